This is an optimization exercise on Yosys and OpenROAD, whose aim is small area and few clock cycles per item, not a production implementation.
At most, simulation tests tie the RTL to the original design; equivalence was not proved.
Runs are listed by start time; runs that overlapped did not see each other's results, and the first one shown may already differ from the original design.
The series may have gaps, and a smaller design here may also do less where the tests do not look.
No functional check of the RTL was part of runs 1 and 2.
No driver is modelled on the clock port, so clocking that relies on it looks cheaper here than on a real chip.
Power figures rest on the tool's default switching activity, not on a simulated workload.

<file path="flow/design.v">
module lcc_core (
    input  wire        clk,
    input  wire        rst,         
    input  wire        cmd_valid,
    output wire        cmd_ready,
    input  wire [7:0]  cmd,
    input  wire [15:0] din,
    output reg         rsp_valid,
    output reg  [15:0] dout,
    output reg  [1:0]  rsp
);
    localparam [1:0] RSP_OK        = 2'b00;
    localparam [1:0] RSP_MALFORMED = 2'b01;
    localparam [1:0] RSP_ILLEGAL   = 2'b10;
    localparam [3:0] OP_NOP      = 4'h0;
    localparam [3:0] OP_MAN_ENC  = 4'h1;
    localparam [3:0] OP_MAN_DEC  = 4'h2;
    localparam [3:0] OP_MAN_CHK  = 4'h3;
    localparam [3:0] OP_MAN_DECC = 4'h4;
    localparam [3:0] OP_DM_ENC   = 4'h5;
    localparam [3:0] OP_DM_DEC   = 4'h6;
    localparam [3:0] OP_BMC_ENC  = 4'h7;
    localparam [3:0] OP_BMC_DEC  = 4'h8;
    localparam [3:0] OP_BMC_CHK  = 4'h9;
    localparam [3:0] OP_TRANS    = 4'hA;
    localparam [3:0] OP_CSRR     = 4'hB;
    localparam [3:0] OP_CSRW     = 4'hC;
    reg        pol;
    reg        prev;
    reg        err;
    reg        ill;
    reg [15:0] cnt;
    assign cmd_ready = ~rst;
    wire accept = cmd_valid & cmd_ready;
    wire [3:0] op = cmd[7:4];
    wire [1:0] w  = cmd[3:2];
    wire [1:0] z  = cmd[1:0];
    wire [3:0] k  = cmd[3:0];
    reg legal;
    always @* begin
        case (op)
            OP_NOP:  legal = (k == 4'd0);
            OP_CSRR: legal = (k <= 4'd4);
            OP_CSRW: legal = (k <= 4'd3);
            OP_MAN_ENC, OP_MAN_DEC, OP_MAN_CHK, OP_DM_ENC, OP_DM_DEC,
            OP_BMC_ENC, OP_BMC_DEC, OP_BMC_CHK:
                     legal = (z == 2'b00) && (w != 2'b11);
            OP_MAN_DECC, OP_TRANS:
                     legal = (z == 2'b00) && (w == 2'b10);
            default: legal = 1'b0;
        endcase
    end
    reg [3:0] nbits;
    always @* begin
        case (w)
            2'b00:   nbits = 4'd1;
            2'b01:   nbits = 4'd4;
            default: nbits = 4'd8;
        endcase
    end
    integer j;
    reg [15:0] man_enc_out;
    always @* begin
        man_enc_out = 16'h0000;
        for (j = 0; j < 8; j = j + 1)
            if (j < nbits) begin
                man_enc_out[2*j+1] = ~(din[j] ^ pol);
                man_enc_out[2*j]   =   din[j] ^ pol;
            end
    end
    reg [15:0] man_dec_out;
    reg        man_bad;
    always @* begin
        man_dec_out = 16'h0000;
        man_bad     = 1'b0;
        for (j = 0; j < 8; j = j + 1)
            if (j < nbits) begin
                man_dec_out[j] = din[2*j] ^ pol;
                if (din[2*j+1] == din[2*j])
                    man_bad = 1'b1;
            end
    end
    reg [7:0] decc_data;
    reg       decc_valid;
    always @* begin
        decc_data  = 8'h00;
        decc_valid = 1'b1;
        for (j = 0; j < 8; j = j + 1) begin
            decc_data[j] = din[2*j] ^ pol;
            if (din[2*j+1] == din[2*j])
                decc_valid = 1'b0;
        end
    end
    reg [15:0] dm_enc_out;
    reg        dm_enc_prev;
    reg        dm_s0;
    always @* begin
        dm_enc_out  = 16'h0000;
        dm_enc_prev = prev;
        dm_s0       = 1'b0;
        for (j = 7; j >= 0; j = j - 1)
            if (j < nbits) begin
                dm_s0 = din[j] ? dm_enc_prev : ~dm_enc_prev;
                dm_enc_out[2*j+1] = dm_s0;
                dm_enc_out[2*j]   = ~dm_s0;
                dm_enc_prev       = ~dm_s0;
            end
    end
    reg [15:0] dm_dec_out;
    reg        dm_dec_prev;
    always @* begin
        dm_dec_out  = 16'h0000;
        dm_dec_prev = prev;
        for (j = 7; j >= 0; j = j - 1)
            if (j < nbits) begin
                dm_dec_out[j] = (dm_dec_prev == din[2*j+1]);
                dm_dec_prev   = din[2*j];
            end
    end
    reg [15:0] bmc_enc_out;
    reg        bmc_enc_prev;
    reg        bmc_s0;
    reg        bmc_s1;
    always @* begin
        bmc_enc_out  = 16'h0000;
        bmc_enc_prev = prev;
        bmc_s0       = 1'b0;
        bmc_s1       = 1'b0;
        for (j = 7; j >= 0; j = j - 1)
            if (j < nbits) begin
                bmc_s0 = ~bmc_enc_prev;
                bmc_s1 = din[j] ? ~bmc_s0 : bmc_s0;
                bmc_enc_out[2*j+1] = bmc_s0;
                bmc_enc_out[2*j]   = bmc_s1;
                bmc_enc_prev       = bmc_s1;
            end
    end
    reg [15:0] bmc_dec_out;
    always @* begin
        bmc_dec_out = 16'h0000;
        for (j = 0; j < 8; j = j + 1)
            if (j < nbits)
                bmc_dec_out[j] = din[2*j+1] ^ din[2*j];
    end
    reg bmc_chk_prev;
    reg bmc_bad;
    always @* begin
        bmc_chk_prev = prev;
        bmc_bad      = 1'b0;
        for (j = 7; j >= 0; j = j - 1)
            if (j < nbits) begin
                if (din[2*j+1] == bmc_chk_prev)
                    bmc_bad = 1'b1;
                bmc_chk_prev = din[2*j];
            end
    end
    wire [7:0] trans_mask = din[7:0] ^ {prev, din[7:1]};
    reg [15:0] csr_rdata;
    always @* begin
        case (k)
            4'd0:    csr_rdata = {15'd0, pol};
            4'd1:    csr_rdata = {15'd0, prev};
            4'd2:    csr_rdata = {14'd0, ill, err};
            4'd3:    csr_rdata = cnt;
            default: csr_rdata = err ? cnt : 16'h0000;
        endcase
    end
    wire [15:0] cnt_inc = (cnt == 16'hFFFF) ? cnt : cnt + 16'd1;
    reg        pol_n, prev_n, err_n, ill_n;
    reg [15:0] cnt_n;
    reg [15:0] dout_n;
    reg [1:0]  rsp_n;
    reg        chk_valid;
    reg        do_account;
    always @* begin
        pol_n      = pol;
        prev_n     = prev;
        err_n      = err;
        ill_n      = ill;
        cnt_n      = cnt;
        dout_n     = 16'h0000;
        rsp_n      = RSP_OK;
        chk_valid  = 1'b1;
        do_account = 1'b0;
        if (!legal) begin
            ill_n = 1'b1;
            rsp_n = RSP_ILLEGAL;
        end else begin
            case (op)
                OP_MAN_ENC: dout_n = man_enc_out;
                OP_MAN_DEC: begin
                    dout_n = man_dec_out;
                    rsp_n  = man_bad ? RSP_MALFORMED : RSP_OK;
                end
                OP_MAN_CHK: begin
                    chk_valid  = ~man_bad;
                    do_account = 1'b1;
                    rsp_n      = man_bad ? RSP_MALFORMED : RSP_OK;
                end
                OP_MAN_DECC: begin
                    chk_valid  = decc_valid;
                    do_account = 1'b1;
                    dout_n     = decc_valid ? {8'h00, decc_data} : 16'h0000;
                    rsp_n      = decc_valid ? RSP_OK : RSP_MALFORMED;
                end
                OP_DM_ENC: begin
                    dout_n = dm_enc_out;
                    prev_n = dm_enc_prev;
                end
                OP_DM_DEC: begin
                    dout_n = dm_dec_out;
                    prev_n = dm_dec_prev;
                end
                OP_BMC_ENC: begin
                    dout_n = bmc_enc_out;
                    prev_n = bmc_enc_prev;
                end
                OP_BMC_DEC: begin
                    dout_n = bmc_dec_out;
                    prev_n = din[0];
                end
                OP_BMC_CHK: begin
                    chk_valid  = ~bmc_bad;
                    do_account = 1'b1;
                    prev_n     = bmc_chk_prev;
                    rsp_n      = bmc_bad ? RSP_MALFORMED : RSP_OK;
                end
                OP_TRANS: dout_n = {8'h00, trans_mask};
                OP_CSRR:  dout_n = csr_rdata;
                OP_CSRW: begin
                    case (k)
                        4'd0: pol_n  = din[0];
                        4'd1: prev_n = din[0];
                        4'd2: begin
                            err_n = din[0];
                            ill_n = din[1];
                        end
                        default: cnt_n = din;
                    endcase
                end
                default: ;   
            endcase
            if (do_account) begin
                if (!chk_valid)
                    err_n = 1'b1;
                else if (!err)
                    cnt_n = cnt_inc;
            end
        end
    end
    always @(posedge clk) begin
        if (rst) begin
            pol       <= 1'b0;
            prev      <= 1'b0;
            err       <= 1'b0;
            ill       <= 1'b0;
            cnt       <= 16'h0000;
            rsp_valid <= 1'b0;
        end else begin
            rsp_valid <= accept;
            if (accept) begin
                pol  <= pol_n;
                prev <= prev_n;
                err  <= err_n;
                ill  <= ill_n;
                cnt  <= cnt_n;
                dout <= dout_n;
                rsp  <= rsp_n;
            end
        end
    end
endmodule
</file>
<file path="flow/run.sh">
#!/bin/bash
# synth_recipe.tcl (not shown) runs the flow's synth.tcl, then flattens the netlist and writes it again
# the make line also repeats each setting of config.mk as NAME=value (left out here)
make -C /OpenROAD-flow-scripts/flow DESIGN_CONFIG=/design/flow/config.mk WORK_HOME=/design/flow/orfs CLKGATE_MAP_FILE= SYNTH_SCRIPT=/design/flow/synth_recipe.tcl finish
</file>
<file path="flow/config.mk">
export PLATFORM = sky130hd
export DESIGN_NAME = lcc_core
export DESIGN_NICKNAME = lcc_core
export VERILOG_FILES = /design/flow/design.v
export SDC_FILE = /design/flow/constraint.sdc
export NUM_CORES = 4
export LEC_CHECK = 0
export CAP_MARGIN = 20
export CORE_MARGIN = 2
export CORE_UTILIZATION = 40
export SLEW_MARGIN = 20
</file>
<file path="flow/constraint.sdc">
create_clock -name core_clock -period 3.5 [get_ports {clk}]
set_input_delay 0.7000 -clock core_clock [delete_from_list [all_inputs] [get_ports {clk}]]
set_output_delay 0.7000 -clock core_clock [all_outputs]
set_load 0.01 [all_outputs]
</file>
==> reports/qor.yml, run 1 <==
logic_synthesis:
  yosys_warnings: 1
  synthMuxAreaShare_pct: 1.61
  synth-simple-area-share_pct: 22.9
  synth_xor_area_share_pct: 14.5
  ys_types: 75
  synthesis.area_sq_um: 3880
  synth-compound-area-share_pct: 30.2
  syn_inst: 486
  synth_fa_ha_area_share_pct: 0.645
  synth_edf_count: 18
  synth_seq_area_share_pct: 24.8
  synth_fp_nets: 515
  synth_comb_area_leader: "compound AO/OA/AOI/OAI gates"
  async_reset_ff_share_pct: 0
  synth_seq_cells: 39
  synthFlopType: "dfxtp_1"
  avgSynthCellArea_sq_um: 7.98
route:
  wl_um: 14600
  wire_per_inst_um: 21.0
  drtAntennaViolNets: 0
  dr.pass1.iters: 6
  drt_iter0_drc: 344
  dr_total_vias: 4180
  drc: 0
  vias_per_cell: 6.02
worst_setup_path:
  crit_fanout: 9
  reg2reg_depth: 9
  worstPathArrival_ns: 3.51
  crit_type: "input port to flop"
  regToRegStartpoint: "prev$_SDFFE_PP0P_"
  worstSetupStartpoint: "cmd[2]"
  worstPathRequired_ns: 3.75
  cp-start-kind: "input port"
  crit_end: "cnt[10]$_SDFFE_PP0P_"
  rrSetupSlack_ns: 1.04
  cp-end-kind: "flop"
  r2r_end: "cnt[10]$_SDFFE_PP0P_"
timing:
  finalHoldViolations: 0
  post-route-period-util_pct: 93.4
  min_period_ns: 3.27
  fmax_mhz: 306
  slew_headroom_pct: 58.0
  fin_setup_tns_ns: 0
  grt_setup_unrepaired: "false"
  skew_ns: 0.00507
  worst_pin_slew_ns: 0.628
  drv_slew: 0
  setup_viol: 0
  holdWs_ns: 0.598
power:
  power.leakage_nw: 1.75
  p_int_mw: 0.925
  p_seq_share_pct: 36.0
  switching_share_pct: 32.8
  power_frac_comb_pct: 35.4
  power_density_nw_per_um2: 280
  totalPowerFinal_mw: 1.38
  peakVddDrop_v: 0.000214
  power.share.clock_pct: 28.6
  p_switching_mw: 0.452
global_routing:
  antenna_found_initial: 0
  grt_pass1_wl_um: 22500
  grt_max_degree: 20
  grt_util_all_layers_pct: 28.7
  globalRoute.totalOverflow: 0
  grt_pass1_vias: 4052
final_layout:
  antenna_cells: 0
  nNetsFinal: 593
  syn_to_final_growth_pct: 26.7
  final_area_sq_um: 4910
  final_cell_mix: "buf_4, nor2_1, clkdlybuf4s50_1"
  layout_commonest_cell: "buf_4"
  drive_gt1_share_pct: 16.6
placement:
  detailed_place_hpwl_um: 11500
  numPortBuffers: 46
  placed_area_sq_um: 4800
  place_congestion: 1.05
cts:
  cts_buffers: 5
  htreeDepth: 2
  post_cts_buffers: 0
  clkLatencyLatePin_ns: 0.30
  cts_tree: "built"
  ctsResizeCount: 0
  path_clk_slew_ns: 0.09
  cts_root_buf: "clkbuf_8"
  clkSinkCount: 39
  cts_buffer_depth: 2
  cts-hold-fix-buffers: 0
die:
  fp-row-count: 35
  fp.dieH_um: 102
  io_pins: 47
  die-area_sq_um: 10500
  initial_core_util_pct: 41.6
  die_x_um: 102
  coreArea_sq_um: 9330
hold_path:
  hold_depth: 2
  hp-class: "flop to flop"
run_status:
  outcome: "no timing/DRC/antenna violations"
run:
  drv_cap: 0
flip-flops by register name, indices dropped and copies added, names as in the netlist:
| register | count |
|---|---|
| dout | 16 |
| prev | 1 |
| pol | 1 |
| rsp | 2 |
| rsp_valid | 1 |
| ill | 1 |
| err | 1 |
| cnt | 16 |
logic make-up after synthesis:
family,after synthesis
compound gates,159
simple gates,181
buf+inv,44
flops,39
xor+xnor,56
fa+ha+maj,2
mux,5
cell usage after synthesis, drive strengths merged, types with 3 or more instances:
library cell / instances / area (sq um)
xor2: 20 / 183
a221oi: 8 / 76.3
a31oi: 6 / 52.6
nor2b: 11 / 68.8
clkbuf: 15 / 56.3
dfxtp: 21 / 420
o22a: 10 / 87.6
o211ai: 6 / 45.0
and2: 6 / 40.0
o21a: 5 / 37.5
a221o: 3 / 30.0
xnor2: 35 / 359
nor3: 13 / 65.1
o21ai: 32 / 160
o22ai: 7 / 43.8
a211oi: 20 / 175
mux2i: 5 / 62.6
o2bb2ai: 3 / 26.3
nand4: 4 / 25.0
nand3: 13 / 70.1
nor2: 58 / 230
nand2: 42 / 160
o221ai: 4 / 35.0
a22oi: 5 / 37.5
or3: 4 / 25.0
inv: 9 / 33.8
a21boi: 3 / 33.8
nand2b: 9 / 56.3
and3: 13 / 81.3
a21oi: 29 / 145
edfxtp: 18 / 541
buf: 19 / 114
worst min path at each step:
stage / start / endpoint / slack, ns
final: cnt[13]$_SDFFE_PP0P_ / cnt[13]$_SDFFE_PP0P_ / 0.60
after global routing: cnt[14]$_SDFFE_PP0P_ / cnt[14]$_SDFFE_PP0P_ / 0.62
after CTS: cnt[13]$_SDFFE_PP0P_ / cnt[13]$_SDFFE_PP0P_ / 0.59
after detailed placement: cnt[13]$_SDFFE_PP0P_ / cnt[13]$_SDFFE_PP0P_ / 0.58
after global placement: cnt[13]$_SDFFE_PP0P_ / cnt[13]$_SDFFE_PP0P_ / 0.57
after floorplan: cnt[13]$_SDFFE_PP0P_ / cnt[13]$_SDFFE_PP0P_ / 0.48
per-stage QoR:
stage	worst slack [ns]	cells	utilization (%)
2_1_floorplan	0.367	486	-
3_3_place_gp	0.00383	686	51.5
3_5_place_dp	-0.0821	686	51.5
4_1_cts	0.223	694	52.7
5_1_grt	0.0555	694	52.7
6_report	0.230	694	52.7
per-layer routing:
metal | GRT usage, % | share of wire, % | up-vias
met1 | 38.0 | 43 | 2004
met4 | 7.79 | 1.9 | 0
met5 | 0 | 0 | -
met3 | 5.75 | 8.2 | 19
li1 | - | - | 1956
met2 | 47.4 | 47 | 201
critical path: stages:
cell and delay, ns:
clkdlybuf4s50_1 0.52, nor2_2 0.07, inv_2 0.05, ha_1 0.21, mux2i_4 0.30, a211oi_2 0.10
o21ai_0 0.25, nand3_2 0.15, o31ai_4 0.37, buf_4 0.19, nand2_2 0.10, a21boi_4 0.30
o22a_1 0.19
final cells by class:
| class | instances | area (sq um) |
|---|---|---|
| clock inverter | 3 | 43.8 |
| timing repair buffer | 105 | 928 |
| clock buffer | 5 | 68.8 |
| sequential | 39 | 961 |
| tap | 129 | 161 |
| fill | 906 | 4410 |
| multi-input combinational | 403 | 2710 |
| inverter | 10 | 37.5 |
power by group through the flow:
| stage | clock network [mW] | registers, mW | logic (mW) |
|---|---|---|---|
| floorplan | 0 | 0.512 | 0.275 |
| global placement | 0 | 0.506 | 0.476 |
| detailed placement | 0 | 0.506 | 0.478 |
| CTS | 0.401 | 0.496 | 0.481 |
| global route | 0.412 | 0.497 | 0.523 |
| finish | 0.394 | 0.496 | 0.487 |
==> inputs of run 2 (changes only) <==
==> flow/design.v (replaced) <==
module lcc_core (
    input  wire        clk,
    input  wire        rst,         
    input  wire        cmd_valid,
    output wire        cmd_ready,
    input  wire [7:0]  cmd,
    input  wire [15:0] din,
    output reg         rsp_valid,
    output reg  [15:0] dout,
    output reg  [1:0]  rsp
);
    reg        pol;
    reg        prev;
    reg        err;
    reg        ill;
    reg [15:0] cnt;
    assign cmd_ready = ~rst;
    wire accept = cmd_valid & ~rst;
    wire [3:0] op = cmd[7:4];
    wire [1:0] w  = cmd[3:2];
    wire [3:0] k  = cmd[3:0];
    wire       z0 = (cmd[1:0] == 2'b00);
    wire       wv = z0 & ~(w[1] & w[0]);    
    wire       wb = z0 & w[1] & ~w[0];      
    wire is_nop   = (op == 4'h0) & (k == 4'd0);
    wire is_menc  = (op == 4'h1) & wv;
    wire is_mdec  = (op == 4'h2) & wv;
    wire is_mchk  = (op == 4'h3) & wv;
    wire is_decc  = (op == 4'h4) & wb;
    wire is_dmenc = (op == 4'h5) & wv;
    wire is_dmdec = (op == 4'h6) & wv;
    wire is_benc  = (op == 4'h7) & wv;
    wire is_bdec  = (op == 4'h8) & wv;
    wire is_bchk  = (op == 4'h9) & wv;
    wire is_trans = (op == 4'hA) & wb;
    wire is_csrr  = (op == 4'hB) & (k <= 4'd4);
    wire is_csrw  = (op == 4'hC) & (w == 2'b00);
    wire legal = is_nop | is_menc | is_mdec | is_mchk | is_decc | is_dmenc |
                 is_dmdec | is_benc | is_bdec | is_bchk | is_trans |
                 is_csrr | is_csrw;
    wire n1 = ~w[1] & ~w[0];
    wire [7:0] inr = {{4{w[1]}}, {3{w[1] | w[0]}}, 1'b1};
    wire [7:0] d = din[7:0];
    integer j;
    reg [7:0] e, c;
    always @* begin
        e[7] = prev;
        c[7] = e[7] ^ d[7];
        e[6] = c[7];
        c[6] = e[6] ^ d[6];
        e[5] = c[6];
        c[5] = e[5] ^ d[5];
        e[4] = c[5];
        c[4] = e[4] ^ d[4];
        e[3] = w[1] ? c[4] : prev;
        c[3] = e[3] ^ d[3];
        e[2] = c[3];
        c[2] = e[2] ^ d[2];
        e[1] = c[2];
        c[1] = e[1] ^ d[1];
        e[0] = (w[1] | w[0]) ? c[1] : prev;
        c[0] = e[0] ^ d[0];
    end
    wire [7:0] inv = {4'b1010, 3'b101, n1} & 8'hFF;
    reg [15:0] enc;
    reg [7:0]  u;
    always @* begin
        for (j = 0; j < 8; j = j + 1) begin
            u[j] = is_menc ? pol : e[j];
            enc[2*j]   = u[j] ^ d[j] ^ (is_benc & inv[j]);
            enc[2*j+1] = u[j] ^ (is_benc ? inv[j] : ~d[j]);
        end
    end
    reg [7:0] mdec, bdec, dmdec, trans;
    reg       man_bad, bchk_bad;
    always @* begin
        man_bad  = 1'b0;
        bchk_bad = 1'b0;
        for (j = 0; j < 8; j = j + 1) begin
            mdec[j]  = din[2*j] ^ pol;
            bdec[j]  = din[2*j] ^ din[2*j+1];
            if (j == 7)
                dmdec[j] = ~(din[2*j+1] ^ prev);
            else if (j == 3)
                dmdec[j] = ~(din[2*j+1] ^ (w[1] ? din[2*j+2] : prev));
            else if (j == 0)
                dmdec[j] = ~(din[2*j+1] ^ (n1 ? prev : din[2*j+2]));
            else
                dmdec[j] = ~(din[2*j+1] ^ din[2*j+2]);
            trans[j] = din[j] ^ ((j == 7) ? prev : din[(j+1)%16]);
            man_bad  = man_bad  | (inr[j] & ~bdec[j]);
            bchk_bad = bchk_bad | (inr[j] & dmdec[j]);
        end
    end
    wire rd_pol  = is_csrr & (k[2:0] == 3'd0);
    wire rd_prev = is_csrr & (k[2:0] == 3'd1);
    wire rd_stat = is_csrr & (k[2:0] == 3'd2);
    wire rd_cnt  = is_csrr & ((k[2:0] == 3'd3) | ((k[2:0] == 3'd4) & err));
    wire sel_enc  = is_menc | is_dmenc | is_benc;
    wire decc_ok  = is_decc & ~man_bad;
    reg [15:0] dout_n;
    always @* begin
        for (j = 0; j < 16; j = j + 1)
            dout_n[j] = (sel_enc & inr[j/2] & enc[j]) | (rd_cnt & cnt[j]);
        for (j = 0; j < 8; j = j + 1)
            dout_n[j] = dout_n[j]
                      | (((is_mdec & inr[j]) | decc_ok) & mdec[j])
                      | (is_bdec  & inr[j] & bdec[j])
                      | (is_dmdec & inr[j] & dmdec[j])
                      | (is_trans & trans[j]);
        dout_n[0] = dout_n[0] | (rd_pol & pol) | (rd_prev & prev) | (rd_stat & err);
        dout_n[1] = dout_n[1] | (rd_stat & ill);
    end
    wire bad = ((is_mdec | is_mchk | is_decc) & man_bad) | (is_bchk & bchk_bad);
    wire [1:0] rsp_n = {~legal, legal & bad};
    wire wr_pol  = accept & is_csrw & (k[1:0] == 2'd0);
    wire wr_prev = accept & is_csrw & (k[1:0] == 2'd1);
    wire wr_stat = accept & is_csrw & (k[1:0] == 2'd2);
    wire wr_cnt  = accept & is_csrw & (k[1:0] == 2'd3);
    wire acct_bad = is_bchk ? bchk_bad : man_bad;
    wire acct_inv = accept & (is_mchk | is_decc | is_bchk) &  acct_bad;
    wire acct_ok  = accept & (is_mchk | is_decc | is_bchk) & ~acct_bad;
    wire prev_din = accept & (is_csrw & (k[1:0] == 2'd1) | is_dmdec | is_bdec | is_bchk);
    wire prev_enc = accept & (is_dmenc | is_benc);
    wire prev_n = prev_enc ? enc[0] : prev_din ? din[0] : prev;
    wire pol_n = wr_pol ? din[0] : pol;
    wire err_n = wr_stat ? din[0] : (err | acct_inv);
    wire ill_n = wr_stat ? din[1] : (ill | (accept & ~legal));
    wire inc = acct_ok & ~err;
    reg [16:0] cy;
    reg [15:0] cnt_inc;
    always @* begin
        cy[0] = 1'b1;
        for (j = 0; j < 16; j = j + 1)
            cy[j+1] = cy[j] & cnt[j];
        for (j = 0; j < 16; j = j + 1)
            cnt_inc[j] = cnt[j] ^ (inc & cy[j] & ~cy[16]);
    end
    wire [15:0] cnt_n = wr_cnt ? din : cnt_inc;
    always @(posedge clk) begin
        if (rst) begin
            pol       <= 1'b0;
            prev      <= 1'b0;
            err       <= 1'b0;
            ill       <= 1'b0;
            cnt       <= 16'h0000;
            rsp_valid <= 1'b0;
        end else begin
            rsp_valid <= accept;
            pol       <= pol_n;
            prev      <= prev_n;
            err       <= err_n;
            ill       <= ill_n;
            cnt       <= cnt_n;
        end
        dout <= dout_n;
        rsp  <= rsp_n;
    end
endmodule
==> flow/flow/run.sh (new file) <==
#!/bin/bash
# Layout flow: the standard flow (standard.sh) with two changes:
#  - synthesis maps with an area-oriented ABC script (flow/synth.tcl),
#    everything else in synthesis is synth_recipe.tcl unchanged;
#  - port buffers use the smallest buffer cell.
# Each tool's full output goes to its own log in this folder.
set -uo pipefail
W=$PWD
export MY_ABC_SCRIPT=$W/flow/abc_area.script
export FLOW_SYNTH_TCL=$W/synth_recipe.tcl
export BUFFER_PORTS_ARGS="-buffer_cell sky130_fd_sc_hd__buf_1"
sed "s#SYNTH_SCRIPT=[^ ]*#SYNTH_SCRIPT=$W/flow/synth.tcl#" standard.sh > my_standard.sh
grep -q "SYNTH_SCRIPT=$W/flow/synth.tcl" my_standard.sh || { echo "could not set synthesis script" >&2; exit 1; }
bash my_standard.sh synth > synth.log 2>&1 || { tail -20 synth.log; exit 1; }
bash my_standard.sh > layout.log 2>&1 || { tail -20 layout.log; exit 1; }
==> flow/flow/abc_area.script (new file) <==
strash
&get -n
&fraig -x
&put
scorr
dc2
strash
&get -n
&dch -f
&nf -R 1000
&put
topo
==> flow/flow/synth.tcl (new file) <==
# The standard flow's synthesis (synth_recipe.tcl, unchanged) with only the ABC mapping
# script swapped for an area-oriented one and no delay target.
proc abc {args} {
  set i [lsearch $args -script]
  if { $i >= 0 } {
    set args [lreplace $args [expr {$i+1}] [expr {$i+1}] $::env(MY_ABC_SCRIPT)]
  }
  set j [lsearch $args -D]
  if { $j >= 0 } { set args [lreplace $args $j [expr {$j+1}]] }
  puts "abc (area script): $args"
  yosys abc {*}$args
}
source $::env(FLOW_SYNTH_TCL)
==> flow/standard.sh (new file) <==
#!/bin/bash
# synth_recipe.tcl (not shown) runs the flow's synth.tcl, then flattens the netlist and writes it again
# the make line also repeats each setting of config.mk as NAME=value (left out here)
make -C /OpenROAD-flow-scripts/flow DESIGN_CONFIG=/design/flow/config.mk WORK_HOME=/design/flow/orfs CLKGATE_MAP_FILE= SYNTH_SCRIPT=/design/flow/synth_recipe.tcl "${@:-finish}"
--- a/flow/config.mk
+++ b/flow/config.mk
@@ -10,2 +10,3 @@
 export CORE_UTILIZATION = 40
+export GPL_TIMING_DRIVEN = 0
 export SLEW_MARGIN = 20
removed: flow/run.sh
==> run 2 against run 1 <==
  * Global-route usage decreased by 6.2 points
  * Still clean on timing, DRC and antenna
  * Register-to-register slack got worse by 0.56 ns
  * Largest cell class unchanged
  * Maximum frequency increased by 0.95%
==> reports/qor.yml, run 2 <==
route:
  drtAntennaViolNets: 0  # unchanged
  wire_per_inst_um: 17.1  # -19%
  dr.pass1.iters: 5  # -1
  dr_total_vias: 2777  # -34%
  drc: 0  # unchanged
  drt_iter0_drc: 183  # -47%
  vias_per_cell: 5.87  # -2.5%
  wl_um: 8090  # -45%
worst_setup_path:
  worstPathRequired_ns: 3.73  # -0.02 ns
  worstPathArrival_ns: 3.46  # -0.05 ns
  r2r_end: "cnt[7]$_SDFF_PP0_"
  worstSetupStartpoint: "cmd[1]"
  crit_buf_inv: 1  # -2
  cpMostUsedCell: "a21oi_1"
  cp.depth: 12  # -1
  crit_type: "input port to flop"
  crit_end: "cnt[7]$_SDFF_PP0_"
  reg2reg_depth: 10  # +1
  cp-start-kind: "input port"
  cpMaxStageDelayCell: "a31oi_4"
  crit_fanout: 12  # +3
  slowest_delay_ns: 0.40  # -0.12 ns
  path_cells: "buf_1 > or2_0 > a21oi_1 > and2_0 > a31oi_1 > a21oi_1 > nand2_1 > a31oi_4 > and3_1 > a21o_1 > a21oi_1 > nor3_1"
  cpLargestDelayFamily: "compound AO/OA/AOI/OAI gates"
  cp-end-kind: "flop"
  rrSetupSlack_ns: 0.48  # -0.56 ns
  regToRegStartpoint: "prev$_SDFFE_PP0P_"
logic_synthesis:
  synthMuxAreaShare_pct: 0.383  # -1.2 points
  synthFlopType: "dfxtp_1"
  async_reset_ff_share_pct: 0  # unchanged
  yosys_warnings: 1  # unchanged
  synth.most_common_cell: "nand2_1"
  synth-compound-area-share_pct: 22.2  # -8.0 points
  netlist_top_cells_count: "nand2_1, dfxtp_1, nor2_1, xnor2_1, xor2_1"
  synth_comb_area_leader: "simple AND/OR/NAND/NOR gates"
  ys_types: 36  # -52%
  syn_inst: 342  # -30%
  synth_xor_area_share_pct: 20.8  # +6.2 points
  synth_seq_cells: 39  # unchanged
  yosysTopAreaCell: "dfxtp_1"
  synth_area_leaders: "dfxtp_1, xnor2_1, xor2_1, nand2_1, nor2_1"
  avgSynthCellArea_sq_um: 7.65  # -4.1%
  synth-simple-area-share_pct: 26.4  # +3.5 points
  synthesis.area_sq_um: 2620  # -33%
  synth_edf_count: 0  # -18
  synth_fa_ha_area_share_pct: 0  # -0.65 points
  synth_seq_area_share_pct: 29.8  # +5.1 points
  synth_top_area_share_pct: 29.8  # +16 points
  synth_fp_nets: 369  # -28%
final_layout:
  fin_util_pct: 47.9  # -4.7 points
  antenna_cells: 0  # unchanged
  top_regs: "cnt x16, dout x16, rsp x2"
  drive_gt1_share_pct: 3.54  # -13 points
  instances_no_fill: 473  # -32%
  syn_to_final_growth_pct: 16.4
  final_cell_mix: "nand2_1, buf_1, dfxtp_1"
  nNetsFinal: 422  # -29%
timing:
  fmax_mhz: 309  # +0.95%
  setup_viol: 0  # unchanged
  holdWs_ns: 0.486  # -0.112 ns
  min_period_ns: 3.24  # -0.0307 ns
  worst_pin_slew_ns: 1.00  # +0.377 ns
  post-route-period-util_pct: 92.5  # -0.88 points
  finalHoldViolations: 0  # unchanged
  drv_slew: 0  # unchanged
  skew_ns: 0.00413  # -0.000940 ns
  slew_headroom_pct: 33.0  # -25 points
cts:
  path_clk_slew_ns: 0.08  # about the same
  cts_buffer_depth: 2  # unchanged
  clkSinkCount: 39  # unchanged
  cts_buffers: 5  # unchanged
  cts_root_buf: "clkbuf_8"
  cts_tree: "built"
  clkLatencyLatePin_ns: 0.30  # about the same
  post_cts_buffers: 0  # unchanged
  htreeDepth: 2  # unchanged
placement:
  dpl.cell_count: 465  # -32%
  place_congestion: 0.954  # -9.5%
  detailed_place_hpwl_um: 5920  # -48%
  numPortBuffers: 46  # unchanged
hold_path:
  min_from: "cnt[9]$_SDFF_PP0_"
  hp-class: "flop to flop"
global_routing:
  grt_pass1_wl_um: 12600  # -44%
  grt_max_degree: 27  # +35%
  grt_util_all_layers_pct: 22.5  # -6.2 points
  antenna_found_initial: 0  # unchanged
  globalRoute.totalOverflow: 0  # unchanged
  grt_pass1_vias: 2536  # -37%
die:
  io_pins: 47  # unchanged
  initial_core_util_pct: 41.2  # -0.38 points
  die-area_sq_um: 7200  # -31%
  die_x_um: 84.9  # -17%
  fp-row-count: 29  # -17%
  coreArea_sq_um: 6350  # -32%
  fp.dieH_um: 84.9  # -17%
power:
  power.leakage_nw: 1.14  # -35%
  peakVddDrop_v: 0.000204  # -4.8%
  power_density_nw_per_um2: 341  # +22%
run_status:
  outcome: "no timing/DRC/antenna violations"
run:
  drv_cap: 0  # unchanged
==> run 2: cells by family (layout without fill, tap and decap cells) <==
logic type / after synthesis / count (layout)
AND/OR/NAND/NOR: 148 / 148
multiplexers: 1 / 1
AO/OA/AOI/OAI: 89 / 89
buffers and inverters: 3 / 57
flip-flops: 39 / 39
XOR/XNOR: 62 / 62
==> run 2: worst min-delay path by stage <==
| stage | to | cells after the start | slack, ns |
|---|---|---|---|
| floorplan | dout[9]$_DFF_P_ | 2 | 0.44 |
| global placement | dout[11]$_DFF_P_ | 2 | 0.46 |
| detailed placement | dout[9]$_DFF_P_ | 2 | 0.47 |
| CTS | dout[9]$_DFF_P_ | 2 | 0.48 |
| global route | dout[11]$_DFF_P_ | 2 | 0.52 |
| finish | dout[9]$_DFF_P_ | 2 | 0.49 |
==> run 2: final cells by class <==
class | instances | area (sq um)
Clock buffer | 6 | 82.6
Clock inverter | 2 | 35.0
Fill cell | 647 | 3310
Inverter | 3 | 11.3
Multi-Input combinational cell | 300 | 1860
Sequential cell | 39 | 781
Tap cell | 77 | 96.3
Timing Repair Buffer | 46 | 174
==> run 2: what timing repair did <==
item | CTS | global route
setup endpoints to repair | 14 | 12
hold buffers | 0 | 0
gates resized for setup | 3 | 2
==> run 2: routing by layer <==
layer	vias up	track usage, %	routed length, um	part of all wire [%]
met4	0	7.94	186	2.3
met1	1299	30.0	3630	45
met2	127	36.9	3720	46
met3	16	3.70	550	6.8
met5	-	0	0	0
li1	1335	-	-	-
==> run 2: stage by stage <==
stage | setup TNS (ns) | cell area [sq um] | setup slack [ns] | total power, mW
finish | 0 | 3040 | 0.261 | 1.04
detailed placement | -8.41 | 2900 | -0.708 | 0.644
CTS | 0 | 3030 | 0.192 | 1.04
floorplan | 0 | 2620 | 0.398 | 0.578
global placement | -19.06 | 2890 | -0.979 | 0.642
global route | -0.00424 | 3040 | -0.00424 | 1.08
==> run 2: worst register-to-register path, cell delays in order, from the launching register on <==
cell      delay [ns]
dfxtp_1         0.52
xnor2_1         0.15
o41ai_1         0.50
a31oi_1         0.22
a211oi_2        0.33
nand2_1         0.17
a31oi_4         0.40
and3_1          0.28
a21o_1          0.13
a21oi_1         0.07
nor3_1          0.17
==> run 2: power by group <==
| part | internal, mW | leakage [nW] | switching, mW |
|---|---|---|---|
| logic | 0.0691 | 0.761 | 0.117 |
| clock network | 0.231 | 0.0612 | 0.168 |
| registers | 0.450 | 0.315 | 0.00261 |
| total | 0.750 | 1.14 | 0.288 |
==> inputs of run 3 (changes only) <==
--- a/flow/design.v
+++ b/flow/design.v
@@ -64,32 +64,23 @@
     wire [7:0] inv = {4'b1010, 3'b101, n1} & 8'hFF;
+    wire [7:0] m = d ^ {8{pol}};
     reg [15:0] enc;
-    reg [7:0]  u;
     always @* begin
         for (j = 0; j < 8; j = j + 1) begin
-            u[j] = is_menc ? pol : e[j];
-            enc[2*j]   = u[j] ^ d[j] ^ (is_benc & inv[j]);
-            enc[2*j+1] = u[j] ^ (is_benc ? inv[j] : ~d[j]);
+            enc[2*j]   = (is_menc ? m[j] : c[j]) ^ (is_benc & inv[j]);
+            enc[2*j+1] = is_benc ? (e[j] ^ inv[j]) : ~enc[2*j];
         end
     end
-    reg [7:0] mdec, bdec, dmdec, trans;
-    reg       man_bad, bchk_bad;
-    always @* begin
-        man_bad  = 1'b0;
-        bchk_bad = 1'b0;
-        for (j = 0; j < 8; j = j + 1) begin
-            mdec[j]  = din[2*j] ^ pol;
-            bdec[j]  = din[2*j] ^ din[2*j+1];
-            if (j == 7)
-                dmdec[j] = ~(din[2*j+1] ^ prev);
-            else if (j == 3)
-                dmdec[j] = ~(din[2*j+1] ^ (w[1] ? din[2*j+2] : prev));
-            else if (j == 0)
-                dmdec[j] = ~(din[2*j+1] ^ (n1 ? prev : din[2*j+2]));
-            else
-                dmdec[j] = ~(din[2*j+1] ^ din[2*j+2]);
-            trans[j] = din[j] ^ ((j == 7) ? prev : din[(j+1)%16]);
-            man_bad  = man_bad  | (inr[j] & ~bdec[j]);
-            bchk_bad = bchk_bad | (inr[j] & dmdec[j]);
-        end
-    end
+    wire [14:0] nb = din[14:0] ^ din[15:1];
+    wire p1  = din[1]  ^ prev;
+    wire p7  = din[7]  ^ prev;
+    wire p15 = din[15] ^ prev;
+    wire n4  = ~w[1] & w[0];
+    wire [7:0] mdec  = {din[14], din[12], din[10], din[8],
+                        din[6],  din[4],  din[2],  din[0]} ^ {8{pol}};
+    wire [7:0] bdec  = {nb[14], nb[12], nb[10], nb[8], nb[6], nb[4], nb[2], nb[0]};
+    wire [7:0] dmdec = ~{p15, nb[13], nb[11], nb[9], n4 ? p7 : nb[7],
+                         nb[5], nb[3], n1 ? p1 : nb[1]};
+    wire [7:0] trans = {p7, nb[6:0]};
+    wire man_bad  = |(inr & ~bdec);
+    wire bchk_bad = |(inr & dmdec);
     wire rd_pol  = is_csrr & (k[2:0] == 3'd0);
--- a/flow/flow/run.sh
+++ b/flow/flow/run.sh
@@ -1,6 +1,7 @@
 #!/bin/bash
-# Layout flow: the standard flow (standard.sh) with two changes:
+# Layout flow: the standard flow (standard.sh) with these changes:
 #  - synthesis maps with an area-oriented ABC script (flow/synth.tcl),
 #    everything else in synthesis is synth_recipe.tcl unchanged;
-#  - port buffers use the smallest buffer cell.
+#  - port buffers use the smallest buffer cell;
+#  - clock tree built from small clock buffers, without dummy loads.
 # Each tool's full output goes to its own log in this folder.
@@ -11,2 +12,3 @@
 export BUFFER_PORTS_ARGS="-buffer_cell sky130_fd_sc_hd__buf_1"
+export CTS_ARGS="-sink_clustering_enable -repair_clock_nets -dont_use_dummy_load -root_buf sky130_fd_sc_hd__clkbuf_4 -buf_list sky130_fd_sc_hd__clkbuf_4 -sink_clustering_size 20"
 sed "s#SYNTH_SCRIPT=[^ ]*#SYNTH_SCRIPT=$W/flow/synth.tcl#" standard.sh > my_standard.sh
--- a/flow/config.mk
+++ b/flow/config.mk
@@ -9,3 +9,3 @@
 export CORE_MARGIN = 2
-export CORE_UTILIZATION = 40
+export CORE_UTILIZATION = 50
 export GPL_TIMING_DRIVEN = 0
==> run 3 against run 2 <==
  * Area after synthesis down 2.5%
  * Worst hold slack improved by 0.052 ns
  * Critical path depth increased by 1
  * Critical endpoint is now dout[1]$_DFF_P_
==> reports/qor.yml, run 3 <==
run_status:
  outcome: "no timing/DRC/antenna violations"
logic_synthesis:
  netlist_top_cells_count: "nand2_1, nor2_1, dfxtp_1, o21ai_0, xnor2_1"
  avgSynthCellArea_sq_um: 7.46  # -2.5%
  yosysTopAreaCell: "dfxtp_1"
  synth_fp_nets: 369  # unchanged
  async_reset_ff_share_pct: 0  # unchanged
  synth_top_area_share_pct: 30.6  # +0.76 points
  synth_edf_count: 0  # unchanged
  synthFlopType: "dfxtp_1"
  synthesis.area_sq_um: 2550  # -2.5%
  yosys_warnings: 1  # unchanged
  synth_seq_cells: 39  # unchanged
  synth.most_common_cell: "nand2_1"
  synth_seq_area_share_pct: 30.6  # +0.76 points
  ys_types: 40  # +11%
  synth_area_leaders: "dfxtp_1, xnor2_1, nand2_1, nor2_1, xor2_1"
  syn_inst: 342  # unchanged
cts:
  cts_buffer_depth: 2  # unchanged
  cts_tree: "built"
  cts_buffers: 5  # unchanged
  clkLatencyLatePin_ns: 0.36  # +0.06 ns
  htreeDepth: 2  # unchanged
  path_clk_slew_ns: 0.12  # +0.04 ns
  cts_root_buf: "clkbuf_4"
  clkSinkCount: 39  # unchanged
power:
  peakVddDrop_v: 0.000208  # +2.2%
  totalPowerFinal_mw: 0.835  # -20%
  power.leakage_nw: 1.04  # -8.5%
  power_density_nw_per_um2: 288  # -16%
final_layout:
  fin_util_pct: 60.3  # +12 points
  top_regs: "cnt x16, dout x16, rsp x2"
  layout_commonest_cell: "nand2_1"
  regArea_sq_um: 781  # unchanged
  drive_gt1_share_pct: 3.80  # +0.26 points
  fillers: 477  # -26%
  antenna_cells: 0  # unchanged
  syn_to_final_growth_pct: 13.8
  multi_input_area_sq_um: 1790  # -3.8%
  nNetsFinal: 424  # +0.47%
  final_cell_mix: "nand2_1, nor2_1, buf_1"
timing:
  holdWs_ns: 0.538  # +0.0521 ns
  drv_slew: 0  # unchanged
  grt_setup_unrepaired: "false"
  fmax_mhz: 310  # +0.50%
  min_period_ns: 3.22  # -0.0161 ns
  skew_ns: 0.0264  # +0.0222 ns
  worst_pin_slew_ns: 0.926  # -0.0783 ns
  slew_headroom_pct: 38.3  # +5.2 points
  finalHoldViolations: 0  # unchanged
  post-route-period-util_pct: 92.1  # -0.46 points
  setup_viol: 0  # unchanged
worst_setup_path:
  cp-start-kind: "input port"
  crit_type: "input port to flop"
  rrSetupSlack_ns: 0.40  # -0.08 ns
  r2r_end: "dout[1]$_DFF_P_"
  regToRegStartpoint: "prev$_SDFFE_PP0P_"
  worstPathArrival_ns: 3.46  # about the same
  worstSetupStartpoint: "din[7]"
  worstPathRequired_ns: 3.73  # about the same
  cp-end-kind: "flop"
  crit_end: "dout[1]$_DFF_P_"
  crit_fanout: 7  # -5
  reg2reg_depth: 12  # +2
global_routing:
  grt_pass1_wl_um: 12000  # -5.1%
  globalRoute.totalOverflow: 0  # unchanged
  grt_util_all_layers_pct: 27.9  # +5.4 points
  grt_pass1_vias: 2441  # -3.7%
  grt_max_degree: 30  # +11%
  antenna_found_initial: 0  # unchanged
route:
  drc: 0  # unchanged
  vias_per_cell: 5.99  # +2.0%
  wire_per_inst_um: 15.9  # -6.8%
  drt_iter0_drc: 275  # +50%
  drtAntennaViolNets: 0  # unchanged
  dr.pass1.iters: 7  # +2
  wl_um: 7360  # -9.0%
  dr_total_vias: 2766  # -0.40%
die:
  die-area_sq_um: 5690  # -21%
  initial_core_util_pct: 53.0  # +12 points
  die_x_um: 75.4  # -11%
  coreArea_sq_um: 4820  # -24%
  io_pins: 47  # unchanged
  fp.dieH_um: 75.4  # -11%
  fp-row-count: 25  # -14%
placement:
  detailed_place_hpwl_um: 5720  # -3.4%
  numPortBuffers: 46  # unchanged
  place_congestion: 1.02  # +7.1%
hold_path:
  hold_depth: 2  # unchanged
  hp-class: "flop to flop"
run:
  drv_cap: 0  # unchanged
-- run 3: changes by cell type after synthesis, sizes merged, moves of 4 or more --
cell   change
nor2       +9
nand3      -6
xnor2      -8
xor2       -9
nor3       -4
o22ai      +4
o21ai      +5
and3       -4
a21oi      +9
-- run 3: stage by stage --
stage	setup TNS, ns	setup slack (ns)	instances	instance area, sq um
global placement	-19.76	-1.11	455	2810
global route	0	0.0283	462	2900
detailed placement	-7.78	-0.656	457	2830
CTS	0	0.0946	462	2880
finish	0	0.277	462	2900
floorplan	0	0.356	342	2550
-- run 3: area by class of cell --
class                   instances  area share (%)
inverters                       6           0.776
multi-input cells             297            61.8
repair buffers                 48            6.34
clock buffers                   5            1.29
well taps                      67            2.89
flip-flops and latches         39            26.9
-- run 3: timing repair --
action                                 4_1_cts  5_1_grt
setup endpoints to repair                   13       16
endpoints found under the hold margin        0        0
hold buffers                                 0        0
pin swaps                                    0        0
resized for setup                            2        5
setup buffers                                0        0
gates cloned                                 0        0
-- run 3: worst min path at each step --
stage / startpoint / endpoint / slack [ns]
final: cnt[13]$_SDFF_PP0_ / dout[13]$_DFF_P_ / 0.54
after global routing: cnt[11]$_SDFF_PP0_ / dout[11]$_DFF_P_ / 0.55
after CTS: cnt[11]$_SDFF_PP0_ / dout[11]$_DFF_P_ / 0.53
after detailed placement: cnt[11]$_SDFF_PP0_ / dout[11]$_DFF_P_ / 0.51
after global placement: cnt[15]$_SDFF_PP0_ / dout[15]$_DFF_P_ / 0.50
after floorplan: cnt[15]$_SDFF_PP0_ / dout[15]$_DFF_P_ / 0.45
-- run 3: report_power, final --
part	internal [mW]	switching, mW	total, mW	leakage [nW]
registers	0.450	0.00238	0.453	0.315
logic	0.0616	0.117	0.179	0.702
clock network	0.0671	0.136	0.203	0.0230
total	0.579	0.256	0.835	1.04
-- run 3: critical path, stage by stage --
cell      delay, ns
buf_1          0.37
xor2_2         0.32
xnor2_1        0.23
xor2_1         0.12
mux2i_1        0.35
xnor2_1        0.21
xnor2_1        0.17
nand2_1        0.07
a31oi_1        0.22
xnor2_1        0.13
nor2_1         0.10
a211oi_1       0.05
or3_1          0.40
-- run 3: cells by family after synthesis --
| logic type | synth area share [%] |
|---|---|
| buffers and inverters | 0.883 |
| xor gates and xnor gates | 15.4 |
| and+or+nand+nor | 25.2 |
| DFF | 30.6 |
| muxes | 0.392 |
| AOI/OAI and AO/OA | 27.5 |
-- run 3: routing by layer --
metal | share of wire (%) | up-vias | track usage (%) | wire length, um
li1 | - | 1366 | - | -
met2 | 42 | 133 | 40.3 | 3070
met1 | 47 | 1255 | 40.5 | 3460
met4 | 1.8 | 0 | 8.77 | 134
met5 | 0 | - | 0 | 0
met3 | 9.4 | 12 | 7.41 | 694
Testbench counts for the RTL of run 3, summed over its fixed seeds: cycles 24,008, cmds 24,000.
==> inputs of run 4 (changes only) <==
--- a/flow/flow/run.sh
+++ b/flow/flow/run.sh
@@ -12,3 +12,3 @@
 export BUFFER_PORTS_ARGS="-buffer_cell sky130_fd_sc_hd__buf_1"
-export CTS_ARGS="-sink_clustering_enable -repair_clock_nets -dont_use_dummy_load -root_buf sky130_fd_sc_hd__clkbuf_4 -buf_list sky130_fd_sc_hd__clkbuf_4 -sink_clustering_size 20"
+export CTS_ARGS="-sink_clustering_enable -repair_clock_nets -dont_use_dummy_load -root_buf sky130_fd_sc_hd__clkbuf_8 -buf_list sky130_fd_sc_hd__clkbuf_8 -sink_clustering_size 40 -sink_clustering_max_diameter 200"
 sed "s#SYNTH_SCRIPT=[^ ]*#SYNTH_SCRIPT=$W/flow/synth.tcl#" standard.sh > my_standard.sh
--- a/flow/config.mk
+++ b/flow/config.mk
@@ -7,3 +7,3 @@
 export LEC_CHECK = 0
-export CAP_MARGIN = 20
+export CAP_MARGIN = 0
 export CORE_MARGIN = 2
@@ -11,2 +11,2 @@
 export GPL_TIMING_DRIVEN = 0
-export SLEW_MARGIN = 20
+export SLEW_MARGIN = 0
==> run 4 against run 3 <==
  * Still clean on timing, DRC and antenna
  * Area after synthesis is the same
  * Design area is 1.0% higher
  * Register-to-register slack worse by 0.03 ns
  * Clock skew decreased by 0.0080 ns
  * Sequential share of layout area fell by 0.28 points
  * Setup slack improved by 0.010 ns
  * Largest power group unchanged
==> reports/qor.yml, run 4 <==
worst_setup_path:
  cp-end-kind: "flop"
  worstPathArrival_ns: 3.41  # -0.05 ns
  reg2reg_depth: 12  # unchanged
  crit_buf_inv: 1  # unchanged
  cp.depth: 12  # -1
  cpMaxStageDelayCell: "nor2_2"
  crit_fanout: 15  # +8
  crit_type: "input port to flop"
  worstPathRequired_ns: 3.70  # -0.03 ns
  cpLargestDelayFamily: "simple AND/OR/NAND/NOR gates"
  cp-start-kind: "input port"
  cpMostUsedCell: "nand2_1"
  path_cells: "clkbuf_2 > nor2_2 > nand2_1 > nand2_1 > xor2_1 > a31o_1 > nand3_1 > a31oi_4 > and3_1 > nand2_1 > xor2_1 > a211oi_1"
  regToRegStartpoint: "prev$_SDFFE_PP0P_"
  slowest_delay_ns: 0.42  # +0.02 ns
  worstSetupStartpoint: "cmd[3]"
route:
  drt_iter0_drc: 226  # -18%
  drtAntennaViolNets: 0  # unchanged
  dr.pass1.iters: 5  # -2
  wl_um: 7500  # +1.9%
  dr_total_vias: 2775  # +0.33%
  drc: 0  # unchanged
  vias_per_cell: 6.02  # +0.54%
  wire_per_inst_um: 16.3  # +2.1%
timing:
  setup_slack_ns: 0.287  # +0.0103 ns
  slew_headroom_pct: 37.3  # -1.0 points
  drv_slew: 0  # unchanged
  min_period_ns: 3.21  # -0.0103 ns
  fmax_mhz: 311  # +0.32%
  setup_viol: 0  # unchanged
  skew_ns: 0.0183  # -0.00802 ns
  worst_pin_slew_ns: 0.941  # +0.0150 ns
  grt_setup_unrepaired: "false"
  fin_setup_tns_ns: 0  # unchanged
  post-route-period-util_pct: 91.8  # -0.29 points
  finalHoldViolations: 0  # unchanged
cts:
  post_cts_buffers: 0  # unchanged
  clkSinkCount: 39  # unchanged
  cts_tree: "built"
  htreeDepth: 2  # unchanged
  clkLatencyLatePin_ns: 0.29  # -0.07 ns
  cts_buffers: 5  # unchanged
  cts_root_buf: "clkbuf_8"
  cts_buffer_depth: 2  # unchanged
  cts-hold-fix-buffers: 0  # unchanged
  path_clk_slew_ns: 0.08  # -0.04 ns
die:
  coreArea_sq_um: 4820  # unchanged
  fp.dieH_um: 75.4  # unchanged
  die-area_sq_um: 5690  # unchanged
  fp-row-count: 25  # unchanged
  initial_core_util_pct: 53.0  # unchanged
  die_x_um: 75.4  # unchanged
  io_pins: 47  # unchanged
placement:
  place_congestion: 1.02  # unchanged
  placed_area_sq_um: 2820  # -0.27%
  detailed_place_hpwl_um: 5710  # -0.27%
  pre_cts_ws_ns: -0.632  # +0.0239 ns
  dpl.cell_count: 456  # -0.22%
  numPortBuffers: 46  # unchanged
final_layout:
  antenna_cells: 0  # unchanged
  nNetsFinal: 423  # -0.24%
  final_area_sq_um: 2930  # +1.0%
  layout_commonest_cell: "nand2_1"
  fin_util_pct: 60.9  # +0.62 points
  top_regs: "cnt x16, dout x16, rsp x2"
  syn_to_final_growth_pct: 15.0
  fillers: 480  # +0.63%
  drive_gt1_share_pct: 3.81  # +0.0096 points
  final_cell_mix: "nand2_1, nor2_1, buf_1"
  instances_no_fill: 461  # -0.22%
power:
  power.share.clock_pct: 30.1  # +5.7 points
  power_frac_comb_pct: 19.9  # -1.5 points
  power.leakage_nw: 1.05  # +0.98%
  power_density_nw_per_um2: 309  # +7.3%
  p_int_mw: 0.640  # +11%
  switching_share_pct: 29.3  # -1.4 points
  p_seq_share_pct: 50.0  # -4.2 points
  p_switching_mw: 0.265  # +3.5%
  peakVddDrop_v: 0.000145  # -30%
logic_synthesis:
  synthesis.area_sq_um: 2550  # unchanged
  ys_types: 40  # unchanged
  netlist_top_cells_count: "nand2_1, nor2_1, dfxtp_1, o21ai_0, xnor2_1"
  yosys_warnings: 1  # unchanged
  synth_area_leaders: "dfxtp_1, xnor2_1, nand2_1, nor2_1, xor2_1"
  synth.most_common_cell: "nand2_1"
  synth_seq_area_share_pct: 30.6  # unchanged
  synth_fp_nets: 369  # unchanged
  syn_inst: 342  # unchanged
  synth_top_area_share_pct: 30.6  # unchanged
  avgSynthCellArea_sq_um: 7.46  # unchanged
  async_reset_ff_share_pct: 0  # unchanged
  yosysTopAreaCell: "dfxtp_1"
  synthFlopType: "dfxtp_1"
  synth_edf_count: 0  # unchanged
  synth_seq_cells: 39  # unchanged
global_routing:
  grt_pass1_wl_um: 12000  # +0.46%
  grt_pass1_vias: 2411  # -1.2%
  grt_max_degree: 30  # unchanged
  globalRoute.totalOverflow: 0  # unchanged
  antenna_found_initial: 0  # unchanged
  grt_util_all_layers_pct: 28.0  # +0.050 points
run_status:
  outcome: "no timing/DRC/antenna violations"
hold_path:
  hold_depth: 2  # unchanged
  hp-class: "flop to flop"
  min_from: "cnt[13]$_SDFF_PP0_"
run:
  drv_cap: 0  # unchanged
-- run 4: layer usage --
metal	wire (um)	track usage, %	up-vias
li1	-	-	1356
met2	3230	42.2	132
met5	0	0	-
met1	3470	39.9	1277
met4	93	6.63	0
met3	712	7.54	10
-- run 4: cells by family (layout without fill, tap and decap cells) --
group           count (synthesis)  count (layout)  synth area share, %
flops                          39              39                 30.6
simple gates                  141             141                 25.2
compound gates                110             110                 27.5
xor+xnor                       45              45                 15.4
mux                             1               1                0.392
buf+inv                         6              58                0.883
-- run 4: metrics by stage --
step	hold WS [ns]	power, mW
after floorplan	0.449	0.573
after global placement	0.500	0.634
after detailed placement	0.507	0.637
after CTS	0.523	0.905
after global routing	0.537	0.945
final	0.525	0.906
-- run 4: final timing paths --
check / end / slack (ns)
max: cnt[13]$_SDFF_PP0_ / 0.29
min: dout[13]$_DFF_P_ / 0.53
max reg2reg: dout[1]$_DFF_P_ / 0.37
min reg2reg: dout[13]$_DFF_P_ / 0.53
-- run 4: timing repair --
item	in CTS	in global routing
resized for setup	2	7
pin swaps	0	0
setup endpoints to repair	14	18
-- run 4: layout make-up --
cell class	instances	area [sq um]	share of cell area, %
multi-input combinational	297	1790	61.2
sequential	39	781	26.6
timing repair buffer	47	183	6.23
tap	67	83.8	2.86
clock buffer	5	68.8	2.35
inverter	6	22.5	0.768
-- run 4: worst register-to-register path: cells and delay by family (launching register included) --
family | cells | cell delay (ns)
DFF | 1 | 0.59
muxes | 1 | 0.35
and+or+nand+nor | 3 | 0.58
AOI/OAI and AO/OA | 2 | 0.27
xor gates and xnor gates | 6 | 1.23
-- run 4: power by group through the flow --
stage,Clock (mW),Combinational [mW],Sequential [mW]
after CTS,0.278,0.175,0.453
final,0.272,0.181,0.453
after detailed placement,0,0.174,0.463
after floorplan,0,0.108,0.465
after global routing,0.291,0.200,0.454
after global placement,0,0.172,0.463
==> inputs of run 5 (changes only) <==
--- a/flow/flow/run.sh
+++ b/flow/flow/run.sh
@@ -12,3 +12,3 @@
 export BUFFER_PORTS_ARGS="-buffer_cell sky130_fd_sc_hd__buf_1"
-export CTS_ARGS="-sink_clustering_enable -repair_clock_nets -dont_use_dummy_load -root_buf sky130_fd_sc_hd__clkbuf_8 -buf_list sky130_fd_sc_hd__clkbuf_8 -sink_clustering_size 40 -sink_clustering_max_diameter 200"
+export CTS_ARGS="-sink_clustering_enable -repair_clock_nets -dont_use_dummy_load -root_buf sky130_fd_sc_hd__clkbuf_4 -buf_list sky130_fd_sc_hd__clkbuf_4 -sink_clustering_size 20"
 sed "s#SYNTH_SCRIPT=[^ ]*#SYNTH_SCRIPT=$W/flow/synth.tcl#" standard.sh > my_standard.sh
==> flow/flow/abc_area.script (replaced) <==
strash
dc2
&get -n
&deepsyn -I 1 -J 100 -S 2
&put
&get -n
&dch -f
&nf -R 1000
&put
topo
--- a/flow/config.mk
+++ b/flow/config.mk
@@ -7,3 +7,3 @@
 export LEC_CHECK = 0
-export CAP_MARGIN = 0
+export CAP_MARGIN = 20
 export CORE_MARGIN = 2
@@ -11,2 +11,2 @@
 export GPL_TIMING_DRIVEN = 0
-export SLEW_MARGIN = 0
+export SLEW_MARGIN = 20
==> run 5 against run 4 <==
  * Still clean on timing, DRC and antenna
  * Via count grew 5.0%
  * Maximum frequency down 5.8%
  * Synthesized cell count is 0.58% lower
  * Worst hold slack better by 0.022 ns
  * Sequential share of layout area is 0.83 points lower
  * Routed wire length is 7.9% higher
  * Global-route usage rose by 2.2 points
  * Combinational power up 3%
  * Critical path type unchanged
==> reports/qor.yml, run 5 <==
cts:
  cts_tree: "built"
  cts-hold-fix-buffers: 0  # unchanged
  cts_buffers: 5  # unchanged
  cts_root_buf: "clkbuf_4"
  clkSinkCount: 39  # unchanged
  cts_buffer_depth: 2  # unchanged
  htreeDepth: 2  # unchanged
  clkLatencyLatePin_ns: 0.35  # +0.06 ns
  path_clk_slew_ns: 0.12  # +0.04 ns
worst_setup_path:
  cpLargestDelayFamily: "simple AND/OR/NAND/NOR gates"
  worstSetupStartpoint: "cmd[2]"
  crit_type: "input port to flop"
  path_cells: "clkbuf_4 > a2111oi_4 > buf_4 > nand3_1 > nand2_1 > nor2_1 > nor4b_4 > nand2_2 > a31oi_4 > and3_4 > and3_4 > and2_4 > and3_4 > nor2_1 > o31ai_1"
  crit_end: "cnt[7]$_SDFF_PP0_"
  rrSetupSlack_ns: 0.22  # -0.15 ns
  slowest_delay_ns: 0.46  # +0.04 ns
  cpMaxStageDelayCell: "a2111oi_4"
  cp-start-kind: "input port"
  worstPathRequired_ns: 3.76  # +0.06 ns
  reg2reg_depth: 14  # +2
  cp-end-kind: "flop"
  crit_fanout: 7  # -8
  cpMostUsedCell: "and3_4"
  crit_buf_inv: 2  # +1
  cp.depth: 15  # +3
  worstPathArrival_ns: 3.67  # +0.26 ns
  r2r_end: "cnt[7]$_SDFF_PP0_"
  regToRegStartpoint: "prev$_SDFFE_PP0P_"
die:
  die-area_sq_um: 5590  # -1.8%
  initial_core_util_pct: 52.3  # -0.67 points
  fp.dieH_um: 74.7  # -0.91%
  fp-row-count: 25  # unchanged
  io_pins: 47  # unchanged
  die_x_um: 74.7  # -0.91%
  coreArea_sq_um: 4790  # -0.65%
route:
  vias_per_cell: 6.24  # +3.7%
  drt_iter0_drc: 406  # +80%
  dr.pass1.iters: 5  # unchanged
  dr_total_vias: 2915  # +5.0%
  drtAntennaViolNets: 0  # unchanged
  wl_um: 8100  # +7.9%
  wire_per_inst_um: 17.3  # +6.5%
  drc: 0  # unchanged
power:
  peakVddDrop_v: 0.000244  # +68%
  power_density_nw_per_um2: 279  # -9.7%
  power.leakage_nw: 1.03  # -1.6%
logic_synthesis:
  synth_top_area_share_pct: 31.2  # +0.60 points
  synth_seq_area_share_pct: 31.2  # +0.60 points
  async_reset_ff_share_pct: 0  # unchanged
  synthesis.area_sq_um: 2500  # -1.9%
  avgSynthCellArea_sq_um: 7.36  # -1.3%
  syn_inst: 340  # -0.58%
  yosysTopAreaCell: "dfxtp_1"
  netlist_top_cells_count: "nand2_1, dfxtp_1, o21ai_0, nor2_1, a21oi_1"
  synth_area_leaders: "dfxtp_1, nand2_1, xnor2_1, o21ai_0, a21oi_1"
  yosys_warnings: 1  # unchanged
  synth_seq_cells: 39  # unchanged
  synth.most_common_cell: "nand2_1"
  synthFlopType: "dfxtp_1"
  ys_types: 39  # -2.5%
  synth_fp_nets: 367  # -0.54%
  synth_edf_count: 0  # unchanged
timing:
  skew_ns: 0.0136  # -0.00474 ns
  setup_viol: 0  # unchanged
  slew_headroom_pct: 31.8  # -5.5 points
  finalHoldViolations: 0  # unchanged
  fmax_mhz: 293  # -5.8%
  drv_slew: 0  # unchanged
  post-route-period-util_pct: 97.4  # +5.7 points
  min_period_ns: 3.41  # +0.198 ns
  worst_pin_slew_ns: 1.02  # +0.0788 ns
run:
  drv_cap: 0  # unchanged
global_routing:
  antenna_found_initial: 0  # unchanged
  globalRoute.totalOverflow: 0  # unchanged
  grt_util_all_layers_pct: 30.2  # +2.2 points
  grt_pass1_wl_um: 12700  # +5.7%
  grt_pass1_vias: 2541  # +5.4%
  grt_max_degree: 23  # -23%
final_layout:
  drive_gt1_share_pct: 12.3  # +8.4 points
  top_regs: "cnt x16, dout x16, rsp x2"
  layout_commonest_cell: "nand2_1"
  nNetsFinal: 429  # +1.4%
  instances_no_fill: 467  # +1.3%
  antenna_cells: 0  # unchanged
  syn_to_final_growth_pct: 21.2
  final_cell_mix: "nand2_1, dfxtp_1, buf_1"
  fillers: 467  # -2.7%
  fin_util_pct: 63.3  # +2.5 points
placement:
  place_congestion: 0.938  # -8.2%
  detailed_place_hpwl_um: 6000  # +5.2%
  numPortBuffers: 46  # unchanged
  dpl.cell_count: 455  # -0.22%
hold_path:
  hp-class: "flop to flop"
run_status:
  outcome: "no timing/DRC/antenna violations"
[run 5: changes by cell type after synthesis, moves of 5 or more]
cell      before  now
nand2_1       47   68
nor2_1        46   27
a211oi_1      14    2
xor2_1        18    6
o211ai_1       1   11
o31ai_1        2   12
nand3_1        7   16
nor3_1        11    4
a22oi_1        1    6
xnor2_1       27   22
[run 5: through the flow]
| stage | instance area (sq um) | setup TNS, ns | power [mW] | setup slack (ns) | hold WS, ns |
|---|---|---|---|---|---|
| finish | 3030 | 0 | 0.845 | 0.0894 | 0.547 |
| global route | 3030 | -0.0423 | 0.889 | -0.0271 | 0.569 |
| global placement | 2790 | -20.03 | 0.630 | -1.07 | 0.517 |
| floorplan | 2530 | 0 | 0.561 | 0.112 | 0.461 |
| detailed placement | 2810 | -10.89 | 0.631 | -1.08 | 0.519 |
| CTS | 2920 | 0 | 0.842 | 0.0421 | 0.541 |
[run 5: repair_timing]
item / in CTS / in global routing
gates cloned: 0 / 0
setup endpoints to repair: 14 / 8
endpoints found under the hold margin: 0 / 0
resized for setup: 17 / 25
setup buffers: 4 / 3
pin swaps: 2 / 5
[run 5: per-layer routing]
| metal | vias to the layer above | part of all wire (%) | wire length, um | GRT usage, % |
|---|---|---|---|---|
| met1 | 1310 | 45 | 3680 | 43.6 |
| met3 | 29 | 9.9 | 804 | 5.76 |
| li1 | 1382 | - | - | - |
| met4 | 0 | 2.6 | 212 | 13.1 |
| met2 | 194 | 42 | 3400 | 43.8 |
| met5 | - | 0 | 0 | 0 |
[run 5: how the worst min path moves through the flow]
stage	startpoint	endpoint	slack [ns]	cells after the start
finish	cnt[12]$_SDFF_PP0_	cnt[13]$_SDFF_PP0_	0.55	2
global route	cnt[12]$_SDFF_PP0_	cnt[13]$_SDFF_PP0_	0.57	2
CTS	cnt[12]$_SDFF_PP0_	cnt[13]$_SDFF_PP0_	0.54	2
detailed placement	cnt[8]$_SDFF_PP0_	dout[8]$_DFF_P_	0.52	2
global placement	cnt[13]$_SDFF_PP0_	cnt[13]$_SDFF_PP0_	0.52	2
floorplan	cnt[10]$_SDFF_PP0_	dout[10]$_DFF_P_	0.46	2
[run 5: worst reg2reg max path, cell delays in order, from the launching register on]
cell and delay, ns:
dfxtp_2 0.53, mux2i_1 0.15, xor2_1 0.18, o41ai_2 0.37
nand3_1 0.11, a32o_1 0.30, a21oi_2 0.24, nand2_2 0.11
a31oi_4 0.20, and3_4 0.20, and3_4 0.19, and2_4 0.16
and3_4 0.18, nor2_1 0.04, o31ai_1 0.23
[run 5: final cells by class]
type / instances / area (sq um) / area share [%]
sequential: 39 / 782 / 25.8
clock buffer: 5 / 37.5 / 1.24
timing repair buffer: 55 / 258 / 8.50
multi-input combinational: 298 / 1860 / 61.3
inverter: 3 / 11.3 / 0.371
tap: 67 / 83.8 / 2.77
[run 5: cells by family (layout without fill, tap and decap cells)]
family	after synthesis	in the layout	share of synthesized area [%]
buffers and inverters	3	63	0.450
AOI/OAI and AO/OA	107	107	27.5
xor gates and xnor gates	28	28	9.80
and+or+nand+nor	162	162	30.6
muxes	1	1	0.400
DFF	39	39	31.2
[run 5: where the power goes]
group	switching (mW)	total, mW	internal (mW)
clock network	0.138	0.205	0.0673
registers	0.00324	0.454	0.451
logic	0.120	0.186	0.0661
==> inputs of run 6 (changes only) <==
==> flow/flow/abc_area.script (replaced) <==
strash
&get -n
&fraig -x
&put
scorr
dc2
strash
&get -n
&dch -f
&nf -R 1000
&put
topo
--- a/flow/config.mk
+++ b/flow/config.mk
@@ -9,4 +9,5 @@
 export CORE_MARGIN = 2
-export CORE_UTILIZATION = 50
+export CORE_UTILIZATION = 80
 export GPL_TIMING_DRIVEN = 0
+export PLACE_DENSITY = 0.85
 export SLEW_MARGIN = 20
==> run 6 against run 5 <==
  * Area after synthesis rose by 2.0%
  * Synthesized cell count rose by 0.59%
  * The run now fails in global placement
==> reports/qor.yml, run 6 <==
logic_synthesis:
  avgSynthCellArea_sq_um: 7.46  # +1.4%
  synthesis.area_sq_um: 2550  # +2.0%
  yosys_warnings: 1  # unchanged
  synth_top_area_share_pct: 30.6  # -0.60 points
  ys_types: 40  # +2.6%
  synth_edf_count: 0  # unchanged
  async_reset_ff_share_pct: 0  # unchanged
  synth_fp_nets: 369  # +0.54%
  syn_inst: 342  # +0.59%
  yosysTopAreaCell: "dfxtp_1"
  netlist_top_cells_count: "nand2_1, nor2_1, dfxtp_1, o21ai_0, xnor2_1"
  synth_seq_cells: 39  # unchanged
  synth.most_common_cell: "nand2_1"
  synth_seq_area_share_pct: 30.6  # -0.60 points
  synth_area_leaders: "dfxtp_1, xnor2_1, nand2_1, nor2_1, xor2_1"
  synthFlopType: "dfxtp_1"
die:
  io_pins: 47  # unchanged
  fp-row-count: 20  # -20%
  die_x_um: 60.5  # -19%
  fp.dieH_um: 60.5  # -19%
  initial_core_util_pct: 83.6  # +31 points
placement:
  numPortBuffers: 46  # unchanged
run_status:
  lastStage: "global placement"
  error: "[ERROR GPL-0301] Utilization 103.000 % exceeds 100%."
  outcome: "aborted with a tool error"
run 6: cell count changes after synthesis, moves of 5 or more:
cell	before	now
nand2_1	68	47
nor2_1	27	46
a211oi_1	2	14
xor2_1	6	18
o211ai_1	11	1
o31ai_1	12	2
nand3_1	16	7
nor3_1	4	11
a22oi_1	6	1
xnor2_1	22	27
run 6: logic make-up after synthesis:
family / synth area share (%)
buffers and inverters: 0.883
muxes: 0.392
xor gates and xnor gates: 15.4
AOI/OAI and AO/OA: 27.5
and+or+nand+nor: 25.2
DFF: 30.6
==> inputs of run 7 (changes only) <==
--- a/flow/config.mk
+++ b/flow/config.mk
@@ -7,7 +7,6 @@
 export LEC_CHECK = 0
-export CAP_MARGIN = 20
+export CAP_MARGIN = 0
 export CORE_MARGIN = 2
-export CORE_UTILIZATION = 80
+export CORE_UTILIZATION = 50
 export GPL_TIMING_DRIVEN = 0
-export PLACE_DENSITY = 0.85
-export SLEW_MARGIN = 20
+export SLEW_MARGIN = 0
==> run 7 against run 6 <==
  * The run now finishes clean
  * Area after synthesis stayed put
  * Synthesized cell count unchanged
==> reports/qor.yml, run 7 <==
run_status:
  outcome: "no timing/DRC/antenna violations"
power:
  p_seq_share_pct: 53.9
  p_int_mw: 0.579
  power_density_nw_per_um2: 290
  peakVddDrop_v: 0.000142
  power.leakage_nw: 1.04
  p_switching_mw: 0.260
  power.share.clock_pct: 24.6
  switching_share_pct: 31.0
  power_frac_comb_pct: 21.4
cts:
  cts_buffer_depth: 2
  ctsResizeCount: 2
  post_cts_buffers: 0
  cts-hold-fix-buffers: 0
  cts_tree: "built"
  clkSinkCount: 39
  path_clk_slew_ns: 0.12
  cts_root_buf: "clkbuf_4"
  clkLatencyLatePin_ns: 0.36
  htreeDepth: 2
  cts_buffers: 5
logic_synthesis:
  ys_types: 40  # unchanged
  synth_fp_nets: 369  # unchanged
  async_reset_ff_share_pct: 0  # unchanged
  yosysTopAreaCell: "dfxtp_1"
  synth.most_common_cell: "nand2_1"
  syn_inst: 342  # unchanged
  synthesis.area_sq_um: 2550  # unchanged
  synthFlopType: "dfxtp_1"
  synth_top_area_share_pct: 30.6  # unchanged
  synth_seq_area_share_pct: 30.6  # unchanged
  avgSynthCellArea_sq_um: 7.46  # unchanged
  synth_edf_count: 0  # unchanged
  netlist_top_cells_count: "nand2_1, nor2_1, dfxtp_1, o21ai_0, xnor2_1"
  synth_area_leaders: "dfxtp_1, xnor2_1, nand2_1, nor2_1, xor2_1"
  yosys_warnings: 1  # unchanged
  synth_seq_cells: 39  # unchanged
final_layout:
  instances_no_fill: 461
  nNetsFinal: 423
  layout_commonest_cell: "nand2_1"
  antenna_cells: 0
  top_regs: "cnt x16, dout x16, rsp x2"
  fin_util_pct: 60.1
  syn_to_final_growth_pct: 13.5
  drive_gt1_share_pct: 3.55
  final_cell_mix: "nand2_1, nor2_1, buf_1"
worst_setup_path:
  cp-end-kind: "flop"
  reg2reg_depth: 12
  worstPathArrival_ns: 3.51
  cp-start-kind: "input port"
  crit_fanout: 12
  crit_type: "input port to flop"
  worstPathRequired_ns: 3.72
global_routing:
  grt_pass1_vias: 2399
  grt_max_degree: 30
  gr-usage-met2_pct: 42.0
  use_met1_pct: 40.0
  top_usage_layer: "met2"
  met3_usage_pct: 8.47
  grt_util_all_layers_pct: 28.0
  antenna_found_initial: 0
  grt_pass1_wl_um: 12000
  globalRoute.totalOverflow: 0
hold_path:
  hold_depth: 2
  hp-class: "flop to flop"
placement:
  detailed_place_hpwl_um: 5710
  dpl.cell_count: 456
  place_congestion: 1.02
  numPortBuffers: 46  # unchanged
route:
  drc: 0
  vias_per_cell: 5.99
  dr_total_vias: 2761
  wire_per_inst_um: 16.2
  dr.pass1.iters: 5
  drt_iter0_drc: 219
  wl_um: 7460
  drtAntennaViolNets: 0
timing:
  post-route-period-util_pct: 94.1
  min_period_ns: 3.29
  worst_pin_slew_ns: 1.23
  finalHoldViolations: 0
  fmax_mhz: 304
  skew_ns: 0.0307
  drv_slew: 0
  slew_headroom_pct: 17.5
  grt_setup_unrepaired: "true"
  setup_viol: 0
die:
  fp.dieH_um: 75.4  # +25%
  initial_core_util_pct: 53.0  # -31 points
  die-area_sq_um: 5690
  fp-row-count: 25  # +25%
  die_x_um: 75.4  # +25%
  io_pins: 47  # unchanged
  coreArea_sq_um: 4820
run:
  drv_cap: 0
## run 7: cell counts after synthesis
No cell type changed its count.
## run 7: routing by layer
metal	share of wire, %	wire length [um]
met1	45	3350
met2	44	3250
met3	10	783
met4	1.0	75
met5	0	0
## run 7: cells by family (layout without fill, tap and decap cells)
| family | after synthesis | after routing | share of synthesized area [%] |
|---|---|---|---|
| AOI/OAI and AO/OA | 110 | 110 | 27.5 |
| buffers and inverters | 6 | 58 | 0.883 |
| DFF | 39 | 39 | 30.6 |
| xor gates and xnor gates | 45 | 45 | 15.4 |
| muxes | 1 | 1 | 0.392 |
| and+or+nand+nor | 141 | 141 | 25.2 |
## run 7: worst paths after layout
| kind | startpoint | to | slack, ns |
|---|---|---|---|
| setup / recovery | cmd[0] | dout[1]$_DFF_P_ | 0.21 |
| hold / removal | cnt[13]$_SDFF_PP0_ | dout[13]$_DFF_P_ | 0.53 |
| setup reg to reg | prev$_SDFFE_PP0P_ | dout[1]$_DFF_P_ | 0.33 |
| hold reg to reg | cnt[13]$_SDFF_PP0_ | dout[13]$_DFF_P_ | 0.53 |
## run 7: critical path: stages
cell and delay, ns:
buf_1 0.17, nor2_1 0.32, nand2_1 0.20, nor3_1 1.02, nand2_1 0.16, xnor2_1 0.18, xnor2_1 0.19, nor2_1 0.11
a211oi_1 0.06, or3_1 0.41
## run 7: cell type report
| cell class | count | area, sq um |
|---|---|---|
| fillers | 487 | 1920 |
| multi-input cells | 297 | 1790 |
| flip-flops and latches | 39 | 781 |
| repair buffers | 47 | 183 |
| well taps | 67 | 83.8 |
| clock buffers | 5 | 37.5 |
| inverters | 6 | 22.5 |
## run 7: power groups by stage
stage / Combinational (mW) / Clock (mW) / Sequential (mW)
after global placement: 0.172 / 0 / 0.463
after global routing: 0.200 / 0.224 / 0.454
after floorplan: 0.108 / 0 / 0.465
final: 0.180 / 0.207 / 0.453
after detailed placement: 0.174 / 0 / 0.463
after CTS: 0.175 / 0.209 / 0.453
## run 7: stage by stage
step	instance area, sq um	worst slack, ns	TNS [ns]	total power, mW	hold WS (ns)
6_report	2900	0.207	0	0.839	0.526
3_3_place_gp	2810	-1.11	-19.76	0.634	0.500
2_1_floorplan	2550	0.356	0	0.573	0.449
5_1_grt	2900	-0.0131	-0.0131	0.878	0.538
3_5_place_dp	2820	-0.632	-7.45	0.637	0.507
4_1_cts	2870	0.0852	0	0.837	0.531
==> inputs of run 8 (changes only) <==
--- a/flow/flow/run.sh
+++ b/flow/flow/run.sh
@@ -5,4 +5,2 @@
 #  - port buffers use the smallest buffer cell;
-#  - clock tree built from small clock buffers, without dummy loads.
-# Each tool's full output goes to its own log in this folder.
 set -uo pipefail
@@ -13,2 +11,3 @@
 export CTS_ARGS="-sink_clustering_enable -repair_clock_nets -dont_use_dummy_load -root_buf sky130_fd_sc_hd__clkbuf_4 -buf_list sky130_fd_sc_hd__clkbuf_4 -sink_clustering_size 20"
+export PRE_CTS_TCL=$W/flow/cts_hook.tcl
 sed "s#SYNTH_SCRIPT=[^ ]*#SYNTH_SCRIPT=$W/flow/synth.tcl#" standard.sh > my_standard.sh
==> flow/flow/cts_hook.tcl (new file) <==
if { [info commands orfs_clock_tree_synthesis] == "" } {
  rename clock_tree_synthesis orfs_clock_tree_synthesis
}
proc clock_tree_synthesis { args } {
  orfs_clock_tree_synthesis {*}$args
  estimate_parasitics -placement
  set drivers {}
  foreach pin [get_pins -hierarchical */CLK] {
    set slew [get_property $pin slew_max]
    if { $slew > 0.110 } {
      set net [get_nets -of_objects $pin]
      foreach dpin [get_pins -of_objects $net -filter "direction==output"] {
        set inst [get_cells -of_objects $dpin]
        set name [get_full_name $inst]
        if { [lsearch $drivers $name] < 0 } { lappend drivers $name }
      }
    }
  }
  foreach name $drivers {
    set cell [get_property [get_cells $name] ref_name]
    if { $cell == "sky130_fd_sc_hd__clkbuf_4" || $cell == "sky130_fd_sc_hd__clkbuf_2" } {
      puts "clock buffer $name ($cell) upsized to sky130_fd_sc_hd__clkbuf_8"
      replace_cell $name sky130_fd_sc_hd__clkbuf_8
    }
  }
}
--- a/flow/config.mk
+++ b/flow/config.mk
@@ -11,2 +11,3 @@
 export GPL_TIMING_DRIVEN = 0
+export SETUP_SLACK_MARGIN = -0.05
 export SLEW_MARGIN = 0
==> run 8 against run 7 <==
  * Routed wire length increased by 1.4%
  * First-iteration DRC count increased by 7.8%
  * Largest power group unchanged
  * Global-route usage up 0.25 points
  * Synthesized cell count did not move
  * Total power up 2.7%
==> reports/qor.yml, run 8 <==
placement:
  pre_cts_ws_ns: -0.632  # unchanged
  place_congestion: 1.02  # unchanged
  detailed_place_hpwl_um: 5710  # unchanged
  numPortBuffers: 46  # unchanged
  dpl.cell_count: 456  # unchanged
power:
  peakVddDrop_v: 0.000133  # -6.1%
  power_density_nw_per_um2: 296  # +2.3%
  power.leakage_nw: 1.04  # +0.21%
logic_synthesis:
  synth_seq_cells: 39  # unchanged
  synth_area_leaders: "dfxtp_1, xnor2_1, nand2_1, nor2_1, xor2_1"
  synth_top_area_share_pct: 30.6  # unchanged
  synthesis.area_sq_um: 2550  # unchanged
  netlist_top_cells_count: "nand2_1, nor2_1, dfxtp_1, o21ai_0, xnor2_1"
  synth_fp_nets: 369  # unchanged
  yosysTopAreaCell: "dfxtp_1"
  synth_seq_area_share_pct: 30.6  # unchanged
  avgSynthCellArea_sq_um: 7.46  # unchanged
  yosys_warnings: 1  # unchanged
  syn_inst: 342  # unchanged
  async_reset_ff_share_pct: 0  # unchanged
  synthFlopType: "dfxtp_1"
  ys_types: 40  # unchanged
  synth.most_common_cell: "nand2_1"
  synth_edf_count: 0  # unchanged
die:
  fp.dieH_um: 75.4  # unchanged
  coreArea_sq_um: 4820  # unchanged
  initial_core_util_pct: 53.0  # unchanged
  die_x_um: 75.4  # unchanged
  io_pins: 47  # unchanged
  die-area_sq_um: 5690  # unchanged
  fp-row-count: 25  # unchanged
final_layout:
  fin_util_pct: 60.4  # +0.23 points
  multi_input_area_sq_um: 1790  # unchanged
  layout_commonest_cell: "nand2_1"
  drive_gt1_share_pct: 3.30  # -0.25 points
  fillers: 488  # +0.21%
  final_cell_mix: "nand2_1, nor2_1, buf_1"
  regArea_sq_um: 781  # unchanged
  top_regs: "cnt x16, dout x16, rsp x2"
  instances_no_fill: 461  # unchanged
  syn_to_final_growth_pct: 14.0
  antenna_cells: 0  # unchanged
  nNetsFinal: 423  # unchanged
worst_setup_path:
  crit_type: "input port to flop"
  worstPathRequired_ns: 3.72  # about the same
  cp-end-kind: "flop"
  crit_fanout: 12  # unchanged
  cp-start-kind: "input port"
  worstPathArrival_ns: 3.53  # +0.02 ns
global_routing:
  grt_pass1_vias: 2414  # +0.63%
  globalRoute.totalOverflow: 0  # unchanged
  grt_util_all_layers_pct: 28.3  # +0.25 points
  antenna_found_initial: 0  # unchanged
  grt_max_degree: 30  # unchanged
  grt_pass1_wl_um: 12100  # +0.92%
cts:
  cts_tree: "built"
  clkLatencyLatePin_ns: 0.34  # -0.02 ns
  cts-hold-fix-buffers: 0  # unchanged
  post_cts_buffers: 0  # unchanged
  ctsResizeCount: 2  # unchanged
  cts_buffers: 5  # unchanged
  clkSinkCount: 39  # unchanged
  path_clk_slew_ns: 0.08  # -0.04 ns
route:
  wire_per_inst_um: 16.4  # +1.4%
  dr.pass1.iters: 5  # unchanged
  wl_met3_um: 727  # -7.2%
  vias_per_cell: 6.05  # +1.1%
  drtAntennaViolNets: 0  # unchanged
  dr_total_vias: 2791  # +1.1%
  dr_wl_met2_um: 3300  # +1.4%
  drc: 0  # unchanged
  drt_iter0_drc: 236  # +7.8%
  wl_met1_um: 3440  # +2.9%
  wl_um: 7560  # +1.4%
  highest_layer: "met4"
run_status:
  outcome: "no timing/DRC/antenna violations"
hold_path:
  hp-class: "flop to flop"
timing:
  post-route-period-util_pct: 94.4  # +0.32 points
  fmax_mhz: 303  # -0.34%
  slew_headroom_pct: 15.6  # -1.9 points
  finalHoldViolations: 0  # unchanged
  drv_slew: 0  # unchanged
  skew_ns: 0.0222  # -0.00847 ns
  holdWs_ns: 0.525  # -0.00160 ns
  setup_slack_ns: 0.196  # -0.0113 ns
  min_period_ns: 3.30  # +0.0113 ns
  worst_pin_slew_ns: 1.26  # +0.0283 ns
  setup_viol: 0  # unchanged
run:
  drv_cap: 0  # unchanged
-- run 8: path summary, 6_finish.rpt --
kind,start,endpoint,slack (ns),cells past startpoint
worst max-delay path,cmd[0],dout[1]$_DFF_P_,0.20,10
worst min-delay path,cnt[13]$_SDFF_PP0_,dout[13]$_DFF_P_,0.52,2
worst max register to register,prev$_SDFFE_PP0P_,dout[1]$_DFF_P_,0.35,12
worst min register to register,cnt[13]$_SDFF_PP0_,dout[13]$_DFF_P_,0.52,2
-- run 8: critical path, stage by stage --
cell	delay, ns
buf_1	0.17
nor2_1	0.31
nand2_1	0.20
nor3_1	1.04
nand2_1	0.16
xnor2_1	0.18
xnor2_1	0.18
nor2_1	0.11
a211oi_1	0.06
or3_1	0.42
-- run 8: logic make-up (layout without fill, tap and decap cells) --
| kind of cell | Yosys count | after routing | share of synthesized area, % |
|---|---|---|---|
| XOR/XNOR | 45 | 45 | 15.4 |
| AO/OA/AOI/OAI | 110 | 110 | 27.5 |
| flip-flops | 39 | 39 | 30.6 |
| buffers and inverters | 6 | 58 | 0.883 |
| multiplexers | 1 | 1 | 0.392 |
| AND/OR/NAND/NOR | 141 | 141 | 25.2 |
-- run 8: through the flow --
stage	setup TNS, ns	cell area (sq um)	total power, mW
5_1_grt	-0.0351	2910	0.906
3_3_place_gp	-19.76	2810	0.634
6_report	0	2910	0.862
2_1_floorplan	0	2550	0.573
3_5_place_dp	-7.45	2820	0.637
4_1_cts	0	2880	0.865
-- run 8: area by class of cell --
cell class                      instances  area share (%)
Multi-Input combinational cell        297            61.5
Sequential cell                        39            26.9
Timing Repair Buffer                   47            6.24
Tap cell                               67            2.88
Clock buffer                            5            1.72
Inverter                                6           0.775
-- run 8: metal layers --
layer | up-vias | GRT usage (%)
li1 | 1357 | -
met1 | 1286 | 39.8
met2 | 139 | 42.7
met3 | 9 | 8.33
met4 | 0 | 6.63
met5 | - | 0
-- run 8: power breakdown --
part           leakage (nW)  internal, mW  switching [mW]
Sequential            0.315         0.450         0.00242
Clock                0.0282        0.0915           0.138
Combinational         0.696        0.0616           0.119
Total                  1.04         0.603           0.259
==> inputs of run 9 (changes only) <==
--- a/flow/config.mk
+++ b/flow/config.mk
@@ -11,3 +11,2 @@
 export GPL_TIMING_DRIVEN = 0
-export SETUP_SLACK_MARGIN = -0.05
 export SLEW_MARGIN = 0
==> run 9 against run 8 <==
  * Still clean
  * Clock skew about the same
  * Critical path depth unchanged
  * First-iteration DRC count unchanged
  * Design area is essentially flat
  * Sequential share of layout area about the same
  * Via count about the same
  * Largest power group unchanged
==> reports/qor.yml, run 9 <==
run:
  drv_cap: 0  # unchanged
timing:
  holdWs_ns: 0.525  # +0.0000650 ns
  skew_ns: 0.0222  # -0.00000780 ns
  fmax_mhz: 303  # unchanged
  slew_headroom_pct: 15.6  # unchanged
  setup_slack_ns: 0.196  # unchanged
  grt_setup_unrepaired: "false"
  post-route-period-util_pct: 94.4  # unchanged
  setup_viol: 0  # unchanged
  min_period_ns: 3.30  # unchanged
  drv_slew: 0  # unchanged
  fin_setup_tns_ns: 0  # unchanged
  finalHoldViolations: 0  # unchanged
  worst_pin_slew_ns: 1.26  # unchanged
final_layout:
  final_cell_mix: "nand2_1, nor2_1, buf_1"
  fillers: 488  # unchanged
  top_regs: "cnt x16, dout x16, rsp x2"
  drive_gt1_share_pct: 3.55  # +0.25 points
  nNetsFinal: 423  # unchanged
  antenna_cells: 0  # unchanged
  instances_no_fill: 461  # unchanged
  layout_commonest_cell: "nand2_1"
  syn_to_final_growth_pct: 14.0  # about the same
logic_synthesis:
  yosys_warnings: 1  # unchanged
  ys_types: 40  # unchanged
  yosysTopAreaCell: "dfxtp_1"
  synth_seq_area_share_pct: 30.6  # unchanged
  synth.most_common_cell: "nand2_1"
  syn_inst: 342  # unchanged
  synthFlopType: "dfxtp_1"
  async_reset_ff_share_pct: 0  # unchanged
  synth_fp_nets: 369  # unchanged
  synth_seq_cells: 39  # unchanged
  synth_top_area_share_pct: 30.6  # unchanged
  netlist_top_cells_count: "nand2_1, nor2_1, dfxtp_1, o21ai_0, xnor2_1"
  avgSynthCellArea_sq_um: 7.46  # unchanged
  synth_edf_count: 0  # unchanged
  synthesis.area_sq_um: 2550  # unchanged
  synth_area_leaders: "dfxtp_1, xnor2_1, nand2_1, nor2_1, xor2_1"
worst_setup_path:
  cp-start-kind: "input port"
  worstPathArrival_ns: 3.53  # about the same
  cp-end-kind: "flop"
  crit_fanout: 12  # unchanged
  worstPathRequired_ns: 3.72  # about the same
  crit_type: "input port to flop"
die:
  die_x_um: 75.4  # unchanged
  io_pins: 47  # unchanged
  fp-row-count: 25  # unchanged
  initial_core_util_pct: 53.0  # unchanged
  coreArea_sq_um: 4820  # unchanged
  die-area_sq_um: 5690  # unchanged
  fp.dieH_um: 75.4  # unchanged
global_routing:
  grt_pass1_wl_um: 12100  # unchanged
  globalRoute.totalOverflow: 0  # unchanged
  grt_max_degree: 30  # unchanged
  grt_pass1_vias: 2414  # unchanged
  grt_util_all_layers_pct: 28.3  # unchanged
  antenna_found_initial: 0  # unchanged
route:
  drtAntennaViolNets: 0  # unchanged
  dr.pass1.iters: 5  # unchanged
  drc: 0  # unchanged
  wire_per_inst_um: 16.4  # about the same
  wl_um: 7560  # about the same
  drt_iter0_drc: 236  # unchanged
  vias_per_cell: 6.06  # about the same
  dr_total_vias: 2792  # +0.036%
cts:
  post_cts_buffers: 0  # unchanged
  cts_tree: "built"
  cts-hold-fix-buffers: 0  # unchanged
  clkLatencyLatePin_ns: 0.34  # about the same
  path_clk_slew_ns: 0.08  # about the same
  cts_buffers: 5  # unchanged
  clkSinkCount: 39  # unchanged
placement:
  pre_cts_ws_ns: -0.632  # unchanged
  detailed_place_hpwl_um: 5710  # unchanged
  numPortBuffers: 46  # unchanged
  place_congestion: 1.02  # unchanged
  dpl.cell_count: 456  # unchanged
power:
  power.leakage_nw: 1.04  # +0.29%
  totalPowerFinal_mw: 0.862  # about the same
  power_density_nw_per_um2: 296  # about the same
  peakVddDrop_v: 0.000133  # unchanged
hold_path:
  hp-class: "flop to flop"
run_status:
  outcome: "no timing/DRC/antenna violations"
run 9: cell counts after synthesis:
Identical to the previous run, type by type.
run 9: where the power goes:
group	total, mW	internal, mW	switching [mW]
combinational	0.181	0.0618	0.119
clock	0.229	0.0915	0.137
sequential	0.452	0.450	0.00242
total	0.862	0.603	0.259
run 9: stage by stage:
stage | util (%) | cell area, sq um
after global routing | 60.4 | 2910
after CTS | 59.8 | 2880
final | 60.4 | 2910
after detailed placement | 58.6 | 2820
after floorplan | - | 2550
after global placement | 58.3 | 2810
run 9: path summary, 6_finish.rpt:
path                      endpoint               start  slack (ns)  cells past startpoint
setup / recovery   dout[1]$_DFF_P_              cmd[0]        0.20                     10
hold / removal    dout[13]$_DFF_P_  cnt[13]$_SDFF_PP0_        0.52                      2
setup reg to reg   dout[1]$_DFF_P_   prev$_SDFFE_PP0P_        0.35                     12
hold reg to reg   dout[13]$_DFF_P_  cnt[13]$_SDFF_PP0_        0.52                      2
run 9: kinds of logic after synthesis:
kind of cell           count (synthesis)  synth area share (%)
AND/OR/NAND/NOR                      141                  25.2
buffers and inverters                  6                 0.883
flip-flops                            39                  30.6
AO/OA/AOI/OAI                        110                  27.5
XOR/XNOR                              45                  15.4
multiplexers                           1                 0.392
run 9: timing repair:
action / 4_1_cts / 5_1_grt
gates resized for setup: 2 / 6
gates cloned: 0 / 0
setup endpoints to repair: 13 / 18
run 9: critical path, cell delays in order:
cell and delay (ns):
buf_1 0.17, nor2_1 0.31, nand2_1 0.20, nor3_1 1.04
nand2_1 0.16, xnor2_1 0.18, xnor2_1 0.18, nor2_1 0.11
a211oi_1 0.06, or3_1 0.42
run 9: routing by layer:
metal	part of all wire, %	global-route usage (%)
met4	1.2	6.63
met3	9.6	8.33
met1	46	39.8
met5	0	0
met2	44	42.7
run 9: area by class of cell:
cell class                 count  area (sq um)  share of cell area [%]
multi-input combinational    297          1790                    61.5
timing repair buffer          47           183                    6.28
inverter                       6          22.5                   0.774
tap                           67          83.8                    2.88
clock buffer                   5          50.0                    1.72
sequential                    39           781                    26.8
==> inputs of run 10 (changes only) <==
--- a/flow/flow/run.sh
+++ b/flow/flow/run.sh
@@ -12,2 +12,3 @@
 export PRE_CTS_TCL=$W/flow/cts_hook.tcl
+export REMOVE_ABC_BUFFERS=1
 sed "s#SYNTH_SCRIPT=[^ ]*#SYNTH_SCRIPT=$W/flow/synth.tcl#" standard.sh > my_standard.sh
==> run 10 against run 9 <==
  * Critical path depth grew 3
  * Sequential power is essentially flat
  * Global-route usage shrank 0.74 points
  * Worst hold slack gained 0.0010 ns
  * Sequential share of layout area is essentially flat
  * Design area is essentially flat
  * Die area is the same
  * Core utilization is essentially flat
  * Final cell count is the same
  * Clock skew shrank 0.0019 ns
  * Flip-flop and latch count is the same
  * Setup slack gained 0.022 ns
  * Largest power group unchanged
==> reports/qor.yml, run 10 <==
route:
  drtAntennaViolNets: 0  # unchanged
  dr.pass1.iters: 5  # unchanged
  drt_iter0_drc: 211  # -11%
  wl_um: 7380  # -2.4%
  wire_per_inst_um: 16.0  # -2.4%
  dr_total_vias: 2752  # -1.4%
  vias_per_cell: 5.97  # -1.4%
  drc: 0  # unchanged
final_layout:
  final_area_sq_um: 2910  # about the same
  antenna_cells: 0  # unchanged
  fillers: 491  # +0.61%
  final_cell_mix: "nand2_1, nor2_1, buf_1"
  syn_to_final_growth_pct: 14.1  # about the same
  drive_gt1_share_pct: 3.55  # unchanged
  layout_commonest_cell: "nand2_1"
  top_regs: "cnt x16, dout x16, rsp x2"
  nNetsFinal: 423  # unchanged
logic_synthesis:
  synthesis.area_sq_um: 2550  # unchanged
  yosys_warnings: 1  # unchanged
  syn_inst: 342  # unchanged
  avgSynthCellArea_sq_um: 7.46  # unchanged
  synth_top_area_share_pct: 30.6  # unchanged
  yosysTopAreaCell: "dfxtp_1"
  synth_area_leaders: "dfxtp_1, xnor2_1, nand2_1, nor2_1, xor2_1"
  netlist_top_cells_count: "nand2_1, nor2_1, dfxtp_1, o21ai_0, xnor2_1"
  synth_seq_cells: 39  # unchanged
  synthFlopType: "dfxtp_1"
  synth_edf_count: 0  # unchanged
  async_reset_ff_share_pct: 0  # unchanged
  synth_seq_area_share_pct: 30.6  # unchanged
  synth.most_common_cell: "nand2_1"
  ys_types: 40  # unchanged
run:
  drv_cap: 0  # unchanged
cts:
  clkLatencyLatePin_ns: 0.34  # about the same
  cts-hold-fix-buffers: 0  # unchanged
  cts_tree: "built"
  cts_buffers: 5  # unchanged
  post_cts_buffers: 0  # unchanged
  path_clk_slew_ns: 0.08  # about the same
  clkSinkCount: 39  # unchanged
placement:
  placed_area_sq_um: 2820  # about the same
  detailed_place_hpwl_um: 5700  # about the same
  place_congestion: 1.02  # -0.35%
  numPortBuffers: 46  # unchanged
worst_setup_path:
  crit_type: "input port to flop"
  cp-end-kind: "flop"
  cp-start-kind: "input port"
  worstPathArrival_ns: 3.50  # -0.03 ns
  regToRegStartpoint: "prev$_SDFFE_PP0P_"
  cpMostUsedCell: "xnor2_1"
  path_cells: "buf_1 > xor2_2 > xnor2_1 > xor2_1 > mux2i_1 > xnor2_1 > xnor2_1 > nand2_1 > a31oi_1 > xnor2_1 > nor2_1 > a211oi_1 > or3_1"
  r2r_end: "dout[1]$_DFF_P_"
  reg2reg_depth: 12  # unchanged
  cpMaxStageDelayCell: "or3_1"
  worstSetupStartpoint: "din[7]"
  crit_end: "dout[1]$_DFF_P_"
  slowest_delay_ns: 0.39  # -0.65 ns
  worstPathRequired_ns: 3.72  # about the same
  rrSetupSlack_ns: 0.34  # about the same
  crit_fanout: 7  # -5
timing:
  slew_headroom_pct: 40.7  # +25 points
  grt_setup_unrepaired: "false"
  finalHoldViolations: 0  # unchanged
  worst_pin_slew_ns: 0.887  # -0.370 ns
  skew_ns: 0.0204  # -0.00186 ns
  setup_viol: 0  # unchanged
  min_period_ns: 3.28  # -0.0221 ns
  post-route-period-util_pct: 93.8  # -0.63 points
  fmax_mhz: 305  # +0.67%
  drv_slew: 0  # unchanged
die:
  fp.dieH_um: 75.4  # unchanged
  coreArea_sq_um: 4820  # unchanged
  io_pins: 47  # unchanged
  initial_core_util_pct: 53.0  # unchanged
  die_x_um: 75.4  # unchanged
  fp-row-count: 25  # unchanged
  die-area_sq_um: 5690  # unchanged
power:
  totalPowerFinal_mw: 0.860  # -0.22%
  power.leakage_nw: 1.04  # -0.24%
  peakVddDrop_v: 0.000148  # +11%
  power_density_nw_per_um2: 296  # -0.26%
global_routing:
  antenna_found_initial: 0  # unchanged
  grt_pass1_vias: 2414  # unchanged
  globalRoute.totalOverflow: 0  # unchanged
  grt_util_all_layers_pct: 27.5  # -0.74 points
  grt_max_degree: 30  # unchanged
  grt_pass1_wl_um: 11900  # -1.7%
run_status:
  outcome: "no timing/DRC/antenna violations"
hold_path:
  hp-class: "flop to flop"
-- run 10: changes by cell type in the layout (fill, tap and decap cells not counted) --
cell / change
buf_1: +1
buf_2: +1
buf_4: -1
clkbuf_2: -1
nor3_1: -1
nor3_2: +1
-- run 10: kinds of logic after synthesis --
logic type | count (synthesis) | share of synthesized area, %
buf+inv | 6 | 0.883
compound gates | 110 | 27.5
mux | 1 | 0.392
xor+xnor | 45 | 15.4
simple gates | 141 | 25.2
flops | 39 | 30.6
-- run 10: metal layers --
layer  share of wire [%]  vias up  track usage [%]
met5                   0        -                0
met4                 1.2        0             7.41
met3                 8.7        9             7.28
met2                  43      116             40.2
met1                  47     1265             40.0
li1                    -     1362                -
-- run 10: worst min-delay path by stage --
stage / slack, ns / to / startpoint / cells after the start
2_1_floorplan: 0.45 / dout[15]$_DFF_P_ / cnt[15]$_SDFF_PP0_ / 2
3_3_place_gp: 0.50 / dout[15]$_DFF_P_ / cnt[15]$_SDFF_PP0_ / 2
3_5_place_dp: 0.51 / dout[11]$_DFF_P_ / cnt[11]$_SDFF_PP0_ / 1
4_1_cts: 0.52 / dout[11]$_DFF_P_ / cnt[11]$_SDFF_PP0_ / 1
5_1_grt: 0.54 / dout[11]$_DFF_P_ / cnt[11]$_SDFF_PP0_ / 1
6_report: 0.53 / dout[13]$_DFF_P_ / cnt[13]$_SDFF_PP0_ / 2
-- run 10: layout make-up --
| type | count | area (sq um) | area share (%) |
|---|---|---|---|
| clock buffers | 5 | 50.0 | 1.72 |
| inverters | 6 | 22.5 | 0.774 |
| multi-input cells | 297 | 1790 | 61.7 |
| flip-flops and latches | 39 | 781 | 26.8 |
| well taps | 67 | 83.8 | 2.88 |
| repair buffers | 47 | 179 | 6.15 |
-- run 10: report_power, final --
group          switching (mW)  internal [mW]
logic                   0.118         0.0616
registers             0.00240          0.450
clock network           0.137         0.0916
total                   0.257          0.603
-- run 10: what timing repair did --
item,CTS,global route
gates resized for setup,2,6
setup endpoints to repair,13,17
pin swaps,0,0
-- run 10: per-stage QoR --
stage                     hold slack, ns  setup WS (ns)  setup TNS [ns]  util, %  std cells
after CTS                          0.519         0.0481               0     59.7        461
after global placement             0.500          -2.13          -34.77     58.3        455
final                              0.526          0.218               0     60.4        461
after global routing               0.537         0.0175               0     60.4        461
after detailed placement           0.508         -0.694           -8.39     58.5        456
after floorplan                    0.449         -0.170          -0.456        -        342
-- run 10: worst max-delay path: cells and delay by family --
| kind | cells | cell delay, ns |
|---|---|---|
| buffers and inverters | 1 | 0.37 |
| AND/OR/NAND/NOR | 3 | 0.56 |
| multiplexers | 1 | 0.37 |
| XOR/XNOR | 6 | 1.22 |
| AO/OA/AOI/OAI | 2 | 0.26 |
==> inputs of run 11 (changes only) <==
--- a/flow/flow/run.sh
+++ b/flow/flow/run.sh
@@ -13,2 +13,3 @@
 export REMOVE_ABC_BUFFERS=1
+export SKIP_CTS_REPAIR_TIMING=1
 sed "s#SYNTH_SCRIPT=[^ ]*#SYNTH_SCRIPT=$W/flow/synth.tcl#" standard.sh > my_standard.sh
==> run 11 against run 10 <==
  * Total power down 0.22%
  * Critical path depth unchanged
  * Worst hold slack better by 0.0020 ns
  * Final cell count unchanged
  * Synthesized cell count unchanged
  * Via count down 1.3%
  * Core utilization unchanged
  * Non-clock buffer count unchanged
  * Register-to-register slack about the same
  * Combinational power about the same
  * Design area unchanged
  * Routed wire length down 0.33%
  * Largest power group unchanged
==> reports/qor.yml, run 11 <==
run:
  drv_cap: 0  # unchanged
worst_setup_path:
  crit_type: "input port to flop"
  crit_fanout: 7  # unchanged
  rrSetupSlack_ns: 0.35  # about the same
  r2r_end: "dout[1]$_DFF_P_"
  reg2reg_depth: 12  # unchanged
  worstPathRequired_ns: 3.72  # about the same
  worstPathArrival_ns: 3.48  # -0.02 ns
  regToRegStartpoint: "prev$_SDFFE_PP0P_"
  cp-end-kind: "flop"
  cp-start-kind: "input port"
route:
  wl_um: 7360  # -0.33%
  drtAntennaViolNets: 0  # unchanged
  dr.pass1.iters: 4  # -1
  dr_total_vias: 2717  # -1.3%
  wire_per_inst_um: 16.0  # -0.33%
  drt_iter0_drc: 221  # +4.7%
  vias_per_cell: 5.89  # -1.3%
  drc: 0  # unchanged
die:
  die-area_sq_um: 5690  # unchanged
  fp.dieH_um: 75.4  # unchanged
  io_pins: 47  # unchanged
  die_x_um: 75.4  # unchanged
  fp-row-count: 25  # unchanged
  initial_core_util_pct: 53.0  # unchanged
  coreArea_sq_um: 4820  # unchanged
final_layout:
  layout_commonest_cell: "nand2_1"
  top_regs: "cnt x16, dout x16, rsp x2"
  syn_to_final_growth_pct: 14.1  # unchanged
  final_cell_mix: "nand2_1, nor2_1, buf_1"
  nNetsFinal: 423  # unchanged
  fillers: 488  # -0.61%
  drive_gt1_share_pct: 3.55  # unchanged
  antenna_cells: 0  # unchanged
logic_synthesis:
  ys_types: 40  # unchanged
  synthFlopType: "dfxtp_1"
  synthesis.area_sq_um: 2550  # unchanged
  synth_seq_area_share_pct: 30.6  # unchanged
  yosys_warnings: 1  # unchanged
  yosysTopAreaCell: "dfxtp_1"
  synth_area_leaders: "dfxtp_1, xnor2_1, nand2_1, nor2_1, xor2_1"
  synth_edf_count: 0  # unchanged
  avgSynthCellArea_sq_um: 7.46  # unchanged
  async_reset_ff_share_pct: 0  # unchanged
  netlist_top_cells_count: "nand2_1, nor2_1, dfxtp_1, o21ai_0, xnor2_1"
  synth_seq_cells: 39  # unchanged
  synth_top_area_share_pct: 30.6  # unchanged
  synth.most_common_cell: "nand2_1"
  syn_inst: 342  # unchanged
placement:
  numPortBuffers: 46  # unchanged
  pre_cts_ws_ns: -0.694  # unchanged
  detailed_place_hpwl_um: 5700  # unchanged
  place_congestion: 1.02  # unchanged
timing:
  drv_slew: 0  # unchanged
  finalHoldViolations: 0  # unchanged
  min_period_ns: 3.26  # -0.0185 ns
  skew_ns: 0.0215  # +0.00112 ns
  fmax_mhz: 306  # +0.57%
  setup_viol: 0  # unchanged
  worst_pin_slew_ns: 0.910  # +0.0230 ns
  slew_headroom_pct: 39.2  # -1.5 points
  grt_setup_unrepaired: "false"
  fin_setup_tns_ns: 0  # unchanged
  post-route-period-util_pct: 93.2  # -0.53 points
  setup_slack_ns: 0.237  # +0.0185 ns
hold_path:
  hold_depth: 2  # unchanged
  holdPathEnd: "dout[13]$_DFF_P_"
  hp-class: "flop to flop"
  min_from: "cnt[13]$_SDFF_PP0_"
global_routing:
  globalRoute.totalOverflow: 0  # unchanged
  grt_pass1_wl_um: 11800  # -0.40%
  grt_util_all_layers_pct: 27.3  # -0.16 points
  grt_pass1_vias: 2418  # +0.17%
  grt_max_degree: 30  # unchanged
  antenna_found_initial: 0  # unchanged
cts:
  path_clk_slew_ns: 0.08  # about the same
  clkSinkCount: 39  # unchanged
  cts_buffers: 5  # unchanged
  cts_tree: "built"
  clkLatencyLatePin_ns: 0.34  # about the same
power:
  peakVddDrop_v: 0.000146  # -1.1%
  power_density_nw_per_um2: 295  # -0.22%
  power.leakage_nw: 1.04  # unchanged
run_status:
  outcome: "no timing/DRC/antenna violations"
-- run 11: cell counts in the layout (fill, tap and decap cells not counted) --
Identical to the previous run, type by type.
-- run 11: cell families after synthesis --
logic type,Yosys count,synth area share (%)
buffers and inverters,6,0.883
DFF,39,30.6
muxes,1,0.392
xor gates and xnor gates,45,15.4
AOI/OAI and AO/OA,110,27.5
and+or+nand+nor,141,25.2
-- run 11: layout make-up --
cell class,count,area (sq um),share of cell area [%]
flip-flops and latches,39,781,26.8
well taps,67,83.8,2.88
repair buffers,47,179,6.15
clock buffers,5,50.0,1.72
inverters,6,22.5,0.774
multi-input cells,297,1790,61.7
-- run 11: critical path, cell delays in order --
cell and delay, ns:
buf_1 0.36, xor2_2 0.31, xnor2_1 0.23, xor2_1 0.13, mux2i_1 0.38, xnor2_1 0.23, xnor2_1 0.17, nand2_1 0.07
a31oi_1 0.21, xnor2_1 0.13, nor2_1 0.10, a211oi_1 0.05, or3_1 0.39
-- run 11: per-stage QoR --
step	cells	util, %	instance area, sq um	power, mW	hold WS (ns)
after floorplan	342	-	2550	0.573	0.449
after global placement	455	58.3	2810	0.634	0.500
after detailed placement	456	58.5	2820	0.636	0.508
after CTS	461	59.6	2870	0.864	0.519
after global routing	461	60.4	2910	0.908	0.537
final	461	60.4	2910	0.858	0.528
-- run 11: power by group --
group / internal [mW] / total (mW) / switching, mW
clock network: 0.0916 / 0.227 / 0.136
registers: 0.450 / 0.452 / 0.00245
logic: 0.0616 / 0.179 / 0.117
total: 0.603 / 0.858 / 0.255
-- run 11: metal layers --
layer / routed length [um] / part of all wire, % / GRT usage, % / vias to the layer above
met4: 51 / 0.69 / 7.41 / 0
met3: 645 / 8.8 / 7.28 / 4
met2: 3200 / 44 / 40.3 / 124
met1: 3460 / 47 / 39.5 / 1235
li1: - / - / - / 1354
met5: 0 / 0 / 0 / -
-- run 11: how the worst max path moves through the flow --
| stage | slack, ns | cells after the start | start | to |
|---|---|---|---|---|
| after CTS | -0.34 | 12 | cmd[3] | cnt[13]$_SDFF_PP0_ |
| after global routing | 0.02 | 13 | din[7] | dout[1]$_DFF_P_ |
| final | 0.24 | 13 | din[7] | dout[1]$_DFF_P_ |
| after floorplan | -0.17 | 7 | cmd[6] | dout[1]$_DFF_P_ |
| after detailed placement | -0.69 | 12 | cmd[3] | cnt[13]$_SDFF_PP0_ |
| after global placement | -2.13 | 8 | cmd[3] | dout[1]$_DFF_P_ |

==> afterwards: timing with drivers on the ports <==
The flow's constraints put no driver on any port. The routed layouts listed below were extracted and timed again, unchanged, in two steps. Step 1, drivers: a clkbuf_16 drives clk and a buf_2 each remaining input, both assumed. Step 2 adds t to the input delays and takes it off the output delays; t is the mean of the earliest and latest rising clock arrival at the registers after step 1. Input paths then give back, and output paths get back, about the clock's delay inside the block. Three values: no drivers, after step 1, after step 2; two values: the first two.
run | t, ns | slack for setup (ns) | latest minus earliest clock arrival (ns)
run 1 | 0.325 | 0.230 / 0.237 / -0.088 | 0.006 / 0.005
run 2 | 0.328 | 0.261 / 0.267 / -0.061 | 0.004 / 0.004
run 3 | 0.374 | 0.277 / 0.279 / -0.095 | 0.027 / 0.026
run 4 | 0.314 | 0.287 / 0.294 / -0.019 | 0.019 / 0.019
run 5 | 0.367 | 0.089 / 0.098 / -0.269 | 0.014 / 0.014
run 7 | 0.373 | 0.207 / 0.215 / -0.158 | 0.031 / 0.031
run 8 | 0.358 | 0.196 / 0.203 / -0.155 | 0.022 / 0.022
run 9 | 0.358 | 0.196 / 0.203 / -0.155 | 0.022 / 0.022
run 10 | 0.354 | 0.218 / 0.220 / -0.133 | 0.021 / 0.021
run 11 | 0.353 | 0.237 / 0.239 / -0.114 | 0.022 / 0.021
Met with ideal ports but missed after step 2: setup timing in every run listed. The setup slack of run 3, which loses most, moves by +0.002 ns with the drivers and by -0.372 ns with both steps.
